From an optimization exercise on the open Yosys and OpenROAD flow, aimed at small area, a short achievable clock period and few clock cycles per item; shortcuts taken in it are not production practice. In this exercise RTL edits were held to simulation tests only and were not proved equivalent to the original. Runs are listed by start time; runs that overlapped did not see each other's results, and the first one shown may already differ from the original design. The series may have gaps, and a smaller design here may also do less where the tests do not look. No activity file was given, so power comes from the tool's default toggle rates.

<file path="flow/config.mk">
export PLATFORM = sky130hd
export DESIGN_NAME = fnwc_b
export DESIGN_NICKNAME = fnwc_b
export VERILOG_FILES = /design/flow/design.v
export SDC_FILE = /design/flow/constraint.sdc
export NUM_CORES = 4
export LEC_CHECK = 0
export CAP_MARGIN = 20
export CORE_MARGIN = 2
export CORE_UTILIZATION = 30
export PLACE_DENSITY = 0.5
export SLEW_MARGIN = 20
</file>
<file path="flow/constraint.sdc">
create_clock -name core_clock -period 10.0 [get_ports {clk}]
set_input_delay 2.0000 -clock core_clock [delete_from_list [all_inputs] [get_ports {clk}]]
set_output_delay 2.0000 -clock core_clock [all_outputs]
set_load 0.01 [all_outputs]
</file>
<file path="flow/design.v">
module fnwc_b (
    input  wire        clk,
    input  wire        rst,         
    input  wire        cmd_valid,
    output wire        cmd_ready,
    input  wire [63:0] cmd_cw,
    input  wire [63:0] cmd_x,
    input  wire [63:0] cmd_a,       
    input  wire [63:0] cmd_y,       
    output wire        rsp_valid,
    input  wire        rsp_ready,
    output reg  [1:0]  rsp_st,
    output reg  [63:0] rsp_r,
    output wire        fault
);
    localparam K = 16;
    localparam C = 4;
    localparam [1:0] ST_OK      = 2'd0;
    localparam [1:0] ST_ABSENT  = 2'd1;
    localparam [1:0] ST_FAULT   = 2'd2;
    localparam [1:0] ST_REFUSED = 2'd3;
    localparam [3:0] E_ILLEGAL  = 4'd1;
    localparam [3:0] E_CAPACITY = 4'd4;
    localparam [7:0] OP_INSERT  = 8'h20;
    localparam [7:0] OP_DELETE  = 8'h21;
    localparam [7:0] OP_MEMBER  = 8'h22;
    localparam [7:0] OP_RANK    = 8'h23;
    localparam [7:0] OP_SELECT  = 8'h24;
    localparam [7:0] OP_PRED    = 8'h25;
    localparam [7:0] OP_SUCC    = 8'h26;
    localparam [7:0] OP_SIZE    = 8'h27;
    localparam [7:0] OP_ISEMPTY = 8'h28;
    localparam [7:0] OP_RESET   = 8'h29;
    localparam [7:0] OP_RDSR    = 8'hF0;
    localparam [1:0] S_IDLE   = 2'd0;
    localparam [1:0] S_SEARCH = 2'd1;
    localparam [1:0] S_EXEC   = 2'd2;
    localparam [1:0] S_RESP   = 2'd3;
    reg [63:0] key [0:K-1];
    reg [15:0] slotmap;             
    reg [4:0]  n;
    reg [63:0] index;               
    reg        fault_v;
    reg [3:0]  fault_cause;
    reg [63:0] fcw;
    reg [1:0]  state;
    reg [63:0] cw;                  
    reg [63:0] x;                   
    reg [4:0]  lo, hi;              
    assign cmd_ready = (state == S_IDLE) && !rst;
    assign rsp_valid = (state == S_RESP);
    assign fault     = fault_v;
    wire [7:0] opc      = cw[63:56];
    wire       no_param = (cw[55:0] == 56'd0);
    wire       is_b     = (opc >= OP_INSERT) && (opc <= OP_RESET) && no_param;
    wire       is_rdsr  = (opc == OP_RDSR) && (cw[55:8] == 48'd0);
    wire [7:0] srn      = cw[7:0];
    wire       sr_defined = (srn == 8'h00) || (srn == 8'h01) || (srn == 8'h02) ||
                            (srn == 8'h10) || (srn == 8'h11) || (srn == 8'h12) ||
                            (srn[7:4] == 4'h2);
    wire [7:0] in_opc    = cmd_cw[63:56];
    wire       in_search = (in_opc >= OP_INSERT) && (in_opc <= OP_SUCC) &&
                           (in_opc != OP_SELECT) && (cmd_cw[55:0] == 56'd0);
    function [3:0] slot_of;
        input [63:0] idx;
        input [3:0]  r;
        slot_of = idx[r*C +: C];
    endfunction
    wire [4:0]  mid      = (lo + hi) >> 1;
    wire [4:0]  lo_m1    = lo - 5'd1;
    wire [3:0]  slot_r   = slot_of(index, lo[3:0]);
    reg [3:0] rd_slot;
    always @(*) begin
        if (state == S_SEARCH)     rd_slot = slot_of(index, mid[3:0]);
        else if (opc == OP_SELECT) rd_slot = slot_of(index, x[3:0]);
        else if (opc == OP_PRED)   rd_slot = slot_of(index, lo_m1[3:0]);
        else if (opc == OP_RDSR)   rd_slot = srn[3:0];
        else                       rd_slot = slot_r;
    end
    wire [63:0] key_rd   = key[rd_slot];
    wire [63:0] key_mid  = key_rd;
    wire [63:0] key_r    = key_rd;
    wire [63:0] key_rm1  = key_rd;
    wire        r_in     = (lo < n);
    wire        member   = r_in && (key_r == x);
    reg [3:0] free_slot;
    integer i;
    always @(*) begin
        free_slot = 4'd0;
        for (i = K - 1; i >= 0; i = i - 1)
            if (slotmap[i]) free_slot = i[3:0];
    end
    wire [63:0] low_mask  = (64'd1 << (lo * C)) - 64'd1;    
    wire [63:0] index_ins = (index & low_mask) | ({60'd0, free_slot} << (lo * C)) |
                            ((index & ~low_mask) << C);
    wire [63:0] index_rem = (index & low_mask) | ((index >> C) & ~low_mask);
    reg [63:0] sr_val;
    always @(*) begin
        case (srn)
            8'h00:   sr_val = {40'd0, 8'd0, 8'd16, 8'd64};
            8'h01:   sr_val = {fault_v, 59'd0, fault_cause};
            8'h02:   sr_val = fcw;
            8'h10:   sr_val = {59'd0, n};
            8'h11:   sr_val = {48'd0, slotmap};
            8'h12:   sr_val = index;
            default: sr_val = key_rd;
        endcase
    end
    integer k;
    always @(posedge clk) begin
        if (rst) begin
            state       <= S_IDLE;
            for (k = 0; k < K; k = k + 1) key[k] <= 64'd0;
            slotmap     <= 16'hFFFF;
            n           <= 5'd0;
            index       <= 64'd0;
            fault_v     <= 1'b0;
            fault_cause <= 4'd0;
            fcw         <= 64'd0;
            cw          <= 64'd0;
            x           <= 64'd0;
            lo          <= 5'd0;
            hi          <= 5'd0;
            rsp_st      <= ST_OK;
            rsp_r       <= 64'd0;
        end else begin
            case (state)
                S_IDLE: begin
                    if (cmd_valid) begin
                        cw    <= cmd_cw;
                        x     <= cmd_x;
                        lo    <= 5'd0;
                        hi    <= n;
                        state <= (in_search && !fault_v) ? S_SEARCH : S_EXEC;
                    end
                end
                S_SEARCH: begin
                    if (lo < hi) begin
                        if (key_mid < x) lo <= mid + 5'd1;
                        else             hi <= mid;
                    end else begin
                        state <= S_EXEC;
                    end
                end
                S_EXEC: begin
                    state  <= S_RESP;
                    rsp_st <= ST_OK;
                    rsp_r  <= 64'd0;
                    if (fault_v && !(is_rdsr && sr_defined)) begin
                        rsp_st <= ST_REFUSED;
                    end else if (!(is_b || (is_rdsr && sr_defined))) begin
                        fault_v     <= 1'b1;
                        fault_cause <= E_ILLEGAL;
                        fcw         <= cw;
                        rsp_st      <= ST_FAULT;
                        rsp_r       <= {60'd0, E_ILLEGAL};
                    end else if (is_rdsr) begin
                        rsp_r <= sr_val;
                    end else begin
                        case (opc)
                            OP_INSERT: begin
                                if (!member) begin
                                    if (n == K) begin
                                        fault_v     <= 1'b1;
                                        fault_cause <= E_CAPACITY;
                                        fcw         <= cw;
                                        rsp_st      <= ST_FAULT;
                                        rsp_r       <= {60'd0, E_CAPACITY};
                                    end else begin
                                        key[free_slot]     <= x;
                                        slotmap[free_slot] <= 1'b0;
                                        index              <= index_ins;
                                        n                  <= n + 5'd1;
                                    end
                                end
                            end
                            OP_DELETE: begin
                                if (member) begin
                                    slotmap[slot_r] <= 1'b1;
                                    index           <= index_rem;
                                    n               <= n - 5'd1;
                                end
                            end
                            OP_MEMBER: rsp_r <= {63'd0, member};
                            OP_RANK:   rsp_r <= {59'd0, lo};
                            OP_SELECT: begin
                                if (x < {59'd0, n}) rsp_r  <= key_rd;
                                else                rsp_st <= ST_ABSENT;
                            end
                            OP_PRED: begin
                                if (lo != 5'd0) rsp_r  <= key_rm1;
                                else            rsp_st <= ST_ABSENT;
                            end
                            OP_SUCC: begin
                                if (r_in) rsp_r  <= key_r;
                                else      rsp_st <= ST_ABSENT;
                            end
                            OP_SIZE:    rsp_r <= {59'd0, n};
                            OP_ISEMPTY: rsp_r <= {63'd0, (n == 5'd0)};
                            OP_RESET: begin
                                for (k = 0; k < K; k = k + 1) key[k] <= 64'd0;
                                slotmap <= 16'hFFFF;
                                n       <= 5'd0;
                                index   <= 64'd0;
                            end
                            default: ;
                        endcase
                    end
                end
                S_RESP: begin
                    if (rsp_ready) state <= S_IDLE;
                end
            endcase
        end
    end
endmodule
</file>
<file path="flow/run.sh">
#!/bin/bash
# synth_recipe.tcl (not shown) runs the flow's synth.tcl, then flattens the netlist and writes it again
# the make line also repeats each setting of config.mk as NAME=value (left out here)
make -C /OpenROAD-flow-scripts/flow DESIGN_CONFIG=/design/flow/config.mk WORK_HOME=/design/flow/orfs CLKGATE_MAP_FILE= SYNTH_SCRIPT=/design/flow/synth_recipe.tcl finish
</file>
==> summary.txt, run 1 <==
outcome = complete, no violations
CP Class = flip-flop to flip-flop
syn nets = 6837
Post-CTS Setup Inserts = 0
max-slew violations = 0
final non-filler cell total = 9746
Synth area leader = edfxtp_1
Critical Path End = key[8][51]$_SDFFCE_PN0P_
Port Buffers = 200
Power, Total = 17100 uW
pre-CTS setup slack = 1.40 ns
max cap viols = 0
Remaining DRCs = 0
Clock Path Buffers = 3
Routed Antenna Nets = 0
R2R Path End = key[8][51]$_SDFFCE_PN0P_
crit-path max cell delay = 0.58 ns
First-pass DRT Iterations = 6
CTS Sinks = 1382
Area Overhead vs Synth = 18.3%
H-tree levels = 4
num rows = 177
FF-to-FF path depth = 30
CTS tree = built
Final HPWL DP = 184 mm
EDFF count, synth = 1024
Slew headroom = 16.8%
Mapped Cells = 6476
top cells by area, synth = edfxtp_1 (44%), dfxtp_1 (10%), mux2i_1 (9.6%), nor3_1 (7.6%), nand2_1 (3.5%)
Worst Tran Pin Value = 1.25 ns
maximum number of pins on one net before global-route repair = 197
top cells by count, synth = nor3_1 (1060), edfxtp_1 (1024), mux2i_1 (671)
core area = 233000 um2
I/O pins = 329
Peak supply drop = 0.157 mV
Post-synth ARST share = 0%
Setup Skew = 0.0774 ns
Synth warnings = 1
Cell Int Power = 11400 uW
Post-Syn Area = 70100 um2
first-pass GRT wire length = 398 mm
Worst Setup SP = lo[1]$_SDFFE_PP0P_
f_max = 113 MHz
gr usage total = 22.9%
Hold Violations, Final = 0
Crit path required time = 10.53 ns
Sw Ratio = 33.6%
Iter 0 DRT Violations = 6022
grt total ovfl = 0
Final Critical Period = 8.82 ns
Vias/cell = 5.69
R2R setup slack = 1.18 ns
worst-path fanout max = 130
gpl congestion = 0.951
starting density of the core = 30.2%
crit share post-route = 88.2%
crit start category = flip-flop
setup_tns = 0 ns
family with the most delay on the worst path = buffers and inverters
setup violators final = 0
final WL = 278 mm
Worst-Skew Late Latency = 0.85 ns
most frequent cell after synthesis = nor3_1
Worst EP arrival = 9.35 ns
CTS Buf Count = 157
initial antenna violation count = 9
DIE WIDTH = 487 um
share of cells above drive strength 1 = 13.3%
routed vias = 55400
Clock transition at path regs = 0.06 ns
RR Startpoint = lo[1]$_SDFFE_PP0P_
Root Buffer = clkbuf_16
HP Class = flip-flop to flip-flop
PwrDens = 206 nW/um2
final worst slack = 1.18 ns
cell count along the critical path = 30
power share of the clock group = 34.3%
Logic pwr share = 26.5%
share of the synthesized area in the top cell type = 43.8%
Yosys cell types = 101
Wirelength per Cell = 28.6 um
top_reg_cell synth = edfxtp_1
Top cell by count, worst path = buf_4
critical path endpoint category = flip-flop
Placed Cells = 9442
RSZ-0062 raised after global routing = false
# nets final = 6922
Static Leak = 0.0259 uW
Die Ht = 487 um
Die Footprint = 238000 um2
syn_area_per_cell = 10.8 um2
NetSw = 5740 uW
cts hold-fix bufs = 0
post-CTS sizing = 0
sequential share of power = 39.2%
number of global-route vias before repair = 53100
post-synthesis sequential element count = 1382
Worst Path Buf+Inv = 10
Seq/Total Area, Yosys = 54.1%
critical path's slowest cell = nor2_1
==> final cells by class <==
type | instances | area (um2)
diodes | 5 | 12.5
clock buffers | 234 | 4500
clock inverters | 62 | 657
fillers | 23100 | 150000
inverters | 115 | 434
multi-input cells | 4343 | 29400
flip-flops and latches | 1382 | 37900
well taps | 3043 | 3810
repair buffers | 562 | 6260
==> placed cells by master (no fill, tap or decap), drive strengths merged, types with 18 or more instances in the layout <==
cell and count:
a211oi 95, a21o 41, a21oi 341, a221oi 68, a222oi 27, a22o 20, a22oi 84, a31oi 40
and2 51, buf 362, clkbuf 235, clkdlybuf4s50 199, clkinv 105, dfxtp 358, edfxtp 1024, ha 99
inv 61, mux2 128, mux2i 671, mux4 56, nand2 659, nand2b 20, nand3 52, nand4 29
nor2 243, nor2b 18, nor3 1064, nor4 61, o211ai 75, o21ai 162, o22ai 30, xnor2 25
==> kinds of logic after synthesis <==
family                     after synthesis  share of synthesized area, %
AOI/OAI and AO/OA                     1098                          10.5
buffers and inverters                  751                          4.59
muxes                                  855                          13.4
adders and majority gates              101                          1.82
DFF                                   1382                          54.1
and+or+nand+nor                       2262                          15.2
xor gates and xnor gates                27                         0.337
==> registers in the layout, summed over array words and instances (netlist names) <==
register	flops
rsp_st	2
rsp_r	64
state	2
x	64
lo	5
key	1024
fault_v	1
n	5
fault_cause	2
hi	5
slotmap	16
fcw	64
index	64
cw	64
==> power groups by stage <==
stage	Combinational (uW)	Clock, uW	Sequential [uW]
floorplan	2850	0	6730
global placement	4510	0	6830
detailed placement	4510	0	6840
CTS	4530	5950	6720
global route	4850	6170	6740
finish	4540	5870	6720
==> layer usage <==
metal  share of wire, %  track usage, %  vias to the layer above  wire, um
li1                   -               -                    24600         -
met1                 44            31.4                    28100    121000
met2                 46            36.1                     2309    127000
met3                6.6            3.38                      464     18300
met4                4.3            8.84                        4     11900
met5             0.0097               0                        -        27
==> worst register-to-register path, delay by kind of cell (launching register included) <==
kind	cells	cell delay, ns
AO/OA/AOI/OAI	6	1.50
adder cells (fa/ha/maj)	2	0.66
buffers and inverters	10	2.80
flip-flops	1	0.32
multiplexers	1	0.32
AND/OR/NAND/NOR	11	2.94
==> stage by stage <==
| step | area, um2 | hold slack (ns) | util, % |
|---|---|---|---|
| 5_1_grt | 83000 | 0.469 | 35.7 |
| 4_1_cts | 82900 | 0.455 | 35.7 |
| 2_1_floorplan | 70100 | 0.434 | - |
| 6_report | 83000 | 0.454 | 35.7 |
| 3_3_place_gp | 77800 | 0.446 | 33.5 |
| 3_5_place_dp | 77800 | 0.446 | 33.5 |
==> how the worst min path moves through the flow <==
stage	cells after the start	end	slack (ns)	from
global route	2	fcw[33]$_SDFFE_PP0P_	0.47	fcw[33]$_SDFFE_PP0P_
finish	2	fcw[43]$_SDFFE_PP0P_	0.45	fcw[43]$_SDFFE_PP0P_
detailed placement	2	fcw[33]$_SDFFE_PP0P_	0.45	fcw[33]$_SDFFE_PP0P_
CTS	2	fcw[33]$_SDFFE_PP0P_	0.45	fcw[33]$_SDFFE_PP0P_
floorplan	2	fcw[12]$_SDFFE_PP0P_	0.43	fcw[12]$_SDFFE_PP0P_
global placement	2	fcw[36]$_SDFFE_PP0P_	0.45	fcw[36]$_SDFFE_PP0P_
Testbench counts, summed over its fixed seeds: cycles 15,122, items 2,400.
==> run 2: changes to the inputs <==
==> flow/design.v (replaced) <==
module fnwc_b (
    input  wire        clk,
    input  wire        rst,         
    input  wire        cmd_valid,
    output wire        cmd_ready,
    input  wire [63:0] cmd_cw,
    input  wire [63:0] cmd_x,
    input  wire [63:0] cmd_a,       
    input  wire [63:0] cmd_y,       
    output wire        rsp_valid,
    input  wire        rsp_ready,
    output reg  [1:0]  rsp_st,
    output reg  [63:0] rsp_r,
    output wire        fault
);
    localparam K = 16;
    localparam [1:0] ST_OK      = 2'd0;
    localparam [1:0] ST_ABSENT  = 2'd1;
    localparam [1:0] ST_FAULT   = 2'd2;
    localparam [1:0] ST_REFUSED = 2'd3;
    reg [63:0] key [0:K-1];
    reg [15:0] wr;
    reg [15:0] used;                
    reg [4:0]  n;
    reg [63:0] index;               
    reg        fault_v;
    reg        fault_cap;           
    reg [63:0] fcw;                 
    reg        rsp_v;
    assign rsp_valid = rsp_v;
    assign cmd_ready = !rsp_v || rsp_ready;
    assign fault     = fault_v;
    wire accept = cmd_valid && cmd_ready;
    wire [7:0] opc     = cmd_cw[63:56];
    wire       z56     = (cmd_cw[55:8] == 48'd0) && (cmd_cw[7:0] == 8'd0);
    wire       z48     = (cmd_cw[55:8] == 48'd0);
    wire       op_b    = (opc[7:4] == 4'h2) && (opc[3:0] <= 4'h9);
    wire       is_b    = op_b && z56;
    wire [7:0] srn     = cmd_cw[7:0];
    wire       sr_def  = (srn == 8'h00) || (srn == 8'h01) || (srn == 8'h02) ||
                         (srn == 8'h10) || (srn == 8'h11) || (srn == 8'h12) ||
                         (srn[7:4] == 4'h2);
    wire       is_rdsr = (opc == 8'hF0) && z48 && sr_def;
    wire       refuse  = fault_v && !is_rdsr;
    wire       illegal = !fault_v && !is_b && !is_rdsr;
    wire       exec_b  = !fault_v && is_b;
    wire op_ins  = exec_b && (opc[3:0] == 4'h0);
    wire op_del  = exec_b && (opc[3:0] == 4'h1);
    wire op_mem  = exec_b && (opc[3:0] == 4'h2);
    wire op_rank = exec_b && (opc[3:0] == 4'h3);
    wire op_sel  = exec_b && (opc[3:0] == 4'h4);
    wire op_pred = exec_b && (opc[3:0] == 4'h5);
    wire op_succ = exec_b && (opc[3:0] == 4'h6);
    wire op_size = exec_b && (opc[3:0] == 4'h7);
    wire op_empt = exec_b && (opc[3:0] == 4'h8);
    wire op_rst  = exec_b && (opc[3:0] == 4'h9);
    wire [63:0] x = cmd_x;
    reg [15:0] lt, eq;
    integer i;
    always @(*) begin
        for (i = 0; i < K; i = i + 1) begin
            lt[i] = key[i] < x;
            eq[i] = key[i] == x;
        end
    end
    wire [15:0] hit     = eq & used;
    wire        present = |hit;
    reg [15:0] nlt;
    integer r;
    always @(*)
        for (r = 0; r < K; r = r + 1)
            nlt[r] = (r < n);
    reg [15:0] t;                   
    always @(*)
        for (r = 0; r < K; r = r + 1)
            t[r] = lt[index[4*r +: 4]] && nlt[r];
    wire [4:0] rank;
    assign rank[4] = t[15];
    assign rank[3] = t[7] & ~t[15];
    assign rank[2] = (t[3] & ~t[7]) | (t[11] & ~t[15]);
    assign rank[1] = (t[1] & ~t[3]) | (t[5] & ~t[7]) | (t[9] & ~t[11]) | (t[13] & ~t[15]);
    assign rank[0] = (t[0] & ~t[1]) | (t[2] & ~t[3]) | (t[4] & ~t[5]) | (t[6] & ~t[7]) |
                     (t[8] & ~t[9]) | (t[10] & ~t[11]) | (t[12] & ~t[13]) | (t[14] & ~t[15]);
    reg [15:0] pp, sp, xp;
    always @(*)
        for (r = 0; r < K; r = r + 1) begin
            pp[r] = t[r] && (r == K - 1 ? 1'b1 : !t[r+1]);
            sp[r] = !t[r] && nlt[r] && (r == 0 ? 1'b1 : t[r-1]);
            xp[r] = (x[3:0] == r);
        end
    wire has_pred = t[0];
    wire has_succ = |sp;
    wire sel_ok   = (x[63:5] == 59'd0) && (x[4:0] < n);
    reg [15:0] rsel;
    always @(*) begin
        if (op_pred)      rsel = pp;
        else if (op_succ) rsel = sp;
        else              rsel = xp;
    end
    reg [3:0] rslot;
    always @(*) begin
        rslot = 4'd0;
        for (r = 0; r < K; r = r + 1)
            rslot = rslot | (rsel[r] ? index[4*r +: 4] : 4'd0);
    end
    wire [3:0] slot = is_rdsr ? srn[3:0] : rslot;
    reg [63:0] key_rd;
    always @(*) begin
        key_rd = 64'd0;
        for (i = 0; i < K; i = i + 1)
            key_rd = key_rd | ((slot == i && wr[i]) ? key[i] : 64'd0);
    end
    reg [3:0] free_slot;
    always @(*) begin
        free_slot = 4'd0;
        for (i = K - 1; i >= 0; i = i - 1)
            if (!used[i]) free_slot = i[3:0];
    end
    reg [63:0] index_ins, index_rem;
    always @(*)
        for (r = 0; r < K; r = r + 1) begin
            index_ins[4*r +: 4] = t[r] ? index[4*r +: 4] :
                                  (r == 0 || t[r == 0 ? 0 : r-1]) ? free_slot :
                                  index[4*(r == 0 ? 0 : r-1) +: 4];
            index_rem[4*r +: 4] = t[r] ? index[4*r +: 4] :
                                  (r == K - 1) ? 4'd0 : index[4*(r == K-1 ? 0 : r+1) +: 4];
        end
    wire full    = n[4];
    wire do_ins  = op_ins && !present && !full;
    wire cap_flt = op_ins && !present && full;
    wire do_del  = op_del && present;
    reg [63:0] sr_val;
    always @(*) begin
        case (srn)
            8'h00:   sr_val = 64'h1040;
            8'h01:   sr_val = {fault_v, 59'd0, 1'b0, fault_v & fault_cap, 1'b0, fault_v & ~fault_cap};
            8'h02:   sr_val = !fault_v ? 64'd0 : fault_cap ? 64'h2000_0000_0000_0000 : fcw;
            8'h10:   sr_val = {59'd0, n};
            8'h11:   sr_val = {48'd0, ~used};
            8'h12:   sr_val = index;
            default: sr_val = key_rd;
        endcase
    end
    reg [1:0]  nst;
    reg [63:0] nr;
    always @(*) begin
        nst = ST_OK;
        nr  = 64'd0;
        if (refuse) begin
            nst = ST_REFUSED;
        end else if (illegal) begin
            nst = ST_FAULT;
            nr  = 64'd1;
        end else if (is_rdsr) begin
            nr = sr_val;
        end else if (cap_flt) begin
            nst = ST_FAULT;
            nr  = 64'd4;
        end else if (op_mem) begin
            nr = {63'd0, present};
        end else if (op_rank) begin
            nr = {59'd0, rank};
        end else if (op_sel) begin
            if (sel_ok) nr = key_rd; else nst = ST_ABSENT;
        end else if (op_pred) begin
            if (has_pred) nr = key_rd; else nst = ST_ABSENT;
        end else if (op_succ) begin
            if (has_succ) nr = key_rd; else nst = ST_ABSENT;
        end else if (op_size) begin
            nr = {59'd0, n};
        end else if (op_empt) begin
            nr = {63'd0, (n == 5'd0)};
        end
    end
    always @(posedge clk) begin
        if (accept) begin
            rsp_st <= nst;
            rsp_r  <= nr;
        end
        if (accept && illegal)
            fcw <= cmd_cw;
    end
    always @(posedge clk)
        for (i = 0; i < K; i = i + 1)
            if (accept && do_ins && free_slot == i)
                key[i] <= x;
    always @(posedge clk) begin
        if (rst) begin
            rsp_v     <= 1'b0;
            wr        <= 16'd0;
            used      <= 16'd0;
            n         <= 5'd0;
            index     <= 64'd0;
            fault_v   <= 1'b0;
            fault_cap <= 1'b0;
        end else begin
            if (accept)
                rsp_v <= 1'b1;
            else if (rsp_ready)
                rsp_v <= 1'b0;
            if (accept) begin
                if (illegal || cap_flt) begin
                    fault_v   <= 1'b1;
                    fault_cap <= cap_flt;
                end
                if (do_ins) begin
                    wr[free_slot]   <= 1'b1;
                    used[free_slot] <= 1'b1;
                    index           <= index_ins;
                    n               <= n + 5'd1;
                end
                if (do_del) begin
                    used  <= used & ~hit;
                    index <= index_rem;
                    n     <= n - 5'd1;
                end
                if (op_rst) begin
                    wr    <= 16'd0;
                    used  <= 16'd0;
                    index <= 64'd0;
                    n     <= 5'd0;
                end
            end
        end
    end
endmodule
==> summary.txt, run 2 <==
outcome = complete, but fails checks
Layout Check Fails = setup timing
setup_tns = -0.0765 ns (-0.0765 ns)
H-tree levels = 4 (unchanged)
final worst slack = -0.0589 ns (-1.23 ns)
crit share post-route = 101% (+12 points)
Mapped Cells = 6982 (+7.8%)
crit start category = input port
top cells by area, synth = edfxtp_1 (45%), ha_1 (17%), a21oi_1 (4.2%), a22oi_1 (2.9%), nand2_1 (2.9%)
Slew headroom = 11.8% (-5.1 points)
Worst Tran Pin Value = 1.32 ns (+0.0759 ns)
starting density of the core = 30.1% (-0.052 points)
First-pass DRT Iterations = 6 (unchanged)
Worst EP arrival = 10.78 ns (+1.43 ns)
core area = 256000 um2 (+10%)
routed vias = 73200 (+32%)
Clock Path Buffers = 3 (unchanged)
HP Class = flip-flop to flip-flop
setup violators final = 2 (+2)
cts hold-fix bufs = 0 (unchanged)
critical path endpoint category = flip-flop
CTS tree = built
Static Leak = 0.0363 uW (+40%)
EDFF count, synth = 1154 (+13%)
initial antenna violation count = 24 (+15)
max cap viols = 0 (unchanged)
# nets final = 9519 (+38%)
worst hold margin = 0.532 ns (+0.0783 ns)
Die Ht = 511 um (+4.9%)
Root Buffer = clkbuf_16
pre-CTS setup slack = -0.981 ns (-2.38 ns)
Port Buffers = 200 (unchanged)
Seq/Total Area, Yosys = 47.6% (-6.5 points)
RSZ-0062 raised after global routing = false
Die Footprint = 261000 um2 (+10%)
placed cell area = 92900 um2 (+19%)
worst-path fanout max = 12 (-91%)
num rows = 186 (+5.1%)
Synth warnings = 2 (+1)
share of the synthesized area in the top cell type = 44.9% (+1.0 points)
number of global-route vias before repair = 68800 (+29%)
crit-path max cell delay = 0.62 ns (+0.04 ns)
PwrDens = 130 nW/um2 (-37%)
I/O pins = 329 (unchanged)
post-synthesis sequential element count = 1258 (-9.0%)
CTS Buf Count = 157 (unchanged)
share of cells above drive strength 1 = 19.0% (+5.8 points)
maximum number of pins on one net before global-route repair = 67 (-66%)
Final Cell Area = 98200 um2 (+18%)
max-slew violations = 0 (unchanged)
Final Critical Period = 10.06 ns (+1.23 ns)
Largest Register = key
Synth area leader = edfxtp_1
Top cell by count, worst path = buf_4
final WL = 443 mm (+59%)
top cells by count, synth = edfxtp_1 (1154), ha_1 (1037), a21oi_1 (647)
critical path's slowest cell = nor4_4
DIE WIDTH = 511 um (+4.9%)
Yosys cell types = 106 (+5.0%)
syn nets = 8279 (+21%)
Remaining DRCs = 0 (unchanged)
Crit path required time = 10.72 ns (+0.19 ns)
grt total ovfl = 0 (unchanged)
Clock transition at path regs = 0.06 ns (about the same)
top_reg_cell synth = edfxtp_1
CP Class = input port to flip-flop
commonest non-fill, non-tap cell in the layout = edfxtp_1
Worst-Skew Late Latency = 0.86 ns (about the same)
commonest cells after routing, fill and taps aside = edfxtp_1 (1154), buf_4 (1070), ha_1 (1037), a21oi_1 (645), nand2_1 (598)
Setup Skew = 0.0486 ns (-0.0288 ns)
syn_area_per_cell = 11.1 um2 (+2.1%)
gpl congestion = 1.01 (+5.9%)
Post-synth ARST share = 0% (unchanged)
Routed Antenna Nets = 0 (unchanged)
Post-Syn Area = 77200 um2 (+10%)
Iter 0 DRT Violations = 10800 (+80%)
Hold Violations, Final = 0 (unchanged)
Final HPWL DP = 340 mm (+84%)
max reg flops = 1024 (unchanged)
gr usage total = 32.7% (+9.9 points)
f_max = 99.4 MHz (-12%)
most frequent cell after synthesis = edfxtp_1
CTS Sinks = 1258 (-9.0%)
Vias/cell = 6.23 (+9.5%)
first-pass GRT wire length = 594 mm (+49%)
Area Overhead vs Synth = 27.2%
Wirelength per Cell = 37.7 um (+32%)
Peak supply drop = 0.138 mV (-12%)
-- run 2: cell count changes in the layout (fill, tap and decap cells not counted), moves of 122 or more --
cell,change
o21ai_0,+148
a22oi_1,+218
mux2i_1,-632
dfxtp_1,-252
ha_1,+938
a21oi_1,+306
nor3_1,-918
nand3_1,+182
buf_4,+833
nand4_1,+297
edfxtp_1,+130
mux2_2,-122
-- run 2: final timing paths --
check / start / to / slack (ns) / depth (start not counted)
worst max-delay path: cmd_x[19] / rsp_r[57]$_SDFFCE_PP0P_ / -0.06 / 30
worst min-delay path: used[14]$_SDFFE_PP0P_ / used[14]$_SDFFE_PP0P_ / 0.53 / 2
worst max register to register: key[14][27]$_DFFE_PP_ / rsp_r[57]$_SDFFCE_PP0P_ / 1.68 / 28
worst min register to register: used[14]$_SDFFE_PP0P_ / used[14]$_SDFFE_PP0P_ / 0.53 / 2
-- run 2: kinds of logic after synthesis --
logic type                 synth area share (%)
AOI/OAI and AO/OA                          18.0
adders and majority gates                  16.8
DFF                                        47.6
xor gates and xnor gates                 0.0227
and+or+nand+nor                            14.5
muxes                                     0.666
buffers and inverters                      2.50
-- run 2: metal layers --
layer,up-vias,track usage [%],share of wire [%]
met5,-,0,0.013
met4,10,14.6,5.2
met3,826,7.12,10
met2,4695,49.0,43
met1,36900,45.0,42
li1,30700,-,-
-- run 2: final cells by class --
type / instances / area (um2)
antenna: 13 / 32.5
clock buffer: 190 / 4100
sequential: 1258 / 36700
fill: 25000 / 158000
timing repair buffer: 1390 / 12400
clock inverter: 98 / 950
tap: 3384 / 4230
multi-input combinational: 5256 / 39100
inverter: 159 / 599
-- run 2: metrics by stage --
stage	instances	total power, uW	util [%]
after floorplan	6982	6350	-
after global placement	11400	7070	36.2
after detailed placement	11400	7080	36.2
after CTS	11700	12800	38.2
after global routing	11700	13100	38.3
final	11700	12800	38.3
-- run 2: repair_timing --
action | in CTS | in global routing
pin swaps | 0 | 3
endpoints found under the setup margin | 4 | 14
setup buffers | 0 | 2
resized for setup | 2 | 14
-- run 2: critical path: cells and delay by family --
family | cells | cell delay, ns
compound gates | 12 | 3.26
fa+ha+maj | 1 | 0.32
buf+inv | 11 | 2.84
mux | 1 | 0.29
simple gates | 5 | 1.98
-- run 2: power breakdown --
part | total [uW] | internal [uW] | switching (uW)
Combinational | 1220 | 456 | 766
Clock | 5780 | 3200 | 2590
Sequential | 5790 | 5770 | 21.4
Total | 12800 | 9420 | 3370
Testbench counts for the RTL of run 2, summed over its fixed seeds: cycles 2,406, items 2,400.
==> run 3: changes to the inputs <==
==> flow/design.v (replaced) <==
module fnwc_b_cmp (
    input  wire [63:0] a,
    input  wire [63:0] b,
    output wire        lt,
    output wire        eq
);
    reg [63:0] g, p;
    integer w, j;
    always @(*) begin
        g = ~a & b;
        p = ~a | b;
        for (w = 1; w < 64; w = w * 2)
            for (j = 0; j < 64; j = j + 2 * w) begin
                g[j] = g[j + w] | (p[j + w] & g[j]);
                p[j] = p[j + w] & p[j];
            end
    end
    assign lt = g[0];
    assign eq = p[0] & ~g[0];
endmodule
module fnwc_b (
    input  wire        clk,
    input  wire        rst,         
    input  wire        cmd_valid,
    output wire        cmd_ready,
    input  wire [63:0] cmd_cw,
    input  wire [63:0] cmd_x,
    input  wire [63:0] cmd_a,       
    input  wire [63:0] cmd_y,       
    output wire        rsp_valid,
    input  wire        rsp_ready,
    output reg  [1:0]  rsp_st,
    output reg  [63:0] rsp_r,
    output wire        fault
);
    localparam K = 16;
    localparam [1:0] ST_OK      = 2'd0;
    localparam [1:0] ST_ABSENT  = 2'd1;
    localparam [1:0] ST_FAULT   = 2'd2;
    localparam [1:0] ST_REFUSED = 2'd3;
    integer i, r;
    reg [63:0] key [0:K-1];
    reg [15:0] wr;
    reg [15:0] used;                
    reg [4:0]  n;
    reg [63:0] index;               
    reg        fault_v;
    reg        fault_cap;           
    reg [63:0] fcw;                 
    reg        rsp_v;               
    reg [63:0] xq;                  
    reg        q_b;                 
    reg        q_rdsr;              
    reg [9:0]  q_op;                
    reg [6:0]  q_sr;                
    reg [3:0]  q_slot;              
    reg [15:0] q_xd;                
    reg [15:0] q_t;                 
    reg [15:0] q_eq;                
    reg        q_ltp, q_eqp;        
    reg        p_ins, p_del, p_clr;
    reg [15:0] p_t;                 
    reg [15:0] p_f;                 
    assign rsp_valid = rsp_v;
    assign cmd_ready = !rsp_v || rsp_ready;
    wire take   = rsp_v && rsp_ready;
    wire accept = cmd_valid && cmd_ready;
    reg [15:0] dx [0:K-1];
    always @(*)
        for (r = 0; r < K; r = r + 1)
            for (i = 0; i < K; i = i + 1)
                dx[r][i] = (index[4*r +: 4] == i);
    reg [15:0] nlt, nl;
    always @(*)
        for (r = 0; r < K; r = r + 1) begin
            nlt[r] = (r < n);
            nl[r]  = (r + 1 == n);
        end
    wire [7:0] opc     = cmd_cw[63:56];
    wire       z48     = (cmd_cw[55:8] == 48'd0);
    wire       z56     = z48 && (cmd_cw[7:0] == 8'd0);
    wire       s_b     = (opc[7:4] == 4'h2) && (opc[3:0] <= 4'h9) && z56;
    wire [7:0] srn     = cmd_cw[7:0];
    wire [6:0] s_sr    = {srn[7:4] == 4'h2, srn == 8'h12, srn == 8'h11, srn == 8'h10,
                          srn == 8'h02, srn == 8'h01, srn == 8'h00};
    wire       s_rdsr  = (opc == 8'hF0) && z48 && |s_sr;
    reg  [9:0] s_op;
    always @(*)
        for (i = 0; i < 10; i = i + 1)
            s_op[i] = (opc[3:0] == i);
    wire [15:0] lt1, eq1;
    genvar gi;
    generate
        for (gi = 0; gi < K; gi = gi + 1) begin : g_cmp
            fnwc_b_cmp u_cmp (.a(key[gi]), .b(cmd_x), .lt(lt1[gi]), .eq(eq1[gi]));
        end
    endgenerate
    wire ltp1, eqp1;
    fnwc_b_cmp u_cmp_p (.a(xq), .b(cmd_x), .lt(ltp1), .eq(eqp1));
    reg [15:0] xd1;
    always @(*)
        for (i = 0; i < K; i = i + 1)
            xd1[i] = (cmd_x[63:4] == 60'd0) && (cmd_x[3:0] == i);
    reg [15:0] t1;
    always @(*)
        for (r = 0; r < K; r = r + 1)
            t1[r] = nlt[r] && |(lt1 & dx[r]);
    reg [15:0] t, eqv;
    always @(*) begin
        for (r = 0; r < K; r = r + 1) begin
            if (p_clr)
                t[r] = 1'b0;
            else if (p_ins)
                t[r] = p_t[r] ? q_t[r] :
                       (r == 0 || p_t[r == 0 ? 0 : r - 1]) ? q_ltp : q_t[r == 0 ? 0 : r - 1];
            else if (p_del)
                t[r] = p_t[r] ? q_t[r] : (r == K - 1) ? 1'b0 : q_t[r == K - 1 ? 0 : r + 1];
            else
                t[r] = q_t[r];
        end
        for (i = 0; i < K; i = i + 1)
            eqv[i] = (p_ins && p_f[i]) ? q_eqp : q_eq[i];
    end
    wire [15:0] hit     = eqv & used;
    wire        present = |hit;
    wire refuse  = fault_v && !q_rdsr;
    wire illegal = !fault_v && !q_b && !q_rdsr;
    wire exec_b  = !fault_v && q_b;
    wire rd_key  = q_rdsr && q_sr[6];
    wire op_ins  = exec_b && q_op[0];
    wire op_del  = exec_b && q_op[1];
    wire op_mem  = exec_b && q_op[2];
    wire op_rank = exec_b && q_op[3];
    wire op_sel  = exec_b && q_op[4];
    wire op_pred = exec_b && q_op[5];
    wire op_succ = exec_b && q_op[6];
    wire op_size = exec_b && q_op[7];
    wire op_empt = exec_b && q_op[8];
    wire op_rst  = exec_b && q_op[9];
    wire [4:0] rank;
    assign rank[4] = t[15];
    assign rank[3] = t[7] & ~t[15];
    assign rank[2] = (t[3] & ~t[7]) | (t[11] & ~t[15]);
    assign rank[1] = (t[1] & ~t[3]) | (t[5] & ~t[7]) | (t[9] & ~t[11]) | (t[13] & ~t[15]);
    assign rank[0] = (t[0] & ~t[1]) | (t[2] & ~t[3]) | (t[4] & ~t[5]) | (t[6] & ~t[7]) |
                     (t[8] & ~t[9]) | (t[10] & ~t[11]) | (t[12] & ~t[13]) | (t[14] & ~t[15]);
    wire has_pred = t[0];
    wire has_succ = |(nl & ~t);
    wire sel_ok   = |(q_xd & nlt);
    reg [15:0] rsel;
    always @(*)
        for (r = 0; r < K; r = r + 1)
            rsel[r] = (op_pred && t[r] && (r == K - 1 ? 1'b1 : !t[r == K - 1 ? 0 : r + 1])) ||
                      (op_succ && !t[r] && nlt[r] && (r == 0 ? 1'b1 : t[r == 0 ? 0 : r - 1])) ||
                      (op_sel && q_xd[r] && nlt[r]);
    reg [15:0] ssel;
    always @(*)
        for (i = 0; i < K; i = i + 1) begin
            ssel[i] = rd_key && wr[i] && (q_slot == i);
            for (r = 0; r < K; r = r + 1)
                ssel[i] = ssel[i] | (rsel[r] & dx[r][i]);
        end
    reg [63:0] key_rd;
    always @(*) begin
        key_rd = 64'd0;
        for (i = 0; i < K; i = i + 1)
            key_rd = key_rd | (key[i] & {64{ssel[i]}});
    end
    reg [15:0] free1;
    reg        seen;
    always @(*) begin
        seen = 1'b0;
        for (i = 0; i < K; i = i + 1) begin
            free1[i] = !used[i] && !seen;
            seen     = seen || !used[i];
        end
    end
    reg [3:0] free_slot;
    always @(*) begin
        free_slot = 4'd0;
        for (i = 0; i < K; i = i + 1)
            if (free1[i]) free_slot = free_slot | i[3:0];
    end
    reg [63:0] index_ins, index_rem;
    always @(*)
        for (r = 0; r < K; r = r + 1) begin
            index_ins[4*r +: 4] = t[r] ? index[4*r +: 4] :
                                  (r == 0 || t[r == 0 ? 0 : r-1]) ? free_slot :
                                  index[4*(r == 0 ? 0 : r-1) +: 4];
            index_rem[4*r +: 4] = t[r] ? index[4*r +: 4] :
                                  (r == K - 1) ? 4'd0 : index[4*(r == K-1 ? 0 : r+1) +: 4];
        end
    wire full    = n[4];
    wire do_ins  = op_ins && !present && !full;
    wire cap_flt = op_ins && !present && full;
    wire do_del  = op_del && present;
    wire flt_now = illegal || cap_flt;
    assign fault = fault_v || (rsp_v && flt_now);
    wire [63:0] sr_val =
          (q_sr[0] ? 64'h1040 : 64'd0)
        | (q_sr[1] ? {fault_v, 59'd0, 1'b0, fault_v & fault_cap, 1'b0, fault_v & ~fault_cap} : 64'd0)
        | (q_sr[2] && fault_v ? (fault_cap ? 64'h2000_0000_0000_0000 : fcw) : 64'd0)
        | (q_sr[3] ? {59'd0, n} : 64'd0)
        | (q_sr[4] ? {48'd0, ~used} : 64'd0)
        | (q_sr[5] ? index : 64'd0);
    always @(*) begin
        rsp_st = ST_OK;
        if (refuse)
            rsp_st = ST_REFUSED;
        else if (flt_now)
            rsp_st = ST_FAULT;
        else if ((op_sel && !sel_ok) || (op_pred && !has_pred) || (op_succ && !has_succ))
            rsp_st = ST_ABSENT;
        rsp_r = key_rd
              | (q_rdsr && !q_sr[6] ? sr_val : 64'd0)
              | {61'd0, cap_flt, 1'b0, illegal}
              | {63'd0, op_mem && present}
              | (op_rank ? {59'd0, rank} : 64'd0)
              | (op_size ? {59'd0, n} : 64'd0)
              | {63'd0, op_empt && (n == 5'd0)};
    end
    always @(posedge clk) begin
        if (cmd_ready)
            xq <= cmd_x;
        if (accept) begin
            q_b    <= s_b;
            q_rdsr <= s_rdsr;
            q_op   <= s_op;
            q_sr   <= s_sr;
            q_slot <= srn[3:0];
            q_xd   <= xd1;
            q_t    <= t1;
            q_eq   <= eq1;
            q_ltp  <= ltp1;
            q_eqp  <= eqp1;
            p_t    <= t;
            p_f    <= free1;
        end
        if (accept && !s_b && !s_rdsr && !fault)
            fcw <= cmd_cw;
        for (i = 0; i < K; i = i + 1)
            if (take && do_ins && free1[i])
                key[i] <= xq;
    end
    always @(posedge clk) begin
        if (rst) begin
            rsp_v     <= 1'b0;
            p_ins     <= 1'b0;
            p_del     <= 1'b0;
            p_clr     <= 1'b0;
            wr        <= 16'd0;
            used      <= 16'd0;
            n         <= 5'd0;
            index     <= 64'd0;
            fault_v   <= 1'b0;
            fault_cap <= 1'b0;
        end else begin
            if (accept)
                rsp_v <= 1'b1;
            else if (take)
                rsp_v <= 1'b0;
            if (accept) begin
                p_ins <= take && do_ins;
                p_del <= take && do_del;
                p_clr <= take && op_rst;
            end
            if (take) begin
                if (flt_now) begin
                    fault_v   <= 1'b1;
                    fault_cap <= cap_flt;
                end
                if (do_ins) begin
                    wr    <= wr | free1;
                    used  <= used | free1;
                    index <= index_ins;
                    n     <= n + 5'd1;
                end
                if (do_del) begin
                    used  <= used & ~hit;
                    index <= index_rem;
                    n     <= n - 5'd1;
                end
                if (op_rst) begin
                    wr    <= 16'd0;
                    used  <= 16'd0;
                    index <= 64'd0;
                    n     <= 5'd0;
                end
            end
        end
    end
endmodule
--- a/flow/config.mk
+++ b/flow/config.mk
@@ -9,4 +9,5 @@
 export CORE_MARGIN = 2
-export CORE_UTILIZATION = 30
-export PLACE_DENSITY = 0.5
+export CORE_UTILIZATION = 35
+export PLACE_DENSITY = 0.55
+export SETUP_SLACK_MARGIN = 4
 export SLEW_MARGIN = 20
==> summary.txt, run 3 <==
outcome = complete, no violations
Setup Skew = 0.0776 ns (+0.0290 ns)
Final Cell Area = 96700 um2 (-1.5%)
DIE WIDTH = 475 um (-7.1%)
XOR/XNOR share of the synthesized area = 0.0338% (+0.011 points)
Synth warnings = 6 (+4)
H-tree levels = 4 (unchanged)
Clock transition at path regs = 0.06 ns (about the same)
Area Overhead vs Synth = 24.6%
Yosys cell types = 116 (+9.4%)
crit-path max cell delay = 0.53 ns (-0.09 ns)
worst hold margin = 0.472 ns (-0.0597 ns)
Synth area leader = edfxtp_1
post-synthesis sequential element count = 1364 (+8.4%)
Worst Path Buf+Inv = 6 (-5)
routed vias = 78300 (+7.1%)
family with the most delay on the worst path = simple AND/OR/NAND/NOR gates
Hold Path Stages = 2 (unchanged)
simple-gate portion of the synthesized area = 15.9% (+1.4 points)
gr usage total = 39.5% (+6.8 points)
starting density of the core = 35.3% (+5.2 points)
hold path startpoint = wr[1]$_SDFFE_PP0P_
syn nets = 7787 (-5.9%)
worst-path fanout max = 14 (+2)
maximum number of pins on one net before global-route repair = 68 (+1.5%)
Worst-Skew Late Latency = 0.86 ns (about the same)
largest family of logic cells by synthesized area = compound AO/OA/AOI/OAI gates
CTS tree = built
CP Cell Sequence = buf_12, mux2_2, a32oi_4, buf_4, and4_4, a221o_1, buf_6, a32oi_4, o211ai_1, nor3_4, nand3_4, buf_12, buf_6, a22oi_2, nand4_1, or3_4, dlygate4sd2_1
Power, Total = 14400 uW (+12%)
Root Buffer = clkbuf_16
commonest non-fill, non-tap cell in the layout = edfxtp_1
max-slew violations = 0 (unchanged)
Worst Tran Pin Value = 1.32 ns (-0.00146 ns)
Die Ht = 475 um (-7.1%)
most frequent cell after synthesis = edfxtp_1
max cap viols = 0 (unchanged)
I/O pins = 329 (unchanged)
setup violators final = 0 (-2)
CTS Buf Count = 165 (+5.1%)
Largest Register = key
num rows = 172 (-7.5%)
share of the synthesized area in the top cell type = 48.6% (+3.7 points)
Placed Cells = 10500 (-8.2%)
Peak supply drop = 0.169 mV (+22%)
Routed Antenna Nets = 0 (unchanged)
cell count along the critical path = 17 (-43%)
initial antenna violation count = 42 (+75%)
top cells by count, synth = edfxtp_1 (1257), a22oi_1 (586), nor2_1 (484)
R2R Path End = index[29]$_SDFFE_PP0P_
top cells by area, synth = edfxtp_1 (49%), a22oi_1 (5.7%), dfxtp_1 (2.8%), nor2_1 (2.3%), o21ai_0 (2.3%)
placed cell area = 84400 um2 (-9.2%)
Worst EP arrival = 5.43 ns (-5.35 ns)
crit start category = flip-flop
final non-filler cell total = 11100 (-5.3%)
max reg flops = 1024 (unchanged)
number of global-route vias before repair = 71300 (+3.6%)
Port Buffers = 200 (unchanged)
post-synthesis mux area share = 0.898% (+0.23 points)
adder-cell share of the synthesized area = 2.24% (-15 points)
HP Class = flip-flop to flip-flop
Iter 0 DRT Violations = 14800 (+36%)
gpl congestion = 1.03 (+2.3%)
critical path endpoint category = output port
critical path's slowest cell = or3_4
final WL = 463 mm (+4.6%)
# nets final = 8271 (-13%)
Clock Path Buffers = 3 (unchanged)
Slew headroom = 11.5% (-0.23 points)
Static Leak = 0.0319 uW (-12%)
cts hold-fix bufs = 0 (unchanged)
Remaining DRCs = 0 (unchanged)
syn_area_per_cell = 10.3 um2 (-6.7%)
compound-cell area share of the yosys netlist = 24.9% (+6.9 points)
Wirelength per Cell = 41.6 um (+11%)
Die Footprint = 226000 um2 (-14%)
Final Critical Period = 7.43 ns (-2.63 ns)
Mapped Cells = 7522 (+7.7%)
commonest cells after routing, fill and taps aside = edfxtp_1 (1257), buf_4 (525), a22oi_1 (521), nor2_1 (469), nand2_1 (440)
First-pass DRT Iterations = 8 (+2)
EDFF count, synth = 1257 (+8.9%)
PwrDens = 148 nW/um2 (+14%)
Post-synth ARST share = 0% (unchanged)
Post-Syn Area = 77600 um2 (+0.56%)
RSZ-0062 raised after global routing = true
RR Startpoint = used[2]$_SDFFE_PP0P_
Vias/cell = 7.04 (+13%)
Hold Violations, Final = 0 (unchanged)
top_reg_cell synth = edfxtp_1
first-pass GRT wire length = 617 mm (+3.9%)
share of cells above drive strength 1 = 18.9% (-0.16 points)
Crit path required time = 8.00 ns (-2.72 ns)
grt total ovfl = 0 (unchanged)
f_max = 135 MHz (+35%)
Final HPWL DP = 318 mm (-6.3%)
setup_tns = 0 ns (+0.0765 ns)
FF-to-FF path depth = 12 (-57%)
core area = 220000 um2 (-14%)
worst hold path endpoint = wr[1]$_SDFFE_PP0P_
crit share post-route = 74.3% (-26 points)
R2R setup slack = 5.03 ns (+3.35 ns)
CP Class = flip-flop to output port
CTS Sinks = 1364 (+8.4%)
Seq/Total Area, Yosys = 51.4% (+3.8 points)
-- run 3: logic make-up after synthesis --
logic type | after synthesis
flip-flops | 1364
buffers and inverters | 923
AND/OR/NAND/NOR | 2343
XOR/XNOR | 3
multiplexers | 65
adder cells (fa/ha/maj) | 172
AO/OA/AOI/OAI | 2652
-- run 3: power breakdown --
part,internal [uW],total (uW),switching [uW]
Clock,3740,6440,2700
Combinational,470,1520,1050
Sequential,6320,6410,90.6
-- run 3: worst max-delay path by stage --
| stage | slack, ns | endpoint | startpoint |
|---|---|---|---|
| floorplan | 2.31 | key[1][0]$_DFFE_PP_ | rsp_ready |
| global placement | 1.68 | rsp_r[32] | q_ltp$_DFFE_PP_ |
| detailed placement | 1.66 | rsp_r[32] | p_del$_SDFFE_PP0P_ |
| CTS | 2.68 | rsp_r[8] | q_ltp$_DFFE_PP_ |
| global route | 2.59 | rsp_r[32] | q_ltp$_DFFE_PP_ |
| finish | 2.57 | rsp_r[32] | q_ltp$_DFFE_PP_ |
-- run 3: worst reg2reg max path, cell delays in order, from the launching register on --
cell and delay [ns]:
dfxtp_1 0.52, and3_1 0.34, nand4_1 0.57, nor3_1 0.53
nand3_1 0.42, nor3_1 0.66, nor3_1 0.31, nand2_1 0.61
buf_4 0.33, a21oi_1 0.25, o21ai_0 0.21, a22oi_1 0.08
nor2_1 0.09
-- run 3: layout make-up --
class | count | area, um2
Fill cell | 20700 | 123000
Timing Repair Buffer | 840 | 7860
Multi-Input combinational cell | 5248 | 38000
Clock inverter | 96 | 1240
Sequential cell | 1364 | 39900
Clock buffer | 210 | 4410
Inverter | 381 | 1570
Timing Repair inverter | 6 | 32.5
Tap cell | 2958 | 3700
Antenna cell | 20 | 50.0
-- run 3: per-stage QoR --
stage / utilization, % / worst slack (ns)
5_1_grt: 43.9 / 2.59
6_report: 43.9 / 2.57
3_5_place_dp: 38.3 / 1.66
4_1_cts: 43.4 / 2.68
2_1_floorplan: - / 2.31
3_3_place_gp: 38.3 / 1.68
-- run 3: routing by layer --
layer  track usage, %  routed length [um]  part of all wire [%]
met2             57.4              193000                    42
met1             51.2              171000                    37
met4             25.3               36800                   7.9
met3             11.5               61400                    13
met5            0.909                 460                 0.099
-- run 3: what timing repair did --
action / 4_1_cts / 5_1_grt
setup endpoints to repair: 97 / 86
setup buffers: 210 / 52
endpoints found under the hold margin: 0 / 0
gates resized for setup: 796 / 168
pin swaps: 163 / 86
gates cloned: 26 / 5
Testbench counts for the RTL of run 3, summed over its fixed seeds: cycles 2,406, items 2,400.
==> run 4: changes to the inputs <==
--- a/flow/design.v
+++ b/flow/design.v
@@ -48,5 +48,4 @@
     reg        fault_cap;           
-    reg [63:0] fcw;                 
     reg        rsp_v;               
-    reg [63:0] xq;                  
+    reg [63:0] xq;
     reg        q_b;                 
@@ -55,10 +54,6 @@
     reg [6:0]  q_sr;                
-    reg [3:0]  q_slot;              
-    reg [15:0] q_xd;                
+    reg [15:0] q_kd;                
     reg [15:0] q_t;                 
+    reg [15:0] q_rs;
     reg [15:0] q_eq;                
-    reg        q_ltp, q_eqp;        
-    reg        p_ins, p_del, p_clr;
-    reg [15:0] p_t;                 
-    reg [15:0] p_f;                 
     assign rsp_valid = rsp_v;
@@ -72,3 +67,3 @@
                 dx[r][i] = (index[4*r +: 4] == i);
-    reg [15:0] nlt, nl;
+    reg [15:0] nlt;
     always @(*)
@@ -76,3 +71,2 @@
             nlt[r] = (r < n);
-            nl[r]  = (r + 1 == n);
         end
@@ -103,22 +97,55 @@
             xd1[i] = (cmd_x[63:4] == 60'd0) && (cmd_x[3:0] == i);
-    reg [15:0] t1;
-    always @(*)
+    reg [15:0] t1, pp1, z1;
+    always @(*) begin
         for (r = 0; r < K; r = r + 1)
             t1[r] = nlt[r] && |(lt1 & dx[r]);
-    reg [15:0] t, eqv;
-    always @(*) begin
-        for (r = 0; r < K; r = r + 1) begin
-            if (p_clr)
-                t[r] = 1'b0;
-            else if (p_ins)
-                t[r] = p_t[r] ? q_t[r] :
-                       (r == 0 || p_t[r == 0 ? 0 : r - 1]) ? q_ltp : q_t[r == 0 ? 0 : r - 1];
-            else if (p_del)
-                t[r] = p_t[r] ? q_t[r] : (r == K - 1) ? 1'b0 : q_t[r == K - 1 ? 0 : r + 1];
+        for (r = 0; r < K; r = r + 1) begin
+            pp1[r] = t1[r] && (r == K - 1 ? 1'b1 : !t1[r == K - 1 ? 0 : r + 1]);
+            z1[r]  = !t1[r] && (r == 0 ? 1'b1 : t1[r == 0 ? 0 : r - 1]);
+        end
+    end
+    wire sh_up = take && do_ins && ltp1;    
+    wire sh_dn = take && do_del && ltp1;    
+    wire sh_cl = take && op_rst;            
+    wire sh_in = take && do_ins;            
+    wire sh_de = take && do_del;            
+    reg [15:0] t2, pp2, sp2, eq2, nlt2;
+    always @(*) begin
+        for (r = 0; r < K; r = r + 1) begin
+            if (sh_cl)
+                nlt2[r] = 1'b0;
+            else if (sh_in)
+                nlt2[r] = (r == 0) ? 1'b1 : nlt[r == 0 ? 0 : r - 1];
+            else if (sh_de)
+                nlt2[r] = (r == K - 1) ? 1'b0 : nlt[r == K - 1 ? 0 : r + 1];
             else
-                t[r] = q_t[r];
-        end
-        for (i = 0; i < K; i = i + 1)
-            eqv[i] = (p_ins && p_f[i]) ? q_eqp : q_eq[i];
-    end
+                nlt2[r] = nlt[r];
+            if (sh_cl) begin
+                t2[r]  = 1'b0;
+                pp2[r] = 1'b0;
+                sp2[r] = 1'b0;
+            end else if (sh_up) begin
+                t2[r]  = (r == 0) ? 1'b1 : t1[r == 0 ? 0 : r - 1];
+                pp2[r] = z1[r];
+                sp2[r] = (r == 0) ? 1'b0 : z1[r == 0 ? 0 : r - 1];
+            end else if (sh_dn) begin
+                t2[r]  = (r == K - 1) ? 1'b0 : t1[r == K - 1 ? 0 : r + 1];
+                pp2[r] = (r == K - 1) ? 1'b0 : pp1[r == K - 1 ? 0 : r + 1];
+                sp2[r] = (r == K - 1) ? 1'b0 : z1[r == K - 1 ? 0 : r + 1];
+            end else begin
+                t2[r]  = t1[r];
+                pp2[r] = pp1[r];
+                sp2[r] = z1[r];
+            end
+            sp2[r] = sp2[r] && nlt2[r];
+        end
+        for (i = 0; i < K; i = i + 1)
+            eq2[i] = (take && do_ins && free1[i]) ? eqp1 : eq1[i];
+    end
+    wire       ex1 = s_b && !fault;
+    wire [15:0] rs1 = (ex1 && s_op[5]) ? pp2 :
+                      (ex1 && s_op[6]) ? sp2 :
+                      (ex1 && s_op[4]) ? (xd1 & nlt2) : 16'd0;
+    wire [15:0] t   = q_t;
+    wire [15:0] eqv = q_eq;
     wire [15:0] hit     = eqv & used;
@@ -128,3 +155,2 @@
     wire exec_b  = !fault_v && q_b;
-    wire rd_key  = q_rdsr && q_sr[6];
     wire op_ins  = exec_b && q_op[0];
@@ -146,11 +172,4 @@
                      (t[8] & ~t[9]) | (t[10] & ~t[11]) | (t[12] & ~t[13]) | (t[14] & ~t[15]);
-    wire has_pred = t[0];
-    wire has_succ = |(nl & ~t);
-    wire sel_ok   = |(q_xd & nlt);
-    reg [15:0] rsel;
-    always @(*)
-        for (r = 0; r < K; r = r + 1)
-            rsel[r] = (op_pred && t[r] && (r == K - 1 ? 1'b1 : !t[r == K - 1 ? 0 : r + 1])) ||
-                      (op_succ && !t[r] && nlt[r] && (r == 0 ? 1'b1 : t[r == 0 ? 0 : r - 1])) ||
-                      (op_sel && q_xd[r] && nlt[r]);
+    wire [15:0] rsel = q_rs;
+    wire        found = |q_rs;
     reg [15:0] ssel;
@@ -158,3 +177,3 @@
         for (i = 0; i < K; i = i + 1) begin
-            ssel[i] = rd_key && wr[i] && (q_slot == i);
+            ssel[i] = q_kd[i] && wr[i];
             for (r = 0; r < K; r = r + 1)
@@ -201,3 +220,3 @@
         | (q_sr[1] ? {fault_v, 59'd0, 1'b0, fault_v & fault_cap, 1'b0, fault_v & ~fault_cap} : 64'd0)
-        | (q_sr[2] && fault_v ? (fault_cap ? 64'h2000_0000_0000_0000 : fcw) : 64'd0)
+        | (q_sr[2] && fault_v ? (fault_cap ? 64'h2000_0000_0000_0000 : xq) : 64'd0)
         | (q_sr[3] ? {59'd0, n} : 64'd0)
@@ -211,3 +230,3 @@
             rsp_st = ST_FAULT;
-        else if ((op_sel && !sel_ok) || (op_pred && !has_pred) || (op_succ && !has_succ))
+        else if ((op_sel || op_pred || op_succ) && !found)
             rsp_st = ST_ABSENT;
@@ -222,4 +241,4 @@
     always @(posedge clk) begin
-        if (cmd_ready)
-            xq <= cmd_x;
+        if (cmd_ready && !fault)
+            xq <= (!s_b && !s_rdsr) ? cmd_cw : cmd_x;
         if (accept) begin
@@ -229,13 +248,8 @@
             q_sr   <= s_sr;
-            q_slot <= srn[3:0];
-            q_xd   <= xd1;
-            q_t    <= t1;
-            q_eq   <= eq1;
-            q_ltp  <= ltp1;
-            q_eqp  <= eqp1;
-            p_t    <= t;
-            p_f    <= free1;
-        end
-        if (accept && !s_b && !s_rdsr && !fault)
-            fcw <= cmd_cw;
+            for (i = 0; i < K; i = i + 1)
+                q_kd[i] <= s_rdsr && s_sr[6] && (srn[3:0] == i);
+            q_t    <= t2;
+            q_rs   <= rs1;
+            q_eq   <= eq2;
+        end
         for (i = 0; i < K; i = i + 1)
@@ -247,5 +261,2 @@
             rsp_v     <= 1'b0;
-            p_ins     <= 1'b0;
-            p_del     <= 1'b0;
-            p_clr     <= 1'b0;
             wr        <= 16'd0;
@@ -261,7 +272,2 @@
                 rsp_v <= 1'b0;
-            if (accept) begin
-                p_ins <= take && do_ins;
-                p_del <= take && do_del;
-                p_clr <= take && op_rst;
-            end
             if (take) begin
==> summary.txt, run 4 <==
outcome = complete, no violations
Slew headroom = 3.50% (-8.0 points)
Static Leak = 0.0334 uW (+4.8%)
commonest non-fill, non-tap cell in the layout = edfxtp_1
Crit path required time = 8.00 ns (about the same)
Wirelength per Cell = 43.5 um (+4.5%)
gpl congestion = 1.07 (+4.1%)
Synth warnings = 6 (unchanged)
PwrDens = 139 nW/um2 (-6.5%)
Power, Total = 13700 uW (-4.7%)
max-slew violations = 0 (unchanged)
Clock Path Buffers = 3 (unchanged)
R2R setup slack = 4.86 ns (-0.17 ns)
Hold Path Stages = 2 (unchanged)
hold path startpoint = wr[6]$_SDFFE_PP0P_
Root Buffer = clkbuf_16
Final Critical Period = 6.57 ns (-0.861 ns)
crit share post-route = 65.7% (-8.6 points)
H-tree levels = 4 (unchanged)
setup_tns = 0 ns (unchanged)
top cells by area, synth = edfxtp_1 (48%), a222oi_1 (3.8%), nand2b_1 (3.0%), nor2_1 (2.9%), dfxtp_1 (2.8%)
Final Cell Area = 98600 um2 (+2.0%)
Post-Syn Area = 73100 um2 (-5.9%)
Die Footprint = 212000 um2 (-5.8%)
RR Startpoint = used[0]$_SDFFE_PP0P_
final worst slack = 3.43 ns (+0.861 ns)
EDFF count, synth = 1171 (-6.8%)
First-pass DRT Iterations = 12 (+4)
Worst Tran Pin Value = 1.45 ns (+0.125 ns)
max reg flops = 1024 (unchanged)
DIE WIDTH = 461 um (-3.0%)
initial antenna violation count = 48 (+14%)
Worst-Skew Late Latency = 0.87 ns (about the same)
Seq/Total Area, Yosys = 51.0% (-0.40 points)
I/O pins = 329 (unchanged)
share of the synthesized area in the top cell type = 48.1% (-0.49 points)
core area = 207000 um2 (-5.8%)
first-pass GRT wire length = 629 mm (+1.9%)
gr usage total = 43.1% (+3.6 points)
CTS tree = built
Iter 0 DRT Violations = 16800 (+14%)
starting density of the core = 35.2% (about the same)
Worst EP arrival = 4.57 ns (-0.86 ns)
Clock transition at path regs = 0.06 ns (about the same)
setup violators final = 0 (unchanged)
crit start category = flip-flop
top_reg_cell synth = edfxtp_1
CTS Sinks = 1275 (-6.5%)
Mapped Cells = 7105 (-5.5%)
num rows = 167 (-2.9%)
FF-to-FF path depth = 11 (-1)
worst-path fanout max = 5 (-9)
Largest Register = key
cts hold-fix bufs = 0 (unchanged)
final WL = 480 mm (+3.6%)
Remaining DRCs = 0 (unchanged)
Die Ht = 461 um (-3.0%)
RSZ-0062 raised after global routing = true
number of global-route vias before repair = 71700 (+0.68%)
Setup Skew = 0.0720 ns (-0.00558 ns)
routed vias = 79400 (+1.4%)
Synth area leader = edfxtp_1
placed cell area = 80000 um2 (-5.2%)
# nets final = 8359 (+1.1%)
Logic pwr share = 12.3% (+1.7 points)
max cap viols = 0 (unchanged)
syn nets = 7369 (-5.4%)
Area Overhead vs Synth = 35.0%
Sw Ratio = 27.4% (+0.69 points)
critical path endpoint category = output port
pre-CTS setup slack = 1.23 ns (-0.430 ns)
maximum number of pins on one net before global-route repair = 84 (+24%)
grt total ovfl = 0 (unchanged)
top cells by count, synth = edfxtp_1 (1171), nor2_1 (568), nand2_1 (409)
commonest cells after routing, fill and taps aside = edfxtp_1 (1171), buf_4 (838), nor2_1 (542), nand2_1 (369), a21oi_1 (330)
sequential share of power = 43.8% (-0.8 points)
post-synthesis sequential element count = 1275 (-6.5%)
CP Class = flip-flop to output port
Post-synth ARST share = 0% (unchanged)
worst hold path endpoint = wr[6]$_SDFFE_PP0P_
syn_area_per_cell = 10.3 um2 (-0.37%)
R2R Path End = key[14][24]$_DFFE_PP_
HP Class = flip-flop to flip-flop
CTS Buf Count = 153 (-7.3%)
power share of the clock group = 43.9% (-0.9 points)
most frequent cell after synthesis = edfxtp_1
Hold Violations, Final = 0 (unchanged)
NetSw = 3750 uW (-2.2%)
Peak supply drop = 0.202 mV (+20%)
f_max = 152 MHz (+13%)
share of cells above drive strength 1 = 27.6% (+8.7 points)
Yosys cell types = 99 (-15%)
Routed Antenna Nets = 0 (unchanged)
Vias/cell = 7.20 (+2.3%)
Port Buffers = 200 (unchanged)
Top Registers = key: 1024 flops, index: 64 flops, xq: 64 flops
Final HPWL DP = 314 mm (-1.3%)
Cell Int Power = 9940 uW (-5.6%)
[run 4: cell families after synthesis]
family / share of synthesized area, %
simple gates: 15.6
fa+ha+maj: 2.29
flops: 51.0
buf+inv: 4.34
xor+xnor: 0.0240
compound gates: 26.1
mux: 0.668
[run 4: what timing repair did]
action | 4_1_cts | 5_1_grt
pin swaps | 376 | 285
setup buffers | 468 | 218
endpoints found under the setup margin | 160 | 93
cloned | 48 | 19
gates resized for setup | 1381 | 492
[run 4: layout make-up]
type / instances / area (um2)
diodes: 21 / 52.6
flip-flops and latches: 1275 / 37300
clock inverters: 88 / 1180
repair buffers: 1326 / 13100
clock buffers: 192 / 4080
inverters: 270 / 1510
repair inverters: 18 / 133
fillers: 19100 / 109000
multi-input cells: 5051 / 37700
well taps: 2788 / 3490
[run 4: per-stage QoR]
| step | utilization [%] | hold WS, ns | std cells |
|---|---|---|---|
| 3_3_place_gp | 38.6 | 0.462 | 9974 |
| 4_1_cts | 45.6 | 0.480 | 10800 |
| 3_5_place_dp | 38.6 | 0.467 | 9974 |
| 5_1_grt | 47.6 | 0.520 | 11000 |
| 2_1_floorplan | - | 0.433 | 7105 |
| 6_report | 47.6 | 0.486 | 11000 |
[run 4: worst max-delay path: stages (launching register included)]
cell and delay [ns]:
edfxtp_1 0.51, nand3b_1 0.21, buf_12 0.12, buf_6 0.10, o22ai_2 0.07, or4_4 0.50
nor4_4 0.20, o211ai_1 0.28, buf_4 0.24, buf_12 0.13, buf_8 0.13, a22o_4 0.25
a221oi_4 0.28, and3_1 0.20, nand4_1 0.28, buf_2 0.27
[run 4: power groups by stage]
stage          clock network (uW)  registers [uW]  logic, uW
2_1_floorplan                   0            6100        553
3_3_place_gp                    0            6110       1240
3_5_place_dp                    0            6110       1240
4_1_cts                      5980            5990       1470
5_1_grt                      6200            5990       1680
6_report                     6010            6000       1690
[run 4: worst max-delay path by stage]
stage,startpoint,to,slack [ns],depth (start not counted)
3_3_place_gp,cmd_x[58],q_rs[5]$_DFFE_PP_,1.25,19
5_1_grt,q_rs[11]$_DFFE_PP_,rsp_r[0],3.46,15
3_5_place_dp,cmd_x[58],q_rs[5]$_DFFE_PP_,1.23,19
6_report,q_rs[11]$_DFFE_PP_,rsp_r[0],3.43,15
4_1_cts,q_rs[11]$_DFFE_PP_,rsp_r[19],3.50,13
2_1_floorplan,rsp_ready,key[12][0]$_DFFE_PP_,2.05,6
[run 4: per-layer routing]
metal	wire, um	vias to the layer above	part of all wire, %	GRT usage, %
li1	-	30700	-	-
met1	161000	38900	33	51.0
met2	194000	7580	41	61.7
met3	72500	2133	15	16.7
met4	51700	34	11	35.4
met5	412	-	0.086	0.873
Testbench counts for the RTL of run 4, summed over its fixed seeds: cycles 2,406, items 2,400.
==> run 5: changes to the inputs <==
--- a/flow/config.mk
+++ b/flow/config.mk
@@ -10,2 +10,4 @@
 export CORE_UTILIZATION = 35
+export CTS_CLUSTER_DIAMETER = 60
+export CTS_CLUSTER_SIZE = 30
 export PLACE_DENSITY = 0.55
==> summary.txt, run 5 <==
outcome = complete, no violations
starting density of the core = 35.2% (unchanged)
Finished Core Util = 47.6% (about the same)
worst-path fanout max = 7 (+2)
CTS tree = built
routed vias = 80200 (+0.94%)
Die Ht = 461 um (unchanged)
final worst slack = 3.47 ns (+0.0390 ns)
PwrDens = 130 nW/um2 (-6.1%)
final WL = 481 mm (+0.38%)
simple-gate portion of the synthesized area = 15.6% (unchanged)
Setup Skew = 0.137 ns (+0.0647 ns)
max reg flops = 1024 (unchanged)
commonest cells after routing, fill and taps aside = edfxtp_1 (1171), buf_4 (865), nor2_1 (541), nand2_1 (365), a21oi_1 (331)
max-slew violations = 0 (unchanged)
Area Overhead vs Synth = 34.9% (about the same)
pre-CTS setup slack = 1.23 ns (unchanged)
XOR/XNOR share of the synthesized area = 0.0240% (unchanged)
crit share post-route = 65.3% (-0.39 points)
Clock Path Buffers = 3 (unchanged)
Static Leak = 0.0333 uW (-0.24%)
power share of the clock group = 40.2% (-3.7 points)
CTS Buf Count = 121 (-21%)
Final Cell Area = 98600 um2 (about the same)
Wirelength per Cell = 43.7 um (+0.45%)
worst hold margin = 0.490 ns (+0.00352 ns)
Largest Register = key
gpl congestion = 1.07 (unchanged)
most frequent cell after synthesis = edfxtp_1
sequential share of power = 46.6% (+2.8 points)
I/O pins = 329 (unchanged)
EDFF count, synth = 1171 (unchanged)
RSZ-0062 raised after global routing = true
Slew headroom = 11.8% (+8.3 points)
top cells by area, synth = edfxtp_1 (48%), a222oi_1 (3.8%), nand2b_1 (3.0%), nor2_1 (2.9%), dfxtp_1 (2.8%)
H-tree levels = 3 (-1)
setup violators final = 0 (unchanged)
top cells by count, synth = edfxtp_1 (1171), nor2_1 (568), nand2_1 (409)
adder-cell share of the synthesized area = 2.29% (unchanged)
Hold Violations, Final = 0 (unchanged)
Layout fillers = 19100 (-0.14%)
R2R setup slack = 4.80 ns (-0.06 ns)
Iter 0 DRT Violations = 16600 (-1.5%)
Seq/Total Area, Yosys = 51.0% (unchanged)
crit start category = flip-flop
number of global-route vias before repair = 71900 (+0.16%)
Final HPWL DP = 314 mm (unchanged)
HP Class = flip-flop to flip-flop
CP Cell Sequence = nand3b_1, buf_12, o22ai_4, or4_4, nor4_4, o211ai_1, clkbuf_16, buf_12, buf_16, a222oi_1, nand4_1, a211o_1, buf_2
critical path endpoint category = output port
NetSw = 3780 uW (+0.79%)
f_max = 153 MHz (+0.60%)
critical path's slowest cell = edfxtp_1
CP Class = flip-flop to output port
compound-cell area share of the yosys netlist = 26.1% (unchanged)
syn_area_per_cell = 10.3 um2 (unchanged)
Synth area leader = edfxtp_1
Worst EP arrival = 4.53 ns (-0.04 ns)
family with the most delay on the worst path = compound AO/OA/AOI/OAI gates
post-synthesis sequential element count = 1275 (unchanged)
commonest non-fill, non-tap cell in the layout = edfxtp_1
largest family of logic cells by synthesized area = compound AO/OA/AOI/OAI gates
Logic pwr share = 13.2% (+0.9 points)
DIE WIDTH = 461 um (unchanged)
Mapped Cells = 7105 (unchanged)
share of cells above drive strength 1 = 28.7% (+1.1 points)
Worst Tran Pin Value = 1.32 ns (-0.125 ns)
initial antenna violation count = 37 (-23%)
crit-path max cell delay = 0.51 ns (about the same)
Final Critical Period = 6.53 ns (-0.0390 ns)
Yosys cell types = 99 (unchanged)
Top cell by count, worst path = buf_12
Synth warnings = 6 (unchanged)
gr usage total = 43.1% (about the same)
Sw Ratio = 29.4% (+2.0 points)
placed cell area = 80000 um2 (unchanged)
Routed Antenna Nets = 0 (unchanged)
max cap viols = 0 (unchanged)
# nets final = 8368 (+0.11%)
grt total ovfl = 0 (unchanged)
Post-Syn Area = 73100 um2 (unchanged)
post-synthesis mux area share = 0.668% (unchanged)
Top Registers = key: 1024 flops, index: 64 flops, xq: 64 flops
Post-synth ARST share = 0% (unchanged)
Remaining DRCs = 0 (unchanged)
Worst Path Buf+Inv = 5 (-1)
Peak supply drop = 0.157 mV (-23%)
maximum number of pins on one net before global-route repair = 84 (unchanged)
Die Footprint = 212000 um2 (unchanged)
num rows = 167 (unchanged)
Cell Int Power = 9060 uW (-8.8%)
Vias/cell = 7.27 (+1.0%)
Root Buffer = clkbuf_16
Crit path required time = 8.00 ns (about the same)
share of the synthesized area in the top cell type = 48.1% (unchanged)
area occupied by multi-input gates = 38200 um2 (+1.3%)
CTS Sinks = 1275 (unchanged)
First-pass DRT Iterations = 13 (+1)
Worst-Skew Late Latency = 0.89 ns (+0.02 ns)
top_reg_cell synth = edfxtp_1
syn nets = 7369 (unchanged)
register area = 37400 um2 (about the same)
Port Buffers = 200 (unchanged)
core area = 207000 um2 (unchanged)
Clock transition at path regs = 0.07 ns (about the same)
setup_tns = 0 ns (unchanged)
first-pass GRT wire length = 630 mm (+0.21%)
## run 5: layout make-up
type | instances | share of cell area (%)
diodes | 21 | 0.0533
clock inverters | 101 | 1.27
flip-flops and latches | 1275 | 37.9
clock buffers | 130 | 3.13
well taps | 2788 | 3.54
repair buffers | 1373 | 13.7
inverters | 270 | 1.55
repair inverters | 11 | 0.0787
multi-input cells | 5052 | 38.8
## run 5: through the flow
stage	instances	total power, uW
finish	11000	12800
global route	11000	13000
CTS	10700	12600
detailed placement	9974	7360
global placement	9974	7360
floorplan	7105	6660
## run 5: path summary, 6_finish.rpt
check                            end                from  depth (start not counted)
setup / recovery           rsp_r[60]  q_rs[11]$_DFFE_PP_                         13
hold reg to reg   wr[6]$_SDFFE_PP0P_  wr[6]$_SDFFE_PP0P_                          2
hold / removal    wr[6]$_SDFFE_PP0P_  wr[6]$_SDFFE_PP0P_                          2
setup reg to reg   q_rs[2]$_DFFE_PP_    xq[26]$_DFFE_PP_                         13
## run 5: metal layers
layer  GRT usage (%)  part of all wire, %  wire, um  vias up
li1                -                    -         -    30800
met1            51.8                   33    160000    39400
met2            62.0                   41    196000     7849
met3            15.3                   15     72500     2163
met4            35.1                   11     53200       12
met5               0                0.016        78        -
## run 5: cell families after synthesis
logic type      Yosys count
simple gates           2242
compound gates         2580
fa+ha+maj               166
flops                  1275
buf+inv                 793
xor+xnor                  2
mux                      47
## run 5: worst register-to-register path, cell delays in order, from the launching register on
cell and delay, ns:
edfxtp_1 0.74, a222oi_1 0.56, nand4_1 0.19, a221oi_2 0.47, nand3_2 0.47, o211a_2 0.58
o21a_2 0.38, nand2b_1 0.20, buf_4 0.29, nand2_2 0.26, nor2_2 0.11, a222oi_1 0.33
a21boi_2 0.20, o32ai_1 0.08
## run 5: power groups by stage
stage	clock network [uW]	registers [uW]	logic [uW]
2_1_floorplan	0	6100	553
6_report	5160	5990	1700
3_5_place_dp	0	6110	1240
4_1_cts	5140	5980	1480
5_1_grt	5340	5990	1690
3_3_place_gp	0	6110	1240
## run 5: timing repair
item,4_1_cts,5_1_grt
setup buffers,493,242
hold buffers,0,0
cloned,46,14
resized for setup,1422,545
pin swaps,389,317
setup endpoints to repair,152,96

==> static timing again, ports no longer ideal <==
The results above use ideal ports. As a check the final layouts listed here were re-extracted and re-timed, cells and wires unchanged.
Step 1 assumes that a clkbuf_16 drives the clock port and a buf_2 every other input.
Step 2 moves the port delays by t, midway between the first and last clock arrival at a register: inputs arrive t later, outputs are due t later. That takes back most of the time a late clock gives input paths.
Three values: ideal, step 1, step 2; two values: the first two.
run | t (ns) | setup slack, ns | worst hold slack (ns) | worst slew at a driven data input, ns
run 1 | 0.903 | 1.176 / 1.176 / 1.176 | 0.454 / 0.454 / 0.454 | 0.11
run 2 | 0.943 | -0.059 / 0.018 / -0.924 | 0.532 / 0.532 / 0.532 | 0.11
run 3 | 0.927 | 2.572 / 2.473 / 2.848 | 0.472 / 0.472 / 0.472 | 0.24
run 4 | 0.926 | 3.433 / 3.338 / 2.908 | 0.486 / 0.486 / 0.486 | 0.07
run 5 | 0.920 | 3.472 / 3.374 / 3.002 | 0.490 / 0.490 / 0.490 | 0.07
The setup slack of run 2, which loses most, moves by +0.077 ns with the drivers and by -0.865 ns with both steps.
